Source: an optimization exercise on an open RTL-to-GDS flow (aim: small area, a short achievable clock period and few clock cycles per item). Production flows keep margins and buffers that such runs may drop. In this exercise RTL edits were held to simulation tests only and were not proved equivalent to the original. Order is by start time. A run may have started before the one above it ended, and the first run may already hold edits. Not every run is shown, and edits may drop behaviour that the tests do not exercise.

==> flow/design.v <==
module shipovnik_chal (
    input  wire         clk,
    input  wire         rst,
    input  wire         start,
    input  wire [511:0] hash,
    output reg          busy,
    output reg          done,
    output reg  [437:0] ch
);
    localparam integer DELTA = 219;
    localparam integer NW    = 27;             
    localparam [31:0]  P20   = 32'hCFD41B91;   
    localparam [31:0]  P19   = 32'h4546B3DB;   
    localparam [1:0] S_IDLE = 2'd0,
                     S_MUL  = 2'd1,
                     S_SHR  = 2'd2,
                     S_DIV  = 2'd3;
    reg [1:0]  state;
    reg [31:0] a [0:NW-1];    
    reg [4:0]  len;           
    reg [4:0]  idx;           
    reg [31:0] carry;         
    reg [3:0]  mpass;         
    reg [7:0]  j;             
    reg [1:0]  r;             
    reg        drop;          
    integer i;
    reg [4:0] hash_len;
    always @* begin
        hash_len = 5'd0;
        for (i = 0; i < 16; i = i + 1)
            if (hash[32*i +: 32] != 32'd0)
                hash_len = i + 1;
    end
    wire [31:0] mult   = (mpass == 4'd10) ? P19 : P20;
    wire [63:0] prod   = a[idx] * mult + {32'd0, carry};
    wire [31:0] quo;
    wire [1:0]  rem;
    shipovnik_chal_div3 u_div3 (
        .rin  (r),
        .w    (a[idx]),
        .q    (quo),
        .rout (rem)
    );
    wire        at_top   = (idx == len - 5'd1);
    wire        drop_now = at_top ? (quo == 32'd0) : drop;
    wire [4:0]  len_next = len - {4'd0, drop_now};
    always @(posedge clk) begin
        if (rst) begin
            state <= S_IDLE;
            busy  <= 1'b0;
            done  <= 1'b0;
        end else begin
            done <= 1'b0;
            case (state)
                S_IDLE: begin
                    if (start) begin
                        for (i = 0; i < NW; i = i + 1)
                            a[i] <= (i < 16) ? hash[32*i +: 32] : 32'd0;
                        len   <= hash_len;
                        ch    <= {438{1'b0}};
                        idx   <= 5'd0;
                        carry <= 32'd0;
                        mpass <= 4'd0;
                        busy  <= 1'b1;
                        state <= S_MUL;
                    end
                end
                S_MUL: begin
                    if (idx < len) begin
                        a[idx] <= prod[31:0];
                        carry  <= prod[63:32];
                        idx    <= idx + 5'd1;
                    end else begin
                        if (carry != 32'd0) begin
                            a[len] <= carry;
                            len    <= len + 5'd1;
                        end
                        idx   <= 5'd0;
                        carry <= 32'd0;
                        mpass <= mpass + 4'd1;
                        if (mpass == 4'd10)
                            state <= S_SHR;
                    end
                end
                S_SHR: begin
                    for (i = 0; i < NW; i = i + 1)
                        a[i] <= (i + 16 < NW) ? a[i + 16] : 32'd0;
                    j <= 8'd0;
                    r <= 2'd0;
                    if (len > 5'd16) begin
                        len   <= len - 5'd16;
                        idx   <= len - 5'd17;
                        state <= S_DIV;
                    end else begin
                        len   <= 5'd0;
                        busy  <= 1'b0;
                        done  <= 1'b1;
                        state <= S_IDLE;
                    end
                end
                S_DIV: begin
                    a[idx] <= quo;
                    if (at_top)
                        drop <= (quo == 32'd0);
                    if (idx == 5'd0) begin
                        ch[2*(DELTA-1-j) +: 2] <= rem;
                        j   <= j + 8'd1;
                        len <= len_next;
                        idx <= len_next - 5'd1;
                        r   <= 2'd0;
                        if (len_next == 5'd0 || j == DELTA - 1) begin
                            busy  <= 1'b0;
                            done  <= 1'b1;
                            state <= S_IDLE;
                        end
                    end else begin
                        idx <= idx - 5'd1;
                        r   <= rem;
                    end
                end
            endcase
        end
    end
endmodule
module shipovnik_chal_div3 (
    input  wire [1:0]  rin,
    input  wire [31:0] w,
    output reg  [31:0] q,
    output reg  [1:0]  rout
);
    integer b;
    reg [2:0] t;
    reg [1:0] rr;
    always @* begin
        rr = rin;
        for (b = 31; b >= 0; b = b - 1) begin
            t = {rr, w[b]};
            if (t >= 3'd3) begin
                q[b] = 1'b1;
                rr   = t - 3'd3;
            end else begin
                q[b] = 1'b0;
                rr   = t[1:0];
            end
        end
        rout = rr;
    end
endmodule
==> flow/run.sh <==
#!/bin/bash
# synth_recipe.tcl (not shown) runs the flow's synth.tcl, then flattens the netlist and writes it again
# the make line also repeats each setting of config.mk as NAME=value (left out here)
make -C /OpenROAD-flow-scripts/flow DESIGN_CONFIG=/design/flow/config.mk WORK_HOME=/design/flow/orfs CLKGATE_MAP_FILE= SYNTH_SCRIPT=/design/flow/synth_recipe.tcl finish
==> flow/config.mk <==
export PLATFORM = sky130hd
export DESIGN_NAME = shipovnik_chal
export DESIGN_NICKNAME = shipovnik_chal
export VERILOG_FILES = /design/flow/design.v
export SDC_FILE = /design/flow/constraint.sdc
export NUM_CORES = 4
export LEC_CHECK = 0
export CAP_MARGIN = 20
export CORE_MARGIN = 2
export CORE_UTILIZATION = 40
export SLEW_MARGIN = 20
==> flow/constraint.sdc <==
create_clock -name core_clock -period 32.0 [get_ports {clk}]
set_input_delay 6.4000 -clock core_clock [delete_from_list [all_inputs] [get_ports {clk}]]
set_output_delay 6.4000 -clock core_clock [all_outputs]
set_load 0.01 [all_outputs]
==> results of run 1 <==
through the flow:
stage	std cells	TNS, ps	utilization, %	worst slack (ps)
after global placement	13360	0	45.74	244.6
after CTS	13670	0	47.95	46.25
after detailed placement	13360	-48830	45.74	-712.5
after floorplan	9333	0	-	19.55
after global routing	13700	-15110	48.19	-269.3
final	13710	0	48.20	1470
layout make-up:
class | instances | share of cell area [%]
clock inverters | 102 | 0.8481
clock buffers | 210 | 3.634
multi-input cells | 6313 | 42.05
diodes | 10 | 0.02041
inverters | 912 | 2.796
repair buffers | 1267 | 9.849
well taps | 3366 | 3.435
flip-flops and latches | 1528 | 37.36
worst max path at each step:
stage,end,depth (start not counted),slack [ps],start
after floorplan,state[1],190,20,register
after global placement,state[1],186,240,register
after detailed placement,state[1],186,-710,register
after CTS,state[1],186,50,register
after global routing,state[1],190,-270,register
final,state[1],183,1470,register
routing by layer:
layer  up-vias  wire [um]  GRT usage [%]  part of all wire [%]
li1      34790          -              -                     -
met1     41980     167200          43.42                    37
met2      5536     197600          50.99                    44
met3      1177      55760          11.16                    12
met4        42      30610          19.20                   6.8
met5         -        422              0                 0.093
flip-flops by register name, indices dropped and copies added (netlist names), 2 cells and up, named ones only:
name   flops
a       1024
ch       438
carry     32
j          8
idx        5
len        5
mpass      4
r          2
state      2
critical path, delay by kind of cell (launching register included):
family	cells	cell delay, ps
compound gates	60	11010
fa+ha+maj	34	7010
simple gates	56	7640
mux	10	2230
flops	1	350
buf+inv	23	2230
what timing repair did:
item,4_1_cts,5_1_grt
setup buffers,5,25
pin swaps,1,39
setup endpoints to repair,450,524
resized for setup,17,87
cells by family (layout without fill, tap and decap cells):
kind of cell / after synthesis / in the layout / share of synthesized area (%)
and+or+nand+nor: 3010 / 3010 / 12.65
AOI/OAI and AO/OA: 1652 / 1652 / 9.678
DFF: 1528 / 1528 / 44.73
buffers and inverters: 1492 / 2491 / 5.872
adders and majority gates: 1098 / 1098 / 18.11
muxes: 461 / 461 / 8.179
xor gates and xnor gates: 92 / 92 / 0.7870
other: 0 / 10 / 0
cell usage in the layout (no fill, tap or decap), types with 36 or more instances in the layout:
master / netlist / routed
clkbuf_16: 0 / 171
clkdlybuf4s50_1: 0 / 954
and3_1: 88 / 87
inv_1: 902 / 898
ha_1: 458 / 435
a21oi_1: 356 / 351
nor3_1: 49 / 42
o22ai_1: 86 / 86
a21oi_2: 60 / 64
nor4_1: 150 / 144
buf_4: 14 / 297
o21ai_0: 530 / 523
o21ai_1: 164 / 149
edfxtp_1: 1519 / 1519
fa_1: 640 / 640
and2_1: 44 / 40
clkbuf_1: 463 / 36
nor2_1: 1005 / 983
a211oi_1: 61 / 60
nand4_1: 44 / 44
clkinv_2: 0 / 41
xnor2_1: 60 / 59
nand2_1: 1176 / 1146
nand3_1: 342 / 335
mux4_2: 297 / 297
mux2i_1: 149 / 143
a31oi_1: 154 / 154
==> results.sh, run 1 <==
export IMPL_avgViaCountPerCell=6.093
export IMPL_hold_viol=0
export IMPL_drtIter0Drc=11790
export IMPL_fmax_ghz=0.03275
export IMPL_dp_hpwl_um=332800
export IMPL_cp_arrival_ps=31310
export IMPL_hold_end="state[0]"
export IMPL_die_w_um=509.9
export IMPL_start_util_pct=40.25
export IMPL_cp_end_kind="register"
export IMPL_r2r_cells=183
export IMPL_rrSetupSlack_ps=1470
export IMPL_synth_nets=10950
export IMPL_grt_pass1_vias=81460
export IMPL_synth_ff_type="edfxtp_1"
export IMPL_place_congestion=1.062
export IMPL_antenna_found_initial=42
export IMPL_async_flop_share_pct=0
export IMPL_hold_depth=2
export IMPL_finalSetupViolCount=0
export IMPL_ctsHoldBuffers=0
export IMPL_ys_top_cells_by_area="edfxtp_1 45%, fa_1 13%, mux4_2 6.5%"
export IMPL_fillers=23000
export IMPL_dr_pass1_iters=6
export IMPL_grt_usage_pct=34.05
export IMPL_synth_distinct_cells=106
export IMPL_status="timing/DRC/antenna clean"
export IMPL_worstSkewPairLatency_ps=900
export IMPL_crit_path_start_kind="register"
export IMPL_synth_edf_count=1519
export IMPL_grt_pass1_wl_um=623100
export IMPL_numPortBuffers=954
export IMPL_slowest_stage="or4_4"
export IMPL_layout_nets=11810
export IMPL_cp_required_ps=32780
export IMPL_syn_area_per_cell_um2=10.97
export IMPL_multi_input_area_mm2=0.05156
export IMPL_grt_max_degree=286
export IMPL_period_share_pct=95.41
export IMPL_num_vias=83520
export IMPL_htree_levels=4
export IMPL_num_rows=185
export IMPL_regArea_mm2=0.04581
export IMPL_yosys_warnings=2
export IMPL_ios=955
export IMPL_crit_path_max_fanout=12
export IMPL_cts_tree="built"
export IMPL_dieArea_mm2=0.2600
export IMPL_overflow=0
export IMPL_ys_seq_elements=1528
export IMPL_root_buffer="clkbuf_16"
export IMPL_clock_sinks=1528
export IMPL_syn_cell_area_mm2=0.1024
export IMPL_synth_top_cell_by_area="edfxtp_1"
export IMPL_clockBufferDepth=3
export IMPL_yosysTopAreaCellShare_pct=44.55
export IMPL_timing_hold_ws_ps=589.6
export IMPL_drv_cap=0
export IMPL_die_h_um=509.9
export IMPL_crit_type="register to register"
export IMPL_routed_wl_um=451600
export IMPL_wl_per_cell_um=32.94
export IMPL_drc=0
export IMPL_rr_endpoint="state[1]"
export IMPL_syn2layout_area_growth_pct=19.74
export IMPL_ant_nets=0
export IMPL_cpMostUsedCell="nor2_1"
export IMPL_core_mm2=0.2544
export IMPL_synthCells=9333
export IMPL_ys_seq_area_share_pct=44.73
export IMPL_skew_ps=69.65
export IMPL_netlist_top_cells_count="1,519 x edfxtp_1, 1,176 x nand2_1, 1,005 x nor2_1"
export IMPL_stdcell_area_mm2=0.1226
export IMPL_hold_path_class="register to register"
export IMPL_slew_headroom_pct=13.32
export IMPL_final_layout_size_suffix_gt1_share_pct=11.25
export IMPL_cts_reportedPaths_clkPinSlew_ps=70
export IMPL_slew_violations=0
export IMPL_synth_most_common_cell="edfxtp_1"
export IMPL_numCtsBuffers=171
export IMPL_hold_start="state[0]"
export IMPL_min_period_ps=30530
export IMPL_max_stage_delay_ps=550
export IMPL_detailed_place_area_mm2=0.1164
export IMPL_tightest_slew_ps=1300
Testbench counts, summed over its fixed seeds: cycles 393,875, items 256.
Power of run 1 is not shown: default switching activity piles up to over one toggle a cycle in this logic, so the estimate is an artifact.
==> run 2: too many edits to list; what changed since run 1 <==
flow/design.v: 149 -> 3176 lines; modules unchanged: 0
  shipovnik_chal: edited, 125 -> 3176 lines, shown in part
  removed: shipovnik_chal_div3
==> module shipovnik_chal, changes in run 2, first 45 of 3275 lines <==
@@ -8,117 +8,3168 @@
     output reg  [437:0] ch
 );
-    localparam integer DELTA = 219;
-    localparam integer NW    = 27;             
-    localparam [31:0]  P20   = 32'hCFD41B91;   
-    localparam [31:0]  P19   = 32'h4546B3DB;   
-    localparam [1:0] S_IDLE = 2'd0,
-                     S_MUL  = 2'd1,
-                     S_SHR  = 2'd2,
-                     S_DIV  = 2'd3;
-    reg [1:0]  state;
-    reg [31:0] a [0:NW-1];    
-    reg [4:0]  len;           
-    reg [4:0]  idx;           
-    reg [31:0] carry;         
-    reg [3:0]  mpass;         
-    reg [7:0]  j;             
-    reg [1:0]  r;             
-    reg        drop;          
-    integer i;
-    reg [4:0] hash_len;
-    always @* begin
-        hash_len = 5'd0;
-        for (i = 0; i < 16; i = i + 1)
-            if (hash[32*i +: 32] != 32'd0)
-                hash_len = i + 1;
+    reg [511:0]      x;       
+    reg [19:0]   v;       
+    reg [4:0] cnt;     
+    wire n1 = x[19] ^ ~x[15];
+    wire n2 = x[19] & ~x[15];
+    wire n3 = x[20] ^ ~x[16] ^ ~x[10];
+    wire n4 = (x[20] & ~x[16]) | (x[20] & ~x[10]) | (~x[16] & ~x[10]);
+    wire n5 = x[21] ^ ~x[17] ^ ~x[11];
+    wire n6 = (x[21] & ~x[17]) | (x[21] & ~x[11]) | (~x[17] & ~x[11]);
+    wire n7 = x[22] ^ ~x[18] ^ ~x[12];
+    wire n8 = (x[22] & ~x[18]) | (x[22] & ~x[12]) | (~x[18] & ~x[12]);
+    wire n9 = x[23] ^ ~x[19] ^ ~x[13];
+    wire n10 = (x[23] & ~x[19]) | (x[23] & ~x[13]) | (~x[19] & ~x[13]);
+    wire n11 = x[24] ^ ~x[20] ^ ~x[14];
+    wire n12 = (x[24] & ~x[20]) | (x[24] & ~x[14]) | (~x[20] & ~x[14]);
+    wire n13 = x[25] ^ ~x[21] ^ ~x[15];
+    wire n14 = (x[25] & ~x[21]) | (x[25] & ~x[15]) | (~x[21] & ~x[15]);
+    wire n15 = x[26] ^ ~x[22] ^ ~x[16];
==> run 2 against run 1 <==
Clock-buffer cell count shrank 67. Final area increased by 11%. Highest routed layer unchanged. Via count rose by 18%. Still clean.
==> results.sh, run 2 <==
export IMPL_status="timing/DRC/antenna clean"
export IMPL_cpMostUsedCell="nand2_1"
export IMPL_drtIter0Drc=7875
export IMPL_r2r_start="v[18]"
export IMPL_cp_required_ps=32550
export IMPL_slew_headroom_pct=24.78
export IMPL_place_congestion=0.9739
export IMPL_die_h_um=548.2
export IMPL_crit_type="register to register"
export IMPL_cp_arrival_ps=14490
export IMPL_clockBufferDepth=4
export IMPL_wl_per_cell_um=22.37
export IMPL_antenna_found_initial=120
export IMPL_fmax_ghz=0.07172
export IMPL_dp_hpwl_um=341800
export IMPL_num_rows=199
export IMPL_synth_most_common_cell="inv_1"
export IMPL_drc=0
export IMPL_cts_resized=0
export IMPL_die_w_um=548.2
export IMPL_max_stage_delay_ps=880
export IMPL_ant_nets=0
export IMPL_path_buf_inv=1
export IMPL_synthCells=13390
export IMPL_async_flop_share_pct=0
export IMPL_largest_reg_flops=512
export IMPL_root_buffer="clkbuf_16"
export IMPL_ctsHoldBuffers=0
export IMPL_final_layout_size_suffix_gt1_share_pct=6.930
export IMPL_slowest_stage="o221ai_2"
export IMPL_crit_path_max_fanout=19
export IMPL_cts_reportedPaths_clkPinSlew_ps=60
export IMPL_layout_nets=16640
export IMPL_numCtsBuffers=123
export IMPL_critical_path_top_delay_family="compound AO/OA/AOI/OAI gates"
export IMPL_finalSetupViolCount=0
export IMPL_yosys_warnings=1
export IMPL_hold_viol=0
export IMPL_slew_violations=0
export IMPL_synth_ff_type="dfxtp_1"
export IMPL_ys_top_cells_by_area="fa_1 25%, edfxtp_1 11%, dfxtp_1 9.0%"
export IMPL_min_period_ps=13940
export IMPL_routed_wl_um=405100
export IMPL_tightest_slew_ps=1128
export IMPL_regMostFlops="x"
export IMPL_grt_pass1_vias=98590
export IMPL_ys_seq_elements=977
export IMPL_synth_distinct_cells=130
export IMPL_final_common_cell="inv_1"
export IMPL_skew_ps=105.5
export IMPL_hold_path_class="register to register"
export IMPL_grt_pass1_wl_um=612600
export IMPL_overflow=0
export IMPL_htree_levels=3
export IMPL_synth_nets=15990
export IMPL_ys_seq_area_share_pct=20.25
export IMPL_clock_sinks=977
export IMPL_rsz0062_at_grt="false"
export IMPL_ios=955
export IMPL_syn2layout_area_growth_pct=14.85
export IMPL_avgViaCountPerCell=5.435
export IMPL_worstSkewPairLatency_ps=920
export IMPL_start_util_pct=40.25
export IMPL_cp_end_kind="register"
export IMPL_synth_top_cell_by_area="fa_1"
export IMPL_numPortBuffers=954
export IMPL_core_mm2=0.2943
export IMPL_period_share_pct=43.57
export IMPL_syn_cell_area_mm2=0.1185
export IMPL_crit_path_start_kind="register"
export IMPL_layout_common_cells="2,851 x inv_1, 1,508 x fa_1, 1,092 x a21oi_1"
export IMPL_grt_usage_pct=26.56
export IMPL_postCtsSetupBuffers=0
export IMPL_cts_tree="built"
export IMPL_reg_top3="x x512, ch x438, v x20"
export IMPL_yosysTopAreaCellShare_pct=25.49
export IMPL_hold_start="cnt[4]"
export IMPL_synth_edf_count=442
export IMPL_crit_start="v[18]"
export IMPL_num_vias=98450
export IMPL_dr_pass1_iters=6
export IMPL_drv_cap=0
export IMPL_dieArea_mm2=0.3005
export IMPL_tns_ps=0
export IMPL_syn_area_per_cell_um2=8.845
export IMPL_grt_max_degree=139
export IMPL_netlist_top_cells_count="2,852 x inv_1, 1,508 x fa_1, 1,093 x a21oi_1"
export IMPL_fillers=28780
run 2: cells by family (layout without fill, tap and decap cells):
family | Yosys count | count (layout) | share of synthesized area, %
AOI/OAI and AO/OA | 3220 | 3220 | 17.43
xor gates and xnor gates | 547 | 547 | 4.044
adders and majority gates | 2081 | 2081 | 31.54
buffers and inverters | 3360 | 4108 | 10.75
DFF | 977 | 977 | 20.25
muxes | 561 | 561 | 5.306
other | 0 | 53 | 0
and+or+nand+nor | 2647 | 2647 | 10.68
run 2: final cells by class:
| class | instances | area, um2 | share of cell area [%] |
|---|---|---|---|
| antenna | 53 | 132.6 | 0.09749 |
| clock buffer | 143 | 3254 | 2.392 |
| clock inverter | 82 | 935.9 | 0.6879 |
| inverter | 2855 | 10720 | 7.878 |
| multi-input combinational | 9056 | 81920 | 60.22 |
| sequential | 977 | 23990 | 17.63 |
| tap | 3919 | 4903 | 3.604 |
| timing repair buffer | 1028 | 10190 | 7.490 |
run 2: worst min-delay path: stages, from the launching register on:
cell and delay (ps):
dfxtp_1 310, inv_1 90, o31a_1 140, nor2_1 30
run 2: worst paths after layout:
kind / cells after the start / end / slack [ps]
worst max-delay path: 36 / ch[243] / 18060
worst min-delay path: 3 / cnt[4] / 610
worst max register to register: 36 / ch[243] / 18060
worst min register to register: 3 / cnt[4] / 610
run 2: metal layers:
metal / global-route usage, % / up-vias / share of wire (%)
met3: 5.578 / 594 / 7.4
met5: 0 / - / 0.17
li1: - / 46090 / -
met1: 35.38 / 48350 / 43
met4: 7.285 / 112 / 2.9
met2: 43.59 / 3300 / 47
run 2: stage by stage:
stage          area (um2)  util (%)  hold slack (ps)  std cells  worst slack [ps]
2_1_floorplan      118500         -            491.8      13390             21720
3_3_place_gp       131600     44.72            601.9      17830             17750
3_5_place_dp       131700     44.73            597.9      17830             18030
4_1_cts            135800     46.16            608.1      18060             18040
5_1_grt            136000     46.20            653.3      18090             16980
6_report           136000     46.23            608.0      18110             18060
Testbench counts for the RTL of run 2, summed over its fixed seeds: cycles 5,376, items 256.
Power of run 2 is left out for the same reason.
## Run 3: large edit since run 2, in outline
flow/design.v: 3176 -> 4335 lines; modules unchanged: 0
  shipovnik_chal: edited, 3176 -> 4335 lines, shown in part
==> module shipovnik_chal as of run 3, first 40 of 4335 lines <==
module shipovnik_chal (
    input  wire         clk,
    input  wire         rst,
    input  wire         start,
    input  wire [511:0] hash,
    output reg          busy,
    output reg          done,
    output reg  [437:0] ch
);
    reg [511:0]      x;       
    reg [19:0]   v;       
    reg [4:0] cnt;     
    reg              ld;      
    wire [511:0] xn = ~x;
    wire n1 = x[4] ^ xn[0] ^ 1'b1;
    wire n2 = (x[4] & xn[0]) | (x[4] & 1'b1) | (xn[0] & 1'b1);
    wire n3 = x[10] ^ xn[6] ^ xn[0];
    wire n4 = (x[10] & xn[6]) | (x[10] & xn[0]) | (xn[6] & xn[0]);
    wire n5 = x[11] ^ xn[7] ^ xn[1];
    wire n6 = (x[11] & xn[7]) | (x[11] & xn[1]) | (xn[7] & xn[1]);
    wire n7 = x[12] ^ xn[8] ^ xn[2];
    wire n8 = (x[12] & xn[8]) | (x[12] & xn[2]) | (xn[8] & xn[2]);
    wire n9 = x[13] ^ xn[9] ^ xn[3];
    wire n10 = (x[13] & xn[9]) | (x[13] & xn[3]) | (xn[9] & xn[3]);
    wire n11 = x[14] ^ xn[10] ^ xn[4];
    wire n12 = (x[14] & xn[10]) | (x[14] & xn[4]) | (xn[10] & xn[4]);
    wire n13 = x[15] ^ xn[11] ^ xn[5];
    wire n14 = (x[15] & xn[11]) | (x[15] & xn[5]) | (xn[11] & xn[5]);
    wire n15 = x[16] ^ xn[12] ^ xn[6];
    wire n16 = (x[16] & xn[12]) | (x[16] & xn[6]) | (xn[12] & xn[6]);
    wire n17 = x[17] ^ xn[13] ^ xn[7];
    wire n18 = (x[17] & xn[13]) | (x[17] & xn[7]) | (xn[13] & xn[7]);
    wire n19 = x[18] ^ xn[14] ^ xn[8];
    wire n20 = (x[18] & xn[14]) | (x[18] & xn[8]) | (xn[14] & xn[8]);
    wire n21 = x[19] ^ xn[15] ^ xn[9];
    wire n22 = (x[19] & xn[15]) | (x[19] & xn[9]) | (xn[15] & xn[9]);
    wire n23 = x[20] ^ xn[16] ^ xn[10];
    wire n24 = (x[20] & xn[16]) | (x[20] & xn[10]) | (xn[16] & xn[10]);
    wire n25 = x[21] ^ xn[17] ^ xn[11];
    wire n26 = (x[21] & xn[17]) | (x[21] & xn[11]) | (xn[17] & xn[11]);
removed: flow/run.sh
==> flow/flow/run.sh (new file) <==
#!/bin/bash
# The standard layout, with setup repair aimed well below the 32 ns period so
# that the critical paths get sized for speed. Everything else is standard.sh.
set -euo pipefail
bash standard.sh SETUP_SLACK_MARGIN=24 finish > make_finish.log 2>&1
==> flow/standard.sh (new file) <==
#!/bin/bash
# synth_recipe.tcl (not shown) runs the flow's synth.tcl, then flattens the netlist and writes it again
# the make line also repeats each setting of config.mk as NAME=value (left out here)
make -C /OpenROAD-flow-scripts/flow DESIGN_CONFIG=/design/flow/config.mk WORK_HOME=/design/flow/orfs CLKGATE_MAP_FILE= SYNTH_SCRIPT=/design/flow/synth_recipe.tcl "${@:-finish}"
--- a/flow/config.mk
+++ b/flow/config.mk
@@ -8,4 +8,4 @@
 export CAP_MARGIN = 20
 export CORE_MARGIN = 2
-export CORE_UTILIZATION = 40
+export CORE_UTILIZATION = 55
 export SLEW_MARGIN = 20
==> run 3 against run 2 <==
Flip-flop and latch count up 1. Final cell count shrank 39%. Worst setup slack improved by 3600 ps. Critical endpoint is now ch[435]. Area after synthesis shrank 21%. Critical path depth increased by 6.
==> results.sh, run 3 <==
export IMPL_status="timing/DRC/antenna clean"
export IMPL_htree_levels=3
export IMPL_r2r_start="x[501]"
export IMPL_grt_pass1_wl_um=450700
export IMPL_crit_path_start_kind="register"
export IMPL_yosysTopAreaCellShare_pct=38.23
export IMPL_avgViaCountPerCell=5.961
export IMPL_critical_path_top_delay_family="adder cells"
export IMPL_hold_path_class="register to register"
export IMPL_clockBufferDepth=3
export IMPL_met2_usage_pct=57.66
export IMPL_crit_type="register to register"
export IMPL_synth_most_common_cell="fa_1"
export IMPL_cpMostUsedCell="fa_2"
export IMPL_period_share_pct=32.35
export IMPL_place_congestion=0.9879
export IMPL_layout_common_cells="1,749 x fa_1, 656 x inv_1, 557 x ha_1"
export IMPL_ios=955
export IMPL_syn2layout_area_growth_pct=18.97
export IMPL_fmax_ghz=0.09660
export IMPL_drv_cap=0
export IMPL_skew_ps=34.47
export IMPL_die_w_um=415.5
export IMPL_drtIter0Drc=4903
export IMPL_drc=0
export IMPL_hold_end="busy"
export IMPL_tightest_slew_ps=1082
export IMPL_r2r_cells=42
export IMPL_dieArea_mm2=0.1726
export IMPL_synth_nets=10560
export IMPL_hold_depth=1
export IMPL_antenna_found_initial=58
export IMPL_ctsHoldBuffers=0
export IMPL_netlist_top_cells_count="1,778 x fa_1, 677 x inv_1, 566 x ha_1"
export IMPL_dp_hpwl_um=248200
export IMPL_core_mm2=0.1687
export IMPL_finalSetupViolCount=0
export IMPL_overflow=0
export IMPL_syn_cell_area_mm2=0.09311
export IMPL_clock_sinks=978
export IMPL_synth_comb_area_leader="adder cells"
export IMPL_cts_tree="built"
export IMPL_num_rows=151
export IMPL_max_stage_delay_ps=530
export IMPL_path_buf_inv=5
export IMPL_reg_top3="x x512, ch x438, v x20"
export IMPL_routed_wl_um=300800
export IMPL_synth_top_cell_by_area="fa_1"
export IMPL_synthCells=7703
export IMPL_wl_per_cell_um=27.03
export IMPL_grt_pass1_vias=71180
export IMPL_ys_seq_elements=978
export IMPL_dr_pass1_iters=8
export IMPL_cp_arrival_ps=10940
export IMPL_start_util_pct=55.19
export IMPL_grt_usage_pct=35.31
export IMPL_final_common_cell="fa_1"
export IMPL_layout_nets=11630
export IMPL_use_met1_pct=42.53
export IMPL_synth_fa_ha_area_share_pct=45.83
export IMPL_final_layout_size_suffix_gt1_share_pct=11.12
export IMPL_ant_nets=0
export IMPL_slew_headroom_pct=27.18
export IMPL_hold_start="busy"
export IMPL_rrSetupSlack_ps=21650
export IMPL_syn_area_per_cell_um2=12.09
export IMPL_rsz0062_at_grt="true"
export IMPL_die_h_um=415.5
export IMPL_grt_busiest_layer="met2"
export IMPL_stdcell_count=11130
export IMPL_regMostFlops="x"
export IMPL_largest_reg_flops=512
export IMPL_hold_viol=0
export IMPL_rr_endpoint="ch[435]"
export IMPL_cp_required_ps=32590
export IMPL_async_flop_share_pct=0
export IMPL_synth_compound_area_share_pct=11.57
export IMPL_tns_ps=0
export IMPL_slew_violations=0
export IMPL_worstSkewPairLatency_ps=770
export IMPL_synth_simple_gate_area_share_pct=6.361
export IMPL_grtUsageMet3_pct=6.647
export IMPL_numCtsBuffers=108
export IMPL_synth_edf_count=442
export IMPL_synth_distinct_cells=116
export IMPL_ys_seq_area_share_pct=25.78
export IMPL_synth_ff_type="dfxtp_1"
export IMPL_synth_xor_area_share_pct=3.083
export IMPL_num_vias=66330
export IMPL_ys_top_cells_by_area="fa_1 38%, edfxtp_1 14%, dfxtp_1 12%"
export IMPL_root_buffer="clkbuf_16"
export IMPL_min_period_ps=10350
export IMPL_yosys_warnings=1
export IMPL_grt_max_degree=217
export IMPL_muxShareOfSynthArea_pct=3.835
export IMPL_placedCellCount=10750
export IMPL_cts_reportedPaths_clkPinSlew_ps=70
export IMPL_slowest_stage="fa_1"
export IMPL_crit_path_max_fanout=6
export IMPL_cp_end_kind="register"
export IMPL_numPortBuffers=954
[run 3: timing repair]
action,in CTS,in global routing
cloned,0,0
pin swaps,46,85
endpoints found under the setup margin,820,199
gates resized for setup,593,154
setup buffers,65,66
[run 3: cell families after synthesis]
kind of cell	Yosys count
multiplexers	318
AO/OA/AOI/OAI	1650
adder cells (fa/ha/maj)	2344
XOR/XNOR	326
buffers and inverters	858
flip-flops	978
AND/OR/NAND/NOR	1229
[run 3: worst register-to-register path: cells and delay by family, from the launching register on]
kind                       cells  cell delay (ps)
DFF                            1              360
AOI/OAI and AO/OA             10             2060
muxes                          1              260
and+or+nand+nor                6             1020
xor gates and xnor gates       2              390
buffers and inverters          5              430
adders and majority gates     18             5690
[run 3: through the flow]
stage          area, um2  worst slack, ps  util (%)  hold WS [ps]
6_report          110800            21650     65.66         599.0
5_1_grt           110800            21300     65.66         620.4
4_1_cts           109600            21720     64.96         594.8
3_5_place_dp      105500            20740     62.52         610.0
3_3_place_gp      105500            20760     62.51         593.2
2_1_floorplan      93280            22040         -         507.5
[run 3: worst max-delay path by stage]
stage | from | end | slack, ps | depth (start not counted)
after floorplan | x[500] | ch[436] | 22040 | 42
after global placement | x[506] | ch[436] | 20760 | 42
after detailed placement | x[500] | ch[436] | 20740 | 42
after CTS | x[511] | ch[435] | 21720 | 42
after global routing | x[511] | ch[435] | 21300 | 43
final | x[501] | ch[435] | 21650 | 42
[run 3: area by class of cell]
cell class	instances	area [um2]
clock inverter	72	695.7
multi-input combinational	5867	67220
sequential	978	24040
clock buffer	127	2877
antenna	48	120.1
fill	13210	57940
inverter	681	2559
tap	2218	2775
timing repair buffer	1136	10490
[run 3: per-layer routing]
layer / up-vias / wire (um) / share of wire [%]
met5: - / 101 / 0.034
met4: 16 / 23500 / 7.8
met3: 744 / 20530 / 6.8
met2: 2937 / 145700 / 48
met1: 33860 / 111000 / 37
li1: 28780 / - / -
Testbench counts for the RTL of run 3, summed over its fixed seeds: cycles 5,120, items 256.
Power of run 3 is left out for the same reason.
==> run 4, diff against run 3 <==
--- a/flow/design.v
+++ b/flow/design.v
@@ -4214,72 +4214,4 @@
     wire [23:0] tv = ts3;
     wire [23:0] dig = {tv[1:0], tv[3:2], tv[5:4], tv[7:6], tv[9:8], tv[11:10], tv[13:12], tv[15:14], tv[17:16], tv[19:18], tv[21:20], tv[23:22]};
-    wire [19:0] top0 = sa[531:512] + sb[531:512];
-    wire [19:0] top1 = top0 + 20'd1;
-    wire l0_t1 = (top0[19] | (top0[18] | (top0[17] | (top0[16] | (top0[15] | (top0[14] & (top0[13] | (top0[12] | (top0[11] & (top0[10] & (top0[9] | (top0[8] | (top0[7] & (top0[6] & (top0[5] & (top0[4] | (top0[3] | (top0[2] | (top0[1] & top0[0])))))))))))))))))));
-    wire l0_t2 = (top0[19] | (top0[18] | (top0[17] | (top0[16] | (top0[15] & (top0[14] | (top0[13] | (top0[12] & (top0[11] & (top0[10] | (top0[9] | (top0[8] & (top0[7] & (top0[6] & (top0[5] | (top0[4] | (top0[3] | (top0[2] & top0[1]))))))))))))))))));
-    wire l0_t3 = (top0[19] | (top0[18] | (top0[17] | (top0[16] | (top0[15] & (top0[14] & (top0[13] & (top0[12] | (top0[11] | (top0[10] & (top0[9] & (top0[8] | (top0[7] & (top0[6] | (top0[5] & (top0[4] | (top0[3] & (top0[2] | (top0[1] | top0[0])))))))))))))))))));
-    wire l0_t4 = (top0[19] | (top0[18] | (top0[17] | (top0[16] & (top0[15] | (top0[14] | (top0[13] & (top0[12] & (top0[11] | (top0[10] | (top0[9] & (top0[8] & (top0[7] & (top0[6] | (top0[5] | (top0[4] | (top0[3] & top0[2])))))))))))))))));
-    wire l0_t5 = (top0[19] | (top0[18] | (top0[17] | (top0[16] & (top0[15] & (top0[14] | (top0[13] | (top0[12] | (top0[11] | (top0[10] | (top0[9] | (top0[8] | (top0[7] | (top0[6] & (top0[5] & (top0[4] | (top0[3] & (top0[2] & (top0[1] & top0[0])))))))))))))))))));
-    wire l0_t6 = (top0[19] | (top0[18] | (top0[17] | (top0[16] & (top0[15] & (top0[14] & (top0[13] | (top0[12] | (top0[11] & (top0[10] & (top0[9] | (top0[8] & (top0[7] | (top0[6] & (top0[5] | (top0[4] & (top0[3] | (top0[2] | top0[1]))))))))))))))))));
-    wire l0_t7 = (top0[19] | (top0[18] | (top0[17] & (top0[16] | (top0[15] | (top0[14] | (top0[13] | (top0[12] & (top0[11] & (top0[10] | (top0[9] & (top0[8] | (top0[7] | (top0[6] | (top0[5] & (top0[4] & (top0[3] | (top0[2] & (top0[1] | top0[0])))))))))))))))))));
-    wire l0_t8 = (top0[19] | (top0[18] | (top0[17] & (top0[16] | (top0[15] | (top0[14] & (top0[13] & (top0[12] | (top0[11] | (top0[10] & (top0[9] & (top0[8] & (top0[7] | (top0[6] | (top0[5] | (top0[4] & top0[3]))))))))))))))));
-    wire l0_t9 = (top0[19] | (top0[18] | (top0[17] & (top0[16] | (top0[15] & (top0[14] | (top0[13] & (top0[12] & (top0[11] | (top0[10] | (top0[9] & (top0[8] & (top0[7] & (top0[6] & (top0[5] & (top0[4] & (top0[3] & (top0[2] | (top0[1] & top0[0])))))))))))))))))));
-    wire l0_t10 = (top0[19] | (top0[18] | (top0[17] & (top0[16] & (top0[15] | (top0[14] | (top0[13] | (top0[12] | (top0[11] | (top0[10] | (top0[9] | (top0[8] | (top0[7] & (top0[6] & (top0[5] | (top0[4] & (top0[3] & (top0[2] & top0[1]))))))))))))))))));
-    wire l0_t11 = (top0[19] | (top0[18] | (top0[17] & (top0[16] & (top0[15] | (top0[14] & (top0[13] | (top0[12] | (top0[11] & (top0[10] & (top0[9] | (top0[8] & (top0[7] & (top0[6] & (top0[5] | (top0[4] | (top0[3] | (top0[2] | (top0[1] | top0[0])))))))))))))))))));
-    wire l0_t12 = (top0[19] | (top0[18] | (top0[17] & (top0[16] & (top0[15] & (top0[14] | (top0[13] | (top0[12] & (top0[11] & (top0[10] | (top0[9] & (top0[8] | (top0[7] & (top0[6] | (top0[5] & (top0[4] | (top0[3] | top0[2])))))))))))))))));
-    wire l0_t13 = (top0[19] | (top0[18] | (top0[17] & (top0[16] & (top0[15] & (top0[14] & (top0[13] & (top0[12] | (top0[11] | (top0[10] & (top0[9] & (top0[8] & (top0[7] & (top0[6] | (top0[5] | (top0[4] | (top0[3] | (top0[2] & (top0[1] & top0[0])))))))))))))))))));
-    wire l0_t14 = (top0[19] | (top0[18] & (top0[17] | (top0[16] | (top0[15] | (top0[14] | (top0[13] & (top0[12] & (top0[11] | (top0[10] & (top0[9] | (top0[8] | (top0[7] | (top0[6] & (top0[5] & (top0[4] | (top0[3] & (top0[2] | top0[1]))))))))))))))))));
-    wire l0_t15 = (top0[19] | (top0[18] & (top0[17] | (top0[16] | (top0[15] & (top0[14] | (top0[13] | (top0[12] | (top0[11] | (top0[10] | (top0[9] | (top0[8] & (top0[7] | (top0[6] & (top0[5] | (top0[4] | (top0[3] & (top0[2] & (top0[1] | top0[0])))))))))))))))))));
-    wire l0_t16 = (top0[19] | (top0[18] & (top0[17] | (top0[16] | (top0[15] & (top0[14] & (top0[13] | (top0[12] | (top0[11] & (top0[10] & (top0[9] & (top0[8] | (top0[7] | (top0[6] | (top0[5] & top0[4])))))))))))))));
-    wire l0_t17 = (top0[19] | (top0[18] & (top0[17] | (top0[16] & (top0[15] | (top0[14] | (top0[13] | (top0[12] & (top0[11] & (top0[10] | (top0[9] & (top0[8] & (top0[7] | (top0[6] | (top0[5] | (top0[4] & (top0[3] | (top0[2] | (top0[1] & top0[0])))))))))))))))))));
-    wire l0_t18 = (top0[19] | (top0[18] & (top0[17] | (top0[16] & (top0[15] | (top0[14] & (top0[13] & (top0[12] | (top0[11] | (top0[10] & (top0[9] & (top0[8] & (top0[7] & (top0[6] & (top0[5] & (top0[4] & (top0[3] | (top0[2] & top0[1]))))))))))))))))));
-    wire l0_t19 = (top0[19] | (top0[18] & (top0[17] | (top0[16] & (top0[15] & (top0[14] | (top0[13] & (top0[12] & (top0[11] | (top0[10] & (top0[9] | (top0[8] | (top0[7] & (top0[6] & (top0[5] | (top0[4] & (top0[3] & (top0[2] | (top0[1] | top0[0])))))))))))))))))));
-    wire l0_t20 = (top0[19] | (top0[18] & (top0[17] & (top0[16] | (top0[15] | (top0[14] | (top0[13] | (top0[12] | (top0[11] | (top0[10] | (top0[9] | (top0[8] & (top0[7] & (top0[6] | (top0[5] & (top0[4] & (top0[3] & top0[2])))))))))))))))));
-    wire l0_t21 = (top0[19] | (top0[18] & (top0[17] & (top0[16] | (top0[15] | (top0[14] & (top0[13] | (top0[12] | (top0[11] & (top0[10] & (top0[9] & (top0[8] | (top0[7] & (top0[6] | (top0[5] | (top0[4] & (top0[3] & (top0[2] & (top0[1] & top0[0])))))))))))))))))));
-    wire l0_t22 = (top0[19] | (top0[18] & (top0[17] & (top0[16] | (top0[15] & (top0[14] | (top0[13] | (top0[12] & (top0[11] & (top0[10] | (top0[9] & (top0[8] & (top0[7] & (top0[6] | (top0[5] | (top0[4] | (top0[3] | (top0[2] | top0[1]))))))))))))))))));
-    wire l0_t23 = (top0[19] | (top0[18] & (top0[17] & (top0[16] | (top0[15] & (top0[14] & (top0[13] & (top0[12] | (top0[11] & (top0[10] | (top0[9] | (top0[8] | (top0[7] | (top0[6] & (top0[5] & (top0[4] | (top0[3] | (top0[2] & (top0[1] | top0[0])))))))))))))))))));
-    wire l0_t24 = (top0[19] | (top0[18] & (top0[17] & (top0[16] & (top0[15] | (top0[14] | (top0[13] & (top0[12] & (top0[11] | (top0[10] & (top0[9] | (top0[8] & (top0[7] | (top0[6] & (top0[5] | (top0[4] | top0[3]))))))))))))))));
-    wire l0_t25 = (top0[19] | (top0[18] & (top0[17] & (top0[16] & (top0[15] & (top0[14] | (top0[13] | (top0[12] | (top0[11] | (top0[10] | (top0[9] & (top0[8] | (top0[7] | (top0[6] | (top0[5] & (top0[4] | (top0[3] & (top0[2] | (top0[1] & top0[0])))))))))))))))))));
-    wire l0_t26 = (top0[19] | (top0[18] & (top0[17] & (top0[16] & (top0[15] & (top0[14] & (top0[13] | (top0[12] | (top0[11] & (top0[10] & (top0[9] & (top0[8] & (top0[7] | (top0[6] | (top0[5] | (top0[4] | (top0[3] & (top0[2] & top0[1]))))))))))))))))));
-    wire [25:0] l0_th = {l0_t26, l0_t25, l0_t24, l0_t23, l0_t22, l0_t21, l0_t20, l0_t19, l0_t18, l0_t17, l0_t16, l0_t15, l0_t14, l0_t13, l0_t12, l0_t11, l0_t10, l0_t9, l0_t8, l0_t7, l0_t6, l0_t5, l0_t4, l0_t3, l0_t2, l0_t1};
-    wire l1_t1 = (top1[19] | (top1[18] | (top1[17] | (top1[16] | (top1[15] | (top1[14] & (top1[13] | (top1[12] | (top1[11] & (top1[10] & (top1[9] | (top1[8] | (top1[7] & (top1[6] & (top1[5] & (top1[4] | (top1[3] | (top1[2] | (top1[1] & top1[0])))))))))))))))))));
-    wire l1_t2 = (top1[19] | (top1[18] | (top1[17] | (top1[16] | (top1[15] & (top1[14] | (top1[13] | (top1[12] & (top1[11] & (top1[10] | (top1[9] | (top1[8] & (top1[7] & (top1[6] & (top1[5] | (top1[4] | (top1[3] | (top1[2] & top1[1]))))))))))))))))));
-    wire l1_t3 = (top1[19] | (top1[18] | (top1[17] | (top1[16] | (top1[15] & (top1[14] & (top1[13] & (top1[12] | (top1[11] | (top1[10] & (top1[9] & (top1[8] | (top1[7] & (top1[6] | (top1[5] & (top1[4] | (top1[3] & (top1[2] | (top1[1] | top1[0])))))))))))))))))));
-    wire l1_t4 = (top1[19] | (top1[18] | (top1[17] | (top1[16] & (top1[15] | (top1[14] | (top1[13] & (top1[12] & (top1[11] | (top1[10] | (top1[9] & (top1[8] & (top1[7] & (top1[6] | (top1[5] | (top1[4] | (top1[3] & top1[2])))))))))))))))));
-    wire l1_t5 = (top1[19] | (top1[18] | (top1[17] | (top1[16] & (top1[15] & (top1[14] | (top1[13] | (top1[12] | (top1[11] | (top1[10] | (top1[9] | (top1[8] | (top1[7] | (top1[6] & (top1[5] & (top1[4] | (top1[3] & (top1[2] & (top1[1] & top1[0])))))))))))))))))));
-    wire l1_t6 = (top1[19] | (top1[18] | (top1[17] | (top1[16] & (top1[15] & (top1[14] & (top1[13] | (top1[12] | (top1[11] & (top1[10] & (top1[9] | (top1[8] & (top1[7] | (top1[6] & (top1[5] | (top1[4] & (top1[3] | (top1[2] | top1[1]))))))))))))))))));
-    wire l1_t7 = (top1[19] | (top1[18] | (top1[17] & (top1[16] | (top1[15] | (top1[14] | (top1[13] | (top1[12] & (top1[11] & (top1[10] | (top1[9] & (top1[8] | (top1[7] | (top1[6] | (top1[5] & (top1[4] & (top1[3] | (top1[2] & (top1[1] | top1[0])))))))))))))))))));
-    wire l1_t8 = (top1[19] | (top1[18] | (top1[17] & (top1[16] | (top1[15] | (top1[14] & (top1[13] & (top1[12] | (top1[11] | (top1[10] & (top1[9] & (top1[8] & (top1[7] | (top1[6] | (top1[5] | (top1[4] & top1[3]))))))))))))))));
-    wire l1_t9 = (top1[19] | (top1[18] | (top1[17] & (top1[16] | (top1[15] & (top1[14] | (top1[13] & (top1[12] & (top1[11] | (top1[10] | (top1[9] & (top1[8] & (top1[7] & (top1[6] & (top1[5] & (top1[4] & (top1[3] & (top1[2] | (top1[1] & top1[0])))))))))))))))))));
-    wire l1_t10 = (top1[19] | (top1[18] | (top1[17] & (top1[16] & (top1[15] | (top1[14] | (top1[13] | (top1[12] | (top1[11] | (top1[10] | (top1[9] | (top1[8] | (top1[7] & (top1[6] & (top1[5] | (top1[4] & (top1[3] & (top1[2] & top1[1]))))))))))))))))));
-    wire l1_t11 = (top1[19] | (top1[18] | (top1[17] & (top1[16] & (top1[15] | (top1[14] & (top1[13] | (top1[12] | (top1[11] & (top1[10] & (top1[9] | (top1[8] & (top1[7] & (top1[6] & (top1[5] | (top1[4] | (top1[3] | (top1[2] | (top1[1] | top1[0])))))))))))))))))));
-    wire l1_t12 = (top1[19] | (top1[18] | (top1[17] & (top1[16] & (top1[15] & (top1[14] | (top1[13] | (top1[12] & (top1[11] & (top1[10] | (top1[9] & (top1[8] | (top1[7] & (top1[6] | (top1[5] & (top1[4] | (top1[3] | top1[2])))))))))))))))));
-    wire l1_t13 = (top1[19] | (top1[18] | (top1[17] & (top1[16] & (top1[15] & (top1[14] & (top1[13] & (top1[12] | (top1[11] | (top1[10] & (top1[9] & (top1[8] & (top1[7] & (top1[6] | (top1[5] | (top1[4] | (top1[3] | (top1[2] & (top1[1] & top1[0])))))))))))))))))));
-    wire l1_t14 = (top1[19] | (top1[18] & (top1[17] | (top1[16] | (top1[15] | (top1[14] | (top1[13] & (top1[12] & (top1[11] | (top1[10] & (top1[9] | (top1[8] | (top1[7] | (top1[6] & (top1[5] & (top1[4] | (top1[3] & (top1[2] | top1[1]))))))))))))))))));
-    wire l1_t15 = (top1[19] | (top1[18] & (top1[17] | (top1[16] | (top1[15] & (top1[14] | (top1[13] | (top1[12] | (top1[11] | (top1[10] | (top1[9] | (top1[8] & (top1[7] | (top1[6] & (top1[5] | (top1[4] | (top1[3] & (top1[2] & (top1[1] | top1[0])))))))))))))))))));
-    wire l1_t16 = (top1[19] | (top1[18] & (top1[17] | (top1[16] | (top1[15] & (top1[14] & (top1[13] | (top1[12] | (top1[11] & (top1[10] & (top1[9] & (top1[8] | (top1[7] | (top1[6] | (top1[5] & top1[4])))))))))))))));
-    wire l1_t17 = (top1[19] | (top1[18] & (top1[17] | (top1[16] & (top1[15] | (top1[14] | (top1[13] | (top1[12] & (top1[11] & (top1[10] | (top1[9] & (top1[8] & (top1[7] | (top1[6] | (top1[5] | (top1[4] & (top1[3] | (top1[2] | (top1[1] & top1[0])))))))))))))))))));
-    wire l1_t18 = (top1[19] | (top1[18] & (top1[17] | (top1[16] & (top1[15] | (top1[14] & (top1[13] & (top1[12] | (top1[11] | (top1[10] & (top1[9] & (top1[8] & (top1[7] & (top1[6] & (top1[5] & (top1[4] & (top1[3] | (top1[2] & top1[1]))))))))))))))))));
-    wire l1_t19 = (top1[19] | (top1[18] & (top1[17] | (top1[16] & (top1[15] & (top1[14] | (top1[13] & (top1[12] & (top1[11] | (top1[10] & (top1[9] | (top1[8] | (top1[7] & (top1[6] & (top1[5] | (top1[4] & (top1[3] & (top1[2] | (top1[1] | top1[0])))))))))))))))))));
-    wire l1_t20 = (top1[19] | (top1[18] & (top1[17] & (top1[16] | (top1[15] | (top1[14] | (top1[13] | (top1[12] | (top1[11] | (top1[10] | (top1[9] | (top1[8] & (top1[7] & (top1[6] | (top1[5] & (top1[4] & (top1[3] & top1[2])))))))))))))))));
-    wire l1_t21 = (top1[19] | (top1[18] & (top1[17] & (top1[16] | (top1[15] | (top1[14] & (top1[13] | (top1[12] | (top1[11] & (top1[10] & (top1[9] & (top1[8] | (top1[7] & (top1[6] | (top1[5] | (top1[4] & (top1[3] & (top1[2] & (top1[1] & top1[0])))))))))))))))))));
-    wire l1_t22 = (top1[19] | (top1[18] & (top1[17] & (top1[16] | (top1[15] & (top1[14] | (top1[13] | (top1[12] & (top1[11] & (top1[10] | (top1[9] & (top1[8] & (top1[7] & (top1[6] | (top1[5] | (top1[4] | (top1[3] | (top1[2] | top1[1]))))))))))))))))));
-    wire l1_t23 = (top1[19] | (top1[18] & (top1[17] & (top1[16] | (top1[15] & (top1[14] & (top1[13] & (top1[12] | (top1[11] & (top1[10] | (top1[9] | (top1[8] | (top1[7] | (top1[6] & (top1[5] & (top1[4] | (top1[3] | (top1[2] & (top1[1] | top1[0])))))))))))))))))));
-    wire l1_t24 = (top1[19] | (top1[18] & (top1[17] & (top1[16] & (top1[15] | (top1[14] | (top1[13] & (top1[12] & (top1[11] | (top1[10] & (top1[9] | (top1[8] & (top1[7] | (top1[6] & (top1[5] | (top1[4] | top1[3]))))))))))))))));
-    wire l1_t25 = (top1[19] | (top1[18] & (top1[17] & (top1[16] & (top1[15] & (top1[14] | (top1[13] | (top1[12] | (top1[11] | (top1[10] | (top1[9] & (top1[8] | (top1[7] | (top1[6] | (top1[5] & (top1[4] | (top1[3] & (top1[2] | (top1[1] & top1[0])))))))))))))))))));
-    wire l1_t26 = (top1[19] | (top1[18] & (top1[17] & (top1[16] & (top1[15] & (top1[14] & (top1[13] | (top1[12] | (top1[11] & (top1[10] & (top1[9] & (top1[8] & (top1[7] | (top1[6] | (top1[5] | (top1[4] | (top1[3] & (top1[2] & top1[1]))))))))))))))))));
-    wire [25:0] l1_th = {l1_t26, l1_t25, l1_t24, l1_t23, l1_t22, l1_t21, l1_t20, l1_t19, l1_t18, l1_t17, l1_t16, l1_t15, l1_t14, l1_t13, l1_t12, l1_t11, l1_t10, l1_t9, l1_t8, l1_t7, l1_t6, l1_t5, l1_t4, l1_t3, l1_t2, l1_t1};
-    function [4:0] thq;
-        input [25:0] th;
-        integer j;
-        begin
-            thq = 5'd0;
-            for (j = 0; j < 26; j = j + 1)
-                if (th[j]) thq = j + 1;
-        end
-    endfunction
-    localparam [161:0] LASTTAB = 162'h2a68a9961a2482a59265545851068608914120400;
-    wire [4:0] lq = G[511] ? thq(l1_th) : thq(l0_th);
-    wire [5:0] last = LASTTAB[6*lq +: 6];
     always @(posedge clk) begin
         x <= ld ? hash : prod[511:0];
@@ -4294,42 +4226,40 @@
         end else begin
             done <= 1'b0;
-            if (!busy) begin
+            if (cnt == 5'd0) begin
                 if (start) begin
                     busy <= 1'b1;
                     ld   <= 1'b0;
-                    cnt  <= 5'd0;
+                    cnt  <= 5'd1;
                 end
+            end else if (cnt == 5'd20) begin
+                busy <= 1'b0;
+                ld   <= 1'b1;
+                done <= 1'b1;
+                cnt  <= 5'd0;
             end else begin
                 cnt <= cnt + 5'd1;
-                if (cnt == 5'd18) begin
-                    busy <= 1'b0;
-                    ld   <= 1'b1;
-                    done <= 1'b1;
-                end
             end
         end
     end
     always @(posedge clk) begin
-        if (busy) begin
-            if (cnt == 5'd1) ch[23:0] <= dig[23:0];
-            if (cnt == 5'd2) ch[47:24] <= dig[23:0];
-            if (cnt == 5'd3) ch[71:48] <= dig[23:0];
-            if (cnt == 5'd4) ch[95:72] <= dig[23:0];
-            if (cnt == 5'd5) ch[119:96] <= dig[23:0];
-            if (cnt == 5'd6) ch[143:120] <= dig[23:0];
-            if (cnt == 5'd7) ch[167:144] <= dig[23:0];
-            if (cnt == 5'd8) ch[191:168] <= dig[23:0];
-            if (cnt == 5'd9) ch[215:192] <= dig[23:0];
-            if (cnt == 5'd10) ch[239:216] <= dig[23:0];
-            if (cnt == 5'd11) ch[263:240] <= dig[23:0];
-            if (cnt == 5'd12) ch[287:264] <= dig[23:0];
-            if (cnt == 5'd13) ch[311:288] <= dig[23:0];
-            if (cnt == 5'd14) ch[335:312] <= dig[23:0];
-            if (cnt == 5'd15) ch[359:336] <= dig[23:0];
-            if (cnt == 5'd16) ch[383:360] <= dig[23:0];
-            if (cnt == 5'd17) ch[407:384] <= dig[23:0];
-            if (cnt == 5'd18) ch[431:408] <= dig[23:0];
-            if (cnt == 5'd18) ch[437:432] <= last;
-        end
+            if (cnt == 5'd2) ch[23:0] <= dig[23:0];
+            if (cnt == 5'd3) ch[47:24] <= dig[23:0];
+            if (cnt == 5'd4) ch[71:48] <= dig[23:0];
+            if (cnt == 5'd5) ch[95:72] <= dig[23:0];
+            if (cnt == 5'd6) ch[119:96] <= dig[23:0];
+            if (cnt == 5'd7) ch[143:120] <= dig[23:0];
+            if (cnt == 5'd8) ch[167:144] <= dig[23:0];
+            if (cnt == 5'd9) ch[191:168] <= dig[23:0];
+            if (cnt == 5'd10) ch[215:192] <= dig[23:0];
+            if (cnt == 5'd11) ch[239:216] <= dig[23:0];
+            if (cnt == 5'd12) ch[263:240] <= dig[23:0];
+            if (cnt == 5'd13) ch[287:264] <= dig[23:0];
+            if (cnt == 5'd14) ch[311:288] <= dig[23:0];
+            if (cnt == 5'd15) ch[335:312] <= dig[23:0];
+            if (cnt == 5'd16) ch[359:336] <= dig[23:0];
+            if (cnt == 5'd17) ch[383:360] <= dig[23:0];
+            if (cnt == 5'd18) ch[407:384] <= dig[23:0];
+            if (cnt == 5'd19) ch[431:408] <= dig[23:0];
+            if (cnt == 5'd20) ch[437:432] <= dig[5:0];
     end
 endmodule
==> flow/flow/run.sh (replaced) <==
#!/bin/bash
# The standard layout (standard.sh), with three changes to how it is made:
#  - ports are buffered with sky130_fd_sc_hd__buf_1 rather than the default cell,
#  - sizing may change a cell's footprint (MATCH_CELL_FOOTPRINT=0),
#  - setup repair aims 24 ns below the 32 ns period, so critical paths get sized.
# make's full output goes to make_finish.log here; each step's log is under orfs/logs.
set -euo pipefail
bash standard.sh MATCH_CELL_FOOTPRINT=0 SETUP_SLACK_MARGIN=24 \
  "BUFFER_PORTS_ARGS=-buffer_cell sky130_fd_sc_hd__buf_1" finish > make_finish.log 2>&1
==> run 4 against run 3 <==
Die area is 3.0% lower. Critical endpoint is now ch[122]. Via count shrank 7.3%. Utilization decreased by 3.7 points. Register-to-register slack improved by 2600 ps. Wire length down 5.7%.
==> results.sh, run 4 <==
export IMPL_status="timing/DRC/antenna clean"
export IMPL_syn_cell_area_mm2=0.09028
export IMPL_dr_pass1_iters=7
export IMPL_grt_max_degree=103
export IMPL_wl_per_cell_um=27.06
export IMPL_ys_top_cells_by_area="fa_1 39%, edfxtp_1 15%, dfxtp_1 12%"
export IMPL_die_h_um=409.1
export IMPL_syn2layout_area_growth_pct=11.91
export IMPL_syn_area_per_cell_um2=12.55
export IMPL_numCtsBuffers=111
export IMPL_hold_path_class="register to register"
export IMPL_cp_end_kind="primary output"
export IMPL_crit_path_start_kind="register"
export IMPL_final_common_cell="fa_1"
export IMPL_slowest_stage="buf_1"
export IMPL_final_layout_size_suffix_gt1_share_pct=8.544
export IMPL_drv_cap=0
export IMPL_netlist_top_cells_count="1,778 x fa_1, 661 x inv_1, 556 x ha_1"
export IMPL_yosysTopAreaCellShare_pct=39.43
export IMPL_hold_start="busy"
export IMPL_core_mm2=0.1630
export IMPL_antenna_found_initial=67
export IMPL_regMostFlops="x"
export IMPL_skew_ps=68.71
export IMPL_cp_required_ps=25600
export IMPL_period_share_pct=24.58
export IMPL_r2r_cells=32
export IMPL_hold_depth=2
export IMPL_cts_reportedPaths_clkPinSlew_ps=60
export IMPL_max_stage_delay_ps=340
export IMPL_worstSkewPairLatency_ps=800
export IMPL_hold_viol=0
export IMPL_multi_input_area_mm2=0.06349
export IMPL_htree_levels=3
export IMPL_ant_nets=0
export IMPL_rsz0062_at_grt="true"
export IMPL_synth_most_common_cell="fa_1"
export IMPL_place_congestion=0.9910
export IMPL_ctsHoldBuffers=0
export IMPL_reg_top3="x x512, ch x438, v x20"
export IMPL_path_buf_inv=1
export IMPL_grt_usage_pct=34.67
export IMPL_layout_common_cells="1,764 x fa_1, 950 x buf_1, 655 x inv_1"
export IMPL_fillers=13220
export IMPL_synth_nets=10040
export IMPL_layout_nets=11030
export IMPL_dieArea_mm2=0.1674
export IMPL_grt_pass1_vias=65680
export IMPL_regArea_mm2=0.02403
export IMPL_crit_type="register to primary output"
export IMPL_slew_violations=0
export IMPL_root_buffer="clkbuf_16"
export IMPL_r2r_start="x[0]"
export IMPL_routed_wl_um=283800
export IMPL_start_util_pct=55.40
export IMPL_largest_reg_flops=512
export IMPL_ios=955
export IMPL_die_w_um=409.1
export IMPL_cp_arrival_ps=1470
export IMPL_yosys_warnings=1
export IMPL_drc=0
export IMPL_clockBufferDepth=3
export IMPL_synth_top_cell_by_area="fa_1"
export IMPL_rr_endpoint="x[474]"
export IMPL_numPortBuffers=954
export IMPL_tns_ps=0
export IMPL_overflow=0
export IMPL_crit_chain="buf_1"
export IMPL_ys_seq_area_share_pct=26.59
export IMPL_ys_seq_elements=978
export IMPL_num_vias=61460
export IMPL_synthCells=7193
export IMPL_fmax_ghz=0.1271
export IMPL_crit_path_max_fanout=1
export IMPL_synth_ff_type="dfxtp_1"
export IMPL_tightest_slew_ps=1194
export IMPL_hold_end="busy"
export IMPL_min_period_ps=7866
export IMPL_cts_tree="built"
export IMPL_finalSetupViolCount=0
export IMPL_avgViaCountPerCell=5.860
export IMPL_clock_sinks=978
export IMPL_critical_path_top_delay_family="buffers and inverters"
export IMPL_synth_edf_count=442
export IMPL_dp_hpwl_um=238300
export IMPL_slew_headroom_pct=20.23
export IMPL_num_rows=148
export IMPL_async_flop_share_pct=0
export IMPL_drtIter0Drc=4577
export IMPL_rrSetupSlack_ps=24270
export IMPL_grt_pass1_wl_um=426400
export IMPL_synth_distinct_cells=110
run 4: final cells by class:
type                       instances  share of cell area, %
multi-input combinational       5390                  62.84
sequential                       978                  23.78
timing repair buffer            1029                  4.155
clock buffer                     132                  2.887
tap                             2175                  2.694
inverter                         667                  2.478
clock inverter                    79                  1.075
antenna                           37                0.09164
run 4: what timing repair did:
item / 4_1_cts / 5_1_grt
setup buffers: 9 / 18
pin swaps: 12 / 25
gates resized for setup: 69 / 38
setup endpoints to repair: 276 / 174
gates cloned: 0 / 0
run 4: cell families (layout without fill, tap and decap cells):
group,after synthesis,count (layout),share of synthesized area [%]
other,0,37,0
DFF,978,978,26.59
muxes,308,308,3.832
adders and majority gates,2336,2336,47.16
buffers and inverters,825,1907,3.588
xor gates and xnor gates,283,283,2.746
AOI/OAI and AO/OA,1432,1432,10.50
and+or+nand+nor,1031,1031,5.587
run 4: how the worst max path moves through the flow:
stage / cells after the start / to / slack (ps) / start
5_1_grt: 26 / x[315] / 23930 / x[63]
6_report: 1 / ch[122] / 24130 / ch[122]
2_1_floorplan: 27 / v[19] / 24060 / x[500]
3_3_place_gp: 32 / v[16] / 22520 / x[4]
3_5_place_dp: 32 / v[16] / 22490 / x[4]
4_1_cts: 32 / x[126] / 24010 / x[4]
run 4: layer usage:
layer,GRT usage [%],up-vias,wire length [um]
met5,0,-,270
met4,17.49,42,15560
met3,6.746,564,21500
met2,55.51,2538,135000
met1,45.25,31660,111500
li1,-,26660,-
run 4: worst reg2reg max path, delay by kind of cell (launching register included):
kind	cells	cell delay (ps)
flops	1	430
buf+inv	4	360
fa+ha+maj	11	3380
mux	1	270
simple gates	5	800
compound gates	11	2380
run 4: stage by stage:
step	cells	hold WS [ps]	instance area, um2	setup WS, ps	utilization [%]
floorplan	7193	480.5	90280	24060	-
global placement	10210	450.8	96350	22520	59.13
detailed placement	10210	460.9	96350	22490	59.13
CTS	10430	469.7	100600	24010	61.74
global route	10480	501.3	101000	23930	61.99
finish	10490	470.3	101000	24130	62.00
Testbench counts for the RTL of run 4, summed over its fixed seeds: cycles 5,376, items 256.
Power of run 4 is left out for the same reason.
==> run 5: too many edits to list; what changed since run 4 <==
flow/design.v: 4265 -> 4600 lines; modules unchanged: 0
  shipovnik_chal: edited, 4265 -> 4600 lines, shown in part
==> module shipovnik_chal, changes in run 5, first 28 of 1584 lines <==
@@ -3376,136 +3376,269 @@
         G[529] = G[529] | (P[529] & G[528]); P[529] = P[529] & P[528];
         G[531] = G[531] | (P[531] & G[530]); P[531] = P[531] & P[530];
+        G[2] = G[2] | (P[2] & G[1]); P[2] = P[2] & P[1];
         G[3] = G[3] | (P[3] & G[1]); P[3] = P[3] & P[1];
+        G[6] = G[6] | (P[6] & G[5]); P[6] = P[6] & P[5];
         G[7] = G[7] | (P[7] & G[5]); P[7] = P[7] & P[5];
+        G[10] = G[10] | (P[10] & G[9]); P[10] = P[10] & P[9];
         G[11] = G[11] | (P[11] & G[9]); P[11] = P[11] & P[9];
+        G[14] = G[14] | (P[14] & G[13]); P[14] = P[14] & P[13];
         G[15] = G[15] | (P[15] & G[13]); P[15] = P[15] & P[13];
+        G[18] = G[18] | (P[18] & G[17]); P[18] = P[18] & P[17];
         G[19] = G[19] | (P[19] & G[17]); P[19] = P[19] & P[17];
+        G[22] = G[22] | (P[22] & G[21]); P[22] = P[22] & P[21];
         G[23] = G[23] | (P[23] & G[21]); P[23] = P[23] & P[21];
+        G[26] = G[26] | (P[26] & G[25]); P[26] = P[26] & P[25];
         G[27] = G[27] | (P[27] & G[25]); P[27] = P[27] & P[25];
+        G[30] = G[30] | (P[30] & G[29]); P[30] = P[30] & P[29];
         G[31] = G[31] | (P[31] & G[29]); P[31] = P[31] & P[29];
+        G[34] = G[34] | (P[34] & G[33]); P[34] = P[34] & P[33];
         G[35] = G[35] | (P[35] & G[33]); P[35] = P[35] & P[33];
+        G[38] = G[38] | (P[38] & G[37]); P[38] = P[38] & P[37];
         G[39] = G[39] | (P[39] & G[37]); P[39] = P[39] & P[37];
+        G[42] = G[42] | (P[42] & G[41]); P[42] = P[42] & P[41];
         G[43] = G[43] | (P[43] & G[41]); P[43] = P[43] & P[41];
+        G[46] = G[46] | (P[46] & G[45]); P[46] = P[46] & P[45];
         G[47] = G[47] | (P[47] & G[45]); P[47] = P[47] & P[45];
+        G[50] = G[50] | (P[50] & G[49]); P[50] = P[50] & P[49];
==> run 5 against run 4 <==
Register-to-register slack worse by 20 ps. Largest cell class unchanged. Critical endpoint is now busy. Global-route usage about the same. Via count up 4.8%. Maximum frequency down 0.40%. Clock skew down 13 ps. Critical path depth unchanged. Final cell count up 4.4%. Final area about the same. Still clean on timing, DRC and antenna.
==> results.sh, run 5 <==
export IMPL_fmax_ghz=0.1266
export IMPL_tightest_slew_ps=1146
export IMPL_status="timing/DRC/antenna clean"
export IMPL_ant_nets=0
export IMPL_cts_tree="built"
export IMPL_layout_common_cells="1,641 x fa_1, 953 x buf_1, 668 x inv_1"
export IMPL_r2r_start="x[501]"
export IMPL_regMostFlops="x"
export IMPL_num_vias=64400
export IMPL_numPortBuffers=954
export IMPL_place_congestion=1.001
export IMPL_async_flop_share_pct=0
export IMPL_critical_path_top_delay_family="buffers and inverters"
export IMPL_synthCells=7665
export IMPL_syn_cell_area_mm2=0.09030
export IMPL_overflow=0
export IMPL_drtIter0Drc=4970
export IMPL_synth_nets=10390
export IMPL_syn2layout_area_growth_pct=11.90
export IMPL_crit_path_start_kind="register"
export IMPL_r2r_cells=25
export IMPL_clock_sinks=978
export IMPL_cts_reportedPaths_clkPinSlew_ps=60
export IMPL_tns_ps=0
export IMPL_synth_distinct_cells=103
export IMPL_synth_top_cell_by_area="fa_1"
export IMPL_die_w_um=409.2
export IMPL_antenna_found_initial=68
export IMPL_final_common_cell="fa_1"
export IMPL_slew_violations=0
export IMPL_ys_seq_elements=978
export IMPL_grt_pass1_wl_um=429500
export IMPL_htree_levels=3
export IMPL_yosysTopAreaCellShare_pct=36.67
export IMPL_dr_pass1_iters=5
export IMPL_grt_max_degree=192
export IMPL_clockBufferDepth=3
export IMPL_period_share_pct=24.68
export IMPL_detailed_place_area_mm2=0.09645
export IMPL_hold_path_class="register to register"
export IMPL_min_period_ps=7898
export IMPL_hold_end="busy"
export IMPL_rr_endpoint="v[19]"
export IMPL_drv_cap=0
export IMPL_dp_hpwl_um=238100
export IMPL_wl_per_cell_um=26.18
export IMPL_ys_top_cells_by_area="fa_1 37%, edfxtp_1 15%, dfxtp_1 12%"
export IMPL_ctsHoldBuffers=0
export IMPL_dieArea_mm2=0.1674
export IMPL_final_layout_size_suffix_gt1_share_pct=6.237
export IMPL_crit_path_max_fanout=2
export IMPL_netlist_top_cells_count="1,654 x fa_1, 678 x inv_1, 579 x nand2_1"
export IMPL_ys_seq_area_share_pct=26.58
export IMPL_hold_viol=0
export IMPL_start_util_pct=55.41
export IMPL_crit_type="register to primary output"
export IMPL_slew_headroom_pct=23.60
export IMPL_grt_usage_pct=34.65
export IMPL_rrSetupSlack_ps=24250
export IMPL_synth_most_common_cell="fa_1"
export IMPL_grt_pass1_vias=67490
export IMPL_skew_ps=55.97
export IMPL_avgViaCountPerCell=5.884
export IMPL_synth_ff_type="dfxtp_1"
export IMPL_layout_nets=11350
export IMPL_rsz0062_at_grt="false"
export IMPL_stdcell_area_mm2=0.1010
export IMPL_core_mm2=0.1630
export IMPL_yosys_warnings=1
export IMPL_slowest_stage="buf_1"
export IMPL_worstSkewPairLatency_ps=800
export IMPL_largest_reg_flops=512
export IMPL_drc=0
export IMPL_cp_arrival_ps=1500
export IMPL_routed_wl_um=286600
export IMPL_path_buf_inv=1
export IMPL_hold_start="busy"
export IMPL_hold_depth=2
export IMPL_numCtsBuffers=112
export IMPL_cp_end_kind="primary output"
export IMPL_ios=955
export IMPL_die_h_um=409.2
export IMPL_max_stage_delay_ps=380
export IMPL_synth_edf_count=442
export IMPL_reg_top3="x x512, ch x438, v x20"
export IMPL_finalSetupViolCount=0
export IMPL_num_rows=148
export IMPL_syn_area_per_cell_um2=11.78
export IMPL_cp_required_ps=25600
export IMPL_crit_chain="buf_1"
export IMPL_root_buffer="clkbuf_16"
==> run 5: per-layer routing <==
metal  routed length, um  GRT usage (%)  vias up
met4               18220          19.95       30
met5                 195              0        -
met3               21330          6.735      612
li1                    -              -    28360
met1              110800          44.15    32570
met2              136000          55.53     2821
==> run 5: layout make-up <==
type,instances,area [um2]
Multi-Input combinational cell,5833,63380
Sequential cell,978,24020
Tap cell,2175,2721
Timing Repair Buffer,1018,4160
Fill cell,13440,61910
Antenna cell,47,117.6
Clock inverter,73,1116
Clock buffer,138,2970
Inverter,682,2562
==> run 5: repair_timing <==
action | 4_1_cts | 5_1_grt
resized for setup | 32 | 35
setup endpoints to repair | 320 | 143
setup buffers | 6 | 10
pin swaps | 5 | 12
==> run 5: cells by family after synthesis <==
family	after synthesis	share of synthesized area, %
AO/OA/AOI/OAI	1668	11.87
flip-flops	978	26.58
multiplexers	196	2.454
adder cells (fa/ha/maj)	2205	44.30
XOR/XNOR	393	3.812
buffers and inverters	854	3.633
AND/OR/NAND/NOR	1371	7.346
==> run 5: per-stage QoR <==
stage | worst slack [ps] | cells | hold slack [ps] | util (%)
floorplan | 24030 | 7665 | 480.5 | -
global placement | 22870 | 10670 | 452.2 | 59.17
detailed placement | 22540 | 10670 | 461.6 | 59.19
CTS | 24010 | 10890 | 470.0 | 61.78
global route | 23960 | 10940 | 493.4 | 62.00
finish | 24100 | 10940 | 465.1 | 62.01
==> run 5: how the worst max path moves through the flow <==
stage / from / endpoint / cells past startpoint
global placement: x[4] / x[308] / 29
CTS: busy / busy / 1
global route: x[4] / v[13] / 33
detailed placement: x[4] / x[308] / 29
floorplan: x[500] / v[17] / 27
finish: busy / busy / 1
Testbench counts for the RTL of run 5, summed over its fixed seeds: cycles 5,376, items 256.
Power of run 5 is left out for the same reason.
==> run 6, diff against run 5 <==
==> flow/design.v: back to that of run 4 <==
==> flow/flow/run.sh (replaced) <==
#!/bin/bash
# The standard layout (standard.sh), with three changes to how it is made:
#  - ports are buffered with sky130_fd_sc_hd__buf_1 rather than the default cell,
#  - sizing may change a cell's footprint (MATCH_CELL_FOOTPRINT=0),
#  - setup repair aims 24.4 ns below the 32 ns period, so critical paths get sized.
# make's full output goes to make_finish.log here; each step's log is under orfs/logs.
set -euo pipefail
bash standard.sh MATCH_CELL_FOOTPRINT=0 SETUP_SLACK_MARGIN=24.4 \
  "BUFFER_PORTS_ARGS=-buffer_cell sky130_fd_sc_hd__buf_1" finish > make_finish.log 2>&1
--- a/flow/config.mk
+++ b/flow/config.mk
@@ -8,4 +8,4 @@
 export CAP_MARGIN = 20
 export CORE_MARGIN = 2
-export CORE_UTILIZATION = 55
+export CORE_UTILIZATION = 65
 export SLEW_MARGIN = 20
==> run 6 against run 5 <==
Synthesized cell count down 6.2%. Hold slack better by 69 ps. Non-clock buffer count up 11. Final cell count down 7.5%. Critical path type unchanged. Via count down 3.3%. Sequential share of layout area about the same. Maximum frequency up 0.98%. Wire length down 4.8%. Global-route usage up 4.9 points. Utilization up 12 points. Clock-buffer cell count up 3.
==> results.sh, run 6 <==
export IMPL_status="timing/DRC/antenna clean"
export IMPL_crit_type="register to primary output"
export IMPL_avgViaCountPerCell=6.151
export IMPL_start_util_pct=65.58
export IMPL_r2r_start="x[507]"
export IMPL_fin_util_pct=73.57
export IMPL_antenna_found_initial=107
export IMPL_crit_path_max_fanout=1
export IMPL_yosysTopAreaCellShare_pct=39.43
export IMPL_root_buffer="clkbuf_16"
export IMPL_cts_reportedPaths_clkPinSlew_ps=60
export IMPL_synth_distinct_cells=110
export IMPL_numCtsBuffers=108
export IMPL_num_rows=136
export IMPL_synth_top_cell_by_area="fa_1"
export IMPL_fmax_ghz=0.1279
export IMPL_rrSetupSlack_ps=24630
export IMPL_grt_max_degree=111
export IMPL_critical_path_top_delay_family="flip-flops"
export IMPL_regMostFlops="x"
export IMPL_yosys_warnings=1
export IMPL_dp_hpwl_um=226200
export IMPL_worstSkewPairLatency_ps=790
export IMPL_skew_ps=72.70
export IMPL_reg_top3="x x512, ch x438, v x20"
export IMPL_final_layout_size_suffix_gt1_share_pct=13.88
export IMPL_min_period_ps=7821
export IMPL_crit_start="ch[298]"
export IMPL_final_common_cell="fa_1"
export IMPL_cp_arrival_ps=1420
export IMPL_ios=955
export IMPL_slew_headroom_pct=23.69
export IMPL_timing_hold_ws_ps=533.8
export IMPL_drtIter0Drc=4835
export IMPL_cp_end_kind="primary output"
export IMPL_die_w_um=376.7
export IMPL_finalSetupViolCount=0
export IMPL_crit_chain="buf_6"
export IMPL_synth_nets=10040
export IMPL_slowest_stage="edfxtp_1"
export IMPL_netlist_top_cells_count="1,778 x fa_1, 661 x inv_1, 556 x ha_1"
export IMPL_largest_reg_flops=512
export IMPL_htree_levels=3
export IMPL_clockBufferDepth=3
export IMPL_ant_nets=0
export IMPL_cts_tree="built"
export IMPL_ys_seq_area_share_pct=26.59
export IMPL_syn2layout_area_growth_pct=12.19
export IMPL_layout_nets=11020
export IMPL_clock_sinks=978
export IMPL_hold_viol=0
export IMPL_synth_edf_count=442
export IMPL_wl_per_cell_um=26.95
export IMPL_ctsHoldBuffers=0
export IMPL_grt_pass1_wl_um=412000
export IMPL_max_stage_delay_ps=480
export IMPL_drv_cap=0
export IMPL_routed_wl_um=272900
export IMPL_hold_start="busy"
export IMPL_cp_required_ps=25600
export IMPL_syn_area_per_cell_um2=12.55
export IMPL_grt_pass1_vias=66520
export IMPL_overflow=0
export IMPL_layout_common_cells="1,756 x fa_1, 648 x inv_1, 551 x ha_1"
export IMPL_dr_pass1_iters=5
export IMPL_async_flop_share_pct=0
export IMPL_core_mm2=0.1377
export IMPL_crit_path_start_kind="register"
export IMPL_synthCells=7193
export IMPL_ys_seq_elements=978
export IMPL_synth_ff_type="dfxtp_1"
export IMPL_dieArea_mm2=0.1419
export IMPL_hold_path_class="register to register"
export IMPL_grt_usage_pct=39.50
export IMPL_path_buf_inv=1
export IMPL_rsz0062_at_grt="true"
export IMPL_slew_violations=0
export IMPL_syn_cell_area_mm2=0.09028
export IMPL_fillers=9537
export IMPL_tns_ps=0
export IMPL_num_vias=62290
export IMPL_numPortBuffers=954
export IMPL_die_h_um=376.7
export IMPL_period_share_pct=24.44
export IMPL_drc=0
export IMPL_place_congestion=1.026
export IMPL_tightest_slew_ps=1145
export IMPL_synth_most_common_cell="fa_1"
export IMPL_ys_top_cells_by_area="fa_1 39%, edfxtp_1 15%, dfxtp_1 12%"
run 6: cell type report:
class                           instances  area, um2  share of cell area [%]
Multi-Input combinational cell       5390      63710                   62.90
Tap cell                             1794       2245                   2.216
Inverter                              667       2506                   2.474
Clock inverter                         56      729.5                  0.7202
Timing Repair Buffer                 1029       4877                   4.815
Antenna cell                           71      177.7                  0.1754
Sequential cell                       978      24050                   23.74
Clock buffer                          141       2998                   2.960
run 6: final timing paths:
check,to,cells after the start
setup / recovery,ch[298],1
hold / removal,busy,2
setup reg to reg,v[16],25
hold reg to reg,busy,2
run 6: stage by stage:
step	setup WS [ps]	instance area, um2	std cells
after detailed placement	22930	95820	9818
final	24180	101300	10130
after CTS	24150	100300	10040
after global routing	24150	101300	10120
after floorplan	24390	90310	7193
after global placement	23030	95800	9818
run 6: timing repair:
action,4_1_cts,5_1_grt
pin swaps,27,44
resized for setup,428,257
endpoints found under the setup margin,790,695
setup buffers,20,17
gates cloned,0,0
hold endpoints to repair,0,0
run 6: cells by family after synthesis:
family          share of synthesized area (%)
compound gates                          10.50
xor+xnor                                2.746
fa+ha+maj                               47.16
buf+inv                                 3.588
flops                                   26.59
mux                                     3.832
simple gates                            5.587
run 6: per-layer routing:
metal / vias up / routed length (um) / track usage [%]
met5: - / 383 / 0
met4: 56 / 21760 / 27.92
met3: 812 / 23740 / 9.354
met2: 3145 / 129700 / 62.13
met1: 31590 / 97350 / 48.39
li1: 26680 / - / -
Testbench counts for the RTL of run 6, summed over its fixed seeds: cycles 5,376, items 256.
Power of run 6 is left out for the same reason.
## Run 7: large edit since run 6, in outline
flow/design.v: 4265 -> 4701 lines; modules unchanged: 0
  shipovnik_chal: edited, 4265 -> 4542 lines, shown in part
  shipovnik_chal_top: new, 95 lines
  shipovnik_chal_tpg: new, 9 lines
  shipovnik_chal_tadd: new, 55 lines
==> module shipovnik_chal as of run 7, first 40 of 4542 lines <==
module shipovnik_chal (
    input  wire         clk,
    input  wire         rst,
    input  wire         start,
    input  wire [511:0] hash,
    output reg          busy,
    output reg          done,
    output reg  [437:0] ch
);
    reg [511:0]      x;       
    reg [19:0]   v;       
    reg [4:0] cnt;     
    reg              ld;      
    wire [511:0] xn = ~x;
    wire n1 = x[4] ^ xn[0] ^ 1'b1;
    wire n2 = (x[4] & xn[0]) | (x[4] & 1'b1) | (xn[0] & 1'b1);
    wire n3 = x[10] ^ xn[6] ^ xn[0];
    wire n4 = (x[10] & xn[6]) | (x[10] & xn[0]) | (xn[6] & xn[0]);
    wire n5 = x[11] ^ xn[7] ^ xn[1];
    wire n6 = (x[11] & xn[7]) | (x[11] & xn[1]) | (xn[7] & xn[1]);
    wire n7 = x[12] ^ xn[8] ^ xn[2];
    wire n8 = (x[12] & xn[8]) | (x[12] & xn[2]) | (xn[8] & xn[2]);
    wire n9 = x[13] ^ xn[9] ^ xn[3];
    wire n10 = (x[13] & xn[9]) | (x[13] & xn[3]) | (xn[9] & xn[3]);
    wire n11 = x[14] ^ xn[10] ^ xn[4];
    wire n12 = (x[14] & xn[10]) | (x[14] & xn[4]) | (xn[10] & xn[4]);
    wire n13 = x[15] ^ xn[11] ^ xn[5];
    wire n14 = (x[15] & xn[11]) | (x[15] & xn[5]) | (xn[11] & xn[5]);
    wire n15 = x[16] ^ xn[12] ^ xn[6];
    wire n16 = (x[16] & xn[12]) | (x[16] & xn[6]) | (xn[12] & xn[6]);
    wire n17 = x[17] ^ xn[13] ^ xn[7];
    wire n18 = (x[17] & xn[13]) | (x[17] & xn[7]) | (xn[13] & xn[7]);
    wire n19 = x[18] ^ xn[14] ^ xn[8];
    wire n20 = (x[18] & xn[14]) | (x[18] & xn[8]) | (xn[14] & xn[8]);
    wire n21 = x[19] ^ xn[15] ^ xn[9];
    wire n22 = (x[19] & xn[15]) | (x[19] & xn[9]) | (xn[15] & xn[9]);
    wire n23 = x[20] ^ xn[16] ^ xn[10];
    wire n24 = (x[20] & xn[16]) | (x[20] & xn[10]) | (xn[16] & xn[10]);
    wire n25 = x[21] ^ xn[17] ^ xn[11];
    wire n26 = (x[21] & xn[17]) | (x[21] & xn[11]) | (xn[17] & xn[11]);
==> module shipovnik_chal_top as of run 7 <==
module shipovnik_chal_top (
    input  wire [18:0] xt,      
    input  wire [2:0]  ci,      
    output wire [19:0] ta,
    output wire [19:0] tb
);
    wire t1 = ~xt[15] ^ ~xt[9];
    wire t2 = ~xt[15] & ~xt[9];
    wire t3 = t1 ^ xt[6] ^ xt[0];
    wire t4 = (t1 & xt[6]) | (t1 & xt[0]) | (xt[6] & xt[0]);
    wire t5 = ~xt[16] ^ ~xt[10] ^ xt[7];
    wire t6 = (~xt[16] & ~xt[10]) | (~xt[16] & xt[7]) | (~xt[10] & xt[7]);
    wire t7 = ~xt[17] ^ ~xt[11];
    wire t8 = ~xt[17] & ~xt[11];
    wire t9 = ~xt[18] ^ ~xt[12];
    wire t10 = ~xt[18] & ~xt[12];
    wire t11 = ~xt[13] ^ xt[10];
    wire t12 = ~xt[13] & xt[10];
    wire t13 = ~xt[14] ^ xt[11];
    wire t14 = ~xt[14] & xt[11];
    wire t15 = ~xt[15] ^ xt[12];
    wire t16 = ~xt[15] & xt[12];
    wire t17 = ~xt[16] ^ xt[13];
    wire t18 = ~xt[16] & xt[13];
    wire t19 = ~xt[17] ^ xt[14];
    wire t20 = ~xt[17] & xt[14];
    wire t21 = ~xt[18] ^ xt[15];
    wire t22 = ~xt[18] & xt[15];
    wire t23 = t3 ^ ci[0];
    wire t24 = t3 & ci[0];
    wire t25 = t5 ^ xt[1] ^ t2;
    wire t26 = (t5 & xt[1]) | (t5 & t2) | (xt[1] & t2);
    wire t27 = t7 ^ xt[8] ^ xt[2];
    wire t28 = (t7 & xt[8]) | (t7 & xt[2]) | (xt[8] & xt[2]);
    wire t29 = t9 ^ xt[9] ^ xt[3];
    wire t30 = (t9 & xt[9]) | (t9 & xt[3]) | (xt[9] & xt[3]);
    wire t31 = t11 ^ xt[4] ^ 1'b1;
    wire t32 = (t11 & xt[4]) | (t11 & 1'b1) | (xt[4] & 1'b1);
    wire t33 = t13 ^ xt[5] ^ 1'b1;
    wire t34 = (t13 & xt[5]) | (t13 & 1'b1) | (xt[5] & 1'b1);
    wire t35 = t15 ^ xt[6] ^ 1'b1;
    wire t36 = (t15 & xt[6]) | (t15 & 1'b1) | (xt[6] & 1'b1);
    wire t37 = t17 ^ xt[7] ^ 1'b1;
    wire t38 = (t17 & xt[7]) | (t17 & 1'b1) | (xt[7] & 1'b1);
    wire t39 = t19 ^ xt[8] ^ 1'b1;
    wire t40 = (t19 & xt[8]) | (t19 & 1'b1) | (xt[8] & 1'b1);
    wire t41 = t21 ^ xt[9] ^ 1'b1;
    wire t42 = (t21 & xt[9]) | (t21 & 1'b1) | (xt[9] & 1'b1);
    wire t43 = xt[16] ^ xt[10];
    wire t44 = xt[16] & xt[10];
    wire t45 = xt[17] ^ xt[11];
    wire t46 = xt[17] & xt[11];
    wire t47 = xt[18] ^ xt[12];
    wire t48 = xt[18] & xt[12];
    wire t49 = t23 ^ ci[1];
    wire t50 = t23 & ci[1];
    wire t51 = t25 ^ t4 ^ t24;
    wire t52 = (t25 & t4) | (t25 & t24) | (t4 & t24);
    wire t53 = t27 ^ t6 ^ t26;
    wire t54 = (t27 & t6) | (t27 & t26) | (t6 & t26);
    wire t55 = t29 ^ t8 ^ t28;
    wire t56 = (t29 & t8) | (t29 & t28) | (t8 & t28);
    wire t57 = t31 ^ t10 ^ t30;
    wire t58 = (t31 & t10) | (t31 & t30) | (t10 & t30);
    wire t59 = t33 ^ t12 ^ t32;
    wire t60 = (t33 & t12) | (t33 & t32) | (t12 & t32);
    wire t61 = t35 ^ t14 ^ t34;
    wire t62 = (t35 & t14) | (t35 & t34) | (t14 & t34);
    wire t63 = t37 ^ t16 ^ t36;
    wire t64 = (t37 & t16) | (t37 & t36) | (t16 & t36);
    wire t65 = t39 ^ t18 ^ t38;
    wire t66 = (t39 & t18) | (t39 & t38) | (t18 & t38);
    wire t67 = t41 ^ t20 ^ t40;
    wire t68 = (t41 & t20) | (t41 & t40) | (t20 & t40);
    wire t69 = t43 ^ t22 ^ t42;
    wire t70 = (t43 & t22) | (t43 & t42) | (t22 & t42);
    wire t71 = t45 ^ 1'b1 ^ t44;
    wire t72 = (t45 & 1'b1) | (t45 & t44) | (1'b1 & t44);
    wire t73 = t47 ^ 1'b1 ^ t46;
    wire t74 = (t47 & 1'b1) | (t47 & t46) | (1'b1 & t46);
    wire t75 = xt[13] ^ 1'b1 ^ t48;
    wire t76 = (xt[13] & 1'b1) | (xt[13] & t48) | (1'b1 & t48);
    wire t77 = xt[14] ^ 1'b1;
    wire t78 = xt[14] & 1'b1;
    wire t79 = xt[15] ^ 1'b1;
    wire t80 = xt[15] & 1'b1;
    wire t81 = xt[16] ^ 1'b1;
    wire t82 = xt[16] & 1'b1;
    wire t83 = xt[17] ^ 1'b1;
    wire t84 = xt[17] & 1'b1;
    wire t85 = xt[18] ^ 1'b1;
    wire t86 = xt[18] & 1'b1;
    assign ta = {1'b1, t85, t83, t81, t79, t77, t75, t73, t71, t69, t67, t65, t63, t61, t59, t57, t55, t53, t51, t49};
    assign tb = {t86, t84, t82, t80, t78, t76, t74, t72, t70, t68, t66, t64, t62, t60, t58, t56, t54, t52, t50, ci[2]};
endmodule
==> module shipovnik_chal_tpg as of run 7 <==
module shipovnik_chal_tpg (
    input  wire [19:0] a,
    input  wire [19:0] b,
    output wire [19:0] g,
    output wire [19:0] p
);
    assign g = a & b;
    assign p = a ^ b;
endmodule
==> module shipovnik_chal_tadd as of run 7 <==
module shipovnik_chal_tadd (
    input  wire [19:0] g,
    input  wire [19:0] p,
    output wire [19:0] s,
    output wire [19:0] co,
    output wire [19:0] s1
);
    reg [19:0] G, P;      
    always @* begin
        G = g; P = p;
        G[1] = G[1] | (P[1] & G[0]); P[1] = P[1] & P[0];
        G[3] = G[3] | (P[3] & G[2]); P[3] = P[3] & P[2];
        G[5] = G[5] | (P[5] & G[4]); P[5] = P[5] & P[4];
        G[7] = G[7] | (P[7] & G[6]); P[7] = P[7] & P[6];
        G[9] = G[9] | (P[9] & G[8]); P[9] = P[9] & P[8];
        G[11] = G[11] | (P[11] & G[10]); P[11] = P[11] & P[10];
        G[13] = G[13] | (P[13] & G[12]); P[13] = P[13] & P[12];
        G[15] = G[15] | (P[15] & G[14]); P[15] = P[15] & P[14];
        G[17] = G[17] | (P[17] & G[16]); P[17] = P[17] & P[16];
        G[19] = G[19] | (P[19] & G[18]); P[19] = P[19] & P[18];
        G[2] = G[2] | (P[2] & G[1]); P[2] = P[2] & P[1];
        G[3] = G[3] | (P[3] & G[1]); P[3] = P[3] & P[1];
        G[6] = G[6] | (P[6] & G[5]); P[6] = P[6] & P[5];
        G[7] = G[7] | (P[7] & G[5]); P[7] = P[7] & P[5];
        G[10] = G[10] | (P[10] & G[9]); P[10] = P[10] & P[9];
        G[11] = G[11] | (P[11] & G[9]); P[11] = P[11] & P[9];
        G[14] = G[14] | (P[14] & G[13]); P[14] = P[14] & P[13];
        G[15] = G[15] | (P[15] & G[13]); P[15] = P[15] & P[13];
        G[18] = G[18] | (P[18] & G[17]); P[18] = P[18] & P[17];
        G[19] = G[19] | (P[19] & G[17]); P[19] = P[19] & P[17];
        G[4] = G[4] | (P[4] & G[3]); P[4] = P[4] & P[3];
        G[5] = G[5] | (P[5] & G[3]); P[5] = P[5] & P[3];
        G[6] = G[6] | (P[6] & G[3]); P[6] = P[6] & P[3];
        G[7] = G[7] | (P[7] & G[3]); P[7] = P[7] & P[3];
        G[12] = G[12] | (P[12] & G[11]); P[12] = P[12] & P[11];
        G[13] = G[13] | (P[13] & G[11]); P[13] = P[13] & P[11];
        G[14] = G[14] | (P[14] & G[11]); P[14] = P[14] & P[11];
        G[15] = G[15] | (P[15] & G[11]); P[15] = P[15] & P[11];
        G[8] = G[8] | (P[8] & G[7]); P[8] = P[8] & P[7];
        G[9] = G[9] | (P[9] & G[7]); P[9] = P[9] & P[7];
        G[10] = G[10] | (P[10] & G[7]); P[10] = P[10] & P[7];
        G[11] = G[11] | (P[11] & G[7]); P[11] = P[11] & P[7];
        G[12] = G[12] | (P[12] & G[7]); P[12] = P[12] & P[7];
        G[13] = G[13] | (P[13] & G[7]); P[13] = P[13] & P[7];
        G[14] = G[14] | (P[14] & G[7]); P[14] = P[14] & P[7];
        G[15] = G[15] | (P[15] & G[7]); P[15] = P[15] & P[7];
        G[16] = G[16] | (P[16] & G[15]); P[16] = P[16] & P[15];
        G[17] = G[17] | (P[17] & G[15]); P[17] = P[17] & P[15];
        G[18] = G[18] | (P[18] & G[15]); P[18] = P[18] & P[15];
        G[19] = G[19] | (P[19] & G[15]); P[19] = P[19] & P[15];
    end
    assign co = G;
    assign s  = p ^ {G[18:0], 1'b0};
    assign s1 = p ^ {G[18:0] | P[18:0], 1'b1};
endmodule
==> flow/flow/run.sh (replaced) <==
#!/bin/bash
# The standard layout (standard.sh), with three changes to how it is made:
#  - ports are buffered with sky130_fd_sc_hd__buf_1 rather than the default cell,
#  - sizing may change a cell's footprint (MATCH_CELL_FOOTPRINT=0),
#  - setup repair aims 24 ns below the 32 ns period, so critical paths get sized.
# make's full output goes to make_finish.log here; each step's log is under orfs/logs.
set -euo pipefail
bash standard.sh MATCH_CELL_FOOTPRINT=0 SETUP_SLACK_MARGIN=24 \
  "BUFFER_PORTS_ARGS=-buffer_cell sky130_fd_sc_hd__buf_1" finish > make_finish.log 2>&1
--- a/flow/config.mk
+++ b/flow/config.mk
@@ -8,4 +8,5 @@
 export CAP_MARGIN = 20
 export CORE_MARGIN = 2
-export CORE_UTILIZATION = 65
+export CORE_UTILIZATION = 55
 export SLEW_MARGIN = 20
+export SYNTH_HIERARCHICAL = 1
==> run 7 against run 6 <==
Clock-buffer cell count decreased by 5. Wire length is 15% higher. Via count is 15% higher. Maximum frequency down 1.4%. Still clean on timing, DRC and antenna. Area after synthesis increased by 5.4%. Synthesized cell count up 19%. Critical endpoint is now ch[100]. Clock skew up 29 ps. Non-clock buffer count grew 48. Utilization shrank 12 points. Flip-flop and latch count did not move. Critical path type unchanged.
==> results.sh, run 7 <==
export IMPL_status="timing/DRC/antenna clean"
export IMPL_setup_ws_ps=24060
export IMPL_stdcell_count=11970
export IMPL_crit_type="register to primary output"
export IMPL_final_layout_size_suffix_gt1_share_pct=7.057
export IMPL_synthCells=8582
export IMPL_period_share_pct=24.80
export IMPL_preCtsSetupSlack_ps=22790
export IMPL_final_common_cell="fa_1"
export IMPL_layout_nets=12240
export IMPL_overflow=0
export IMPL_place_congestion=1.014
export IMPL_skew_ps=101.4
export IMPL_placedCellCount=11660
export IMPL_largest_reg_flops=512
export IMPL_yosys_warnings=8
export IMPL_hold_viol=0
export IMPL_slew_violations=0
export IMPL_cp_arrival_ps=1540
export IMPL_worstSkewPairLatency_ps=860
export IMPL_rsz0062_at_grt="true"
export IMPL_tns_ps=0
export IMPL_layout_common_cells="1,635 x fa_1, 953 x buf_1, 762 x inv_1"
export IMPL_routed_wl_um=313100
export IMPL_num_vias=71630
export IMPL_grt_usage_pct=35.97
export IMPL_dr_wl_met3_um=22450
export IMPL_crit_path_max_fanout=1
export IMPL_multi_input_area_mm2=0.06756
export IMPL_avgViaCountPerCell=5.983
export IMPL_syn_cell_area_mm2=0.09519
export IMPL_dp_hpwl_um=258400
export IMPL_clock_sinks=978
export IMPL_syn_area_per_cell_um2=11.09
export IMPL_min_period_ps=7936
export IMPL_ios=955
export IMPL_drv_cap=0
export IMPL_start_util_pct=55.43
export IMPL_highest_layer="met5"
export IMPL_dr_pass1_iters=8
export IMPL_htree_levels=3
export IMPL_num_rows=152
export IMPL_drc=0
export IMPL_cp_end_kind="primary output"
export IMPL_syn2layout_area_growth_pct=11.42
export IMPL_crit_chain="buf_1"
export IMPL_regArea_mm2=0.02402
export IMPL_critical_path_top_delay_family="flip-flops"
export IMPL_tightest_slew_ps=1165
export IMPL_die_w_um=420.0
export IMPL_ant_nets=0
export IMPL_cts_tree="built"
export IMPL_clockBufferDepth=3
export IMPL_grt_pass1_wl_um=469100
export IMPL_crit_path_start_kind="register"
export IMPL_reg_top3="x x512, ch x438, v x20"
export IMPL_slew_headroom_pct=20.67
export IMPL_numPortBuffers=954
export IMPL_wl_met1_um=122300
export IMPL_die_h_um=420.0
export IMPL_cts_reportedPaths_clkPinSlew_ps=60
export IMPL_grt_pass1_vias=73910
export IMPL_fillers=14420
export IMPL_slowest_stage="edfxtp_1"
export IMPL_finalSetupViolCount=0
export IMPL_core_mm2=0.1717
export IMPL_max_stage_delay_ps=480
export IMPL_antenna_found_initial=84
export IMPL_synth_nets=11320
export IMPL_dr_wl_met2_um=147600
export IMPL_grt_max_degree=194
export IMPL_numCtsBuffers=112
export IMPL_root_buffer="clkbuf_16"
export IMPL_dieArea_mm2=0.1764
export IMPL_hold_path_class="register to register"
export IMPL_path_buf_inv=1
export IMPL_cp_required_ps=25600
export IMPL_fmax_ghz=0.1260
export IMPL_wl_per_cell_um=26.15
export IMPL_ctsHoldBuffers=0
export IMPL_regMostFlops="x"
export IMPL_drtIter0Drc=5635
-- run 7: cell count changes in the layout (fill, tap and decap cells not counted), sizes merged, moves of 97 or more --
cell,previous run,this run
buf,688,1075
fa,1778,1641
o21ai,443,618
xor2,11,115
a21oi,230,471
nor2,168,291
a21o,454,270
nand2,424,741
inv,676,773
clkbuf,482,137
mux2,261,138
-- run 7: repair_timing --
action / in CTS / in global routing
cloned: 1 / 2
pin swaps: 8 / 16
setup buffers: 9 / 24
setup endpoints to repair: 285 / 90
gates resized for setup: 34 / 64
-- run 7: final cells by class --
type	instances	share of cell area, %
multi-input cells	6562	63.70
flip-flops and latches	978	22.65
repair buffers	1077	4.302
clock buffers	136	2.823
well taps	2310	2.725
inverters	767	2.715
clock inverters	73	0.9249
diodes	70	0.1652
-- run 7: tightest hold or removal path, cell delays in order (launching register included) --
cell     delay (ps)
dfxtp_1         310
o21ai_0          70
a21oi_1          70
-- run 7: final timing paths --
| path | startpoint | end | slack (ps) | depth (start not counted) |
|---|---|---|---|---|
| hold / removal | busy | busy | 500 | 2 |
| setup / recovery | ch[100] | ch[100] | 24060 | 1 |
| hold reg to reg | busy | busy | 500 | 2 |
| setup reg to reg | x[0] | ch[435] | 24240 | 33 |
-- run 7: per-layer routing --
layer	track usage, %	vias to the layer above
met5	0	-
met4	20.88	12
met3	6.520	669
met2	56.84	3081
met1	46.65	36250
li1	-	31620
-- run 7: metrics by stage --
| step | hold WS [ps] | utilization [%] | instance area (um2) |
|---|---|---|---|
| after floorplan | 492.7 | - | 95190 |
| after global placement | 477.9 | 58.94 | 101200 |
| after detailed placement | 502.3 | 58.94 | 101200 |
| after CTS | 512.3 | 61.38 | 105400 |
| after global routing | 542.3 | 61.75 | 106000 |
| final | 503.0 | 61.76 | 106100 |
Testbench counts for the RTL of run 7, summed over its fixed seeds: cycles 5,120, items 256.
Power of run 7 is left out for the same reason.
==> run 8, diff against run 7 <==
==> flow/design.v: back to that of run 4 <==
--- a/flow/config.mk
+++ b/flow/config.mk
@@ -9,4 +9,5 @@
 export CORE_MARGIN = 2
 export CORE_UTILIZATION = 55
+export CTS_CLUSTER_DIAMETER = 100
+export CTS_CLUSTER_SIZE = 20
 export SLEW_MARGIN = 20
-export SYNTH_HIERARCHICAL = 1
==> run 8 against run 7 <==
Via count fell by 15%. Wire length is 9.7% lower. Clock skew decreased by 68 ps. Clock-buffer cell count down 52. Sequential share of layout area is 1.6 points higher. First-iteration DRC count fell by 22%. Global-route usage fell by 1.5 points. Utilization fell by 0.93 points. Synthesized cell count is 16% lower. Flip-flop and latch count did not move. Non-clock buffer count shrank 52. Critical path type unchanged. Highest routed layer unchanged.
==> results.sh, run 8 <==
export IMPL_final_layout_size_suffix_gt1_share_pct=7.414
export IMPL_regMostFlops="x"
export IMPL_grt_usage_pct=34.51
export IMPL_core_mm2=0.1630
export IMPL_crit_chain="buf_1"
export IMPL_yosysTopAreaCellShare_pct=39.43
export IMPL_layout_nets=10980
export IMPL_rsz0062_at_grt="false"
export IMPL_fin_util_pct=60.83
export IMPL_final_common_cell="fa_1"
export IMPL_syn_area_per_cell_um2=12.55
export IMPL_hold_path_class="register to register"
export IMPL_cts_reportedPaths_clkPinSlew_ps=80
export IMPL_reg_top3="x x512, ch x438, v x20"
export IMPL_num_rows=148
export IMPL_hold_viol=0
export IMPL_tns_ps=0
export IMPL_ys_seq_elements=978
export IMPL_dr_wl_met2_um=134300
export IMPL_crit_path_start_kind="register"
export IMPL_synth_nets=10040
export IMPL_highest_layer="met5"
export IMPL_cp_arrival_ps=1490
export IMPL_crit_type="register to primary output"
export IMPL_clockBufferDepth=3
export IMPL_layout_common_cells="1,763 x fa_1, 952 x buf_1, 656 x inv_1"
export IMPL_stdcell_area_mm2=0.09912
export IMPL_cp_end_kind="primary output"
export IMPL_dp_hpwl_um=238300
export IMPL_syn2layout_area_growth_pct=9.795
export IMPL_finalSetupViolCount=0
export IMPL_yosys_warnings=1
export IMPL_syn_cell_area_mm2=0.09028
export IMPL_htree_levels=3
export IMPL_rrSetupSlack_ps=24270
export IMPL_detailed_place_area_mm2=0.09635
export IMPL_slew_violations=0
export IMPL_dr_wl_met3_um=22030
export IMPL_numCtsBuffers=67
export IMPL_critical_path_top_delay_family="buffers and inverters"
export IMPL_antenna_found_initial=78
export IMPL_synth_top_cell_by_area="fa_1"
export IMPL_die_w_um=409.1
export IMPL_dr_pass1_iters=8
export IMPL_status="timing/DRC/antenna clean"
export IMPL_root_buffer="clkbuf_16"
export IMPL_crit_path_max_fanout=1
export IMPL_drtIter0Drc=4391
export IMPL_die_h_um=409.1
export IMPL_clock_sinks=978
export IMPL_synth_ff_type="dfxtp_1"
export IMPL_worstSkewPairLatency_ps=730
export IMPL_grt_pass1_vias=65170
export IMPL_start_util_pct=55.40
export IMPL_slowest_stage="buf_1"
export IMPL_ant_nets=0
export IMPL_place_congestion=0.9910
export IMPL_dieArea_mm2=0.1674
export IMPL_grt_max_degree=103
export IMPL_ios=955
export IMPL_cts_tree="built"
export IMPL_overflow=0
export IMPL_skew_ps=33.03
export IMPL_routed_wl_um=282900
export IMPL_drv_cap=0
export IMPL_ys_seq_area_share_pct=26.59
export IMPL_largest_reg_flops=512
export IMPL_numPortBuffers=954
export IMPL_tightest_slew_ps=1218
export IMPL_synth_edf_count=442
export IMPL_fmax_ghz=0.1268
export IMPL_avgViaCountPerCell=5.892
export IMPL_wl_met1_um=110800
export IMPL_synth_most_common_cell="fa_1"
export IMPL_ys_top_cells_by_area="fa_1 39%, edfxtp_1 15%, dfxtp_1 12%"
export IMPL_synthCells=7193
export IMPL_netlist_top_cells_count="1,778 x fa_1, 661 x inv_1, 556 x ha_1"
export IMPL_drc=0
export IMPL_wl_per_cell_um=27.23
export IMPL_min_period_ps=7889
export IMPL_async_flop_share_pct=0
export IMPL_path_buf_inv=1
export IMPL_num_vias=61210
export IMPL_cp_required_ps=25600
export IMPL_period_share_pct=24.65
export IMPL_slew_headroom_pct=18.77
export IMPL_max_stage_delay_ps=440
export IMPL_synth_distinct_cells=110
export IMPL_grt_pass1_wl_um=424500
[run 8: area by class of cell]
type | instances | area [um2]
diodes | 40 | 100.1
clock buffers | 84 | 1760
clock inverters | 30 | 404.1
fillers | 13370 | 63840
inverters | 667 | 2504
multi-input cells | 5390 | 63450
flip-flops and latches | 978 | 24020
well taps | 2175 | 2721
repair buffers | 1025 | 4153
[run 8: cells by family (layout without fill, tap and decap cells)]
kind of cell               Yosys count  after routing  share of synthesized area (%)
adders and majority gates         2336           2336                          47.16
muxes                              308            308                          3.832
other                                0             40                              0
xor gates and xnor gates           283            283                          2.746
DFF                                978            978                          26.59
and+or+nand+nor                   1031           1031                          5.587
AOI/OAI and AO/OA                 1432           1432                          10.50
buffers and inverters              825           1806                          3.588
[run 8: worst min-delay path, cell delays in order, from the launching register on]
cell	delay, ps
dfxtp_1	330
nand2_1	50
a21oi_1	50
[run 8: final timing paths]
| kind | from | to | cells past startpoint |
|---|---|---|---|
| min reg2reg | busy | busy | 2 |
| max | ch[85] | ch[85] | 1 |
| max reg2reg | x[0] | x[462] | 32 |
| min | busy | busy | 2 |
[run 8: metal layers]
layer | track usage, % | up-vias
met1 | 44.95 | 31550
met2 | 55.29 | 2553
met3 | 6.950 | 541
li1 | - | 26520
met5 | 0 | -
met4 | 17.24 | 52
[run 8: what timing repair did]
item                                    CTS  global route
pin swaps                                13            22
resized for setup                        65            32
setup buffers                             9            14
endpoints found under the setup margin  274           162
cloned                                    0             0
hold buffers                              0             0
[run 8: metrics by stage]
stage,worst slack [ps],hold WS (ps),std cells
final,24110,473.7,10390
after CTS,24000,472.8,10330
after floorplan,24060,480.5,7193
after global routing,23870,505.2,10380
after detailed placement,22490,460.9,10210
after global placement,22520,450.8,10210
Testbench counts for the RTL of run 8, summed over its fixed seeds: cycles 5,376, items 256.
Power of run 8 is left out for the same reason.
==> run 9, diff against run 8 <==
==> flow/flow/run.sh (replaced) <==
#!/bin/bash
# The standard layout (standard.sh), with four changes to how it is made:
#  - ports are buffered with sky130_fd_sc_hd__buf_1 rather than the default cell,
#  - sizing may change a cell's footprint (MATCH_CELL_FOOTPRINT=0),
#  - setup repair aims 24 ns below the 32 ns period, so critical paths get sized,
#  - clock tree synthesis adds no dummy loads.
# make's full output goes to make_finish.log here; each step's log is under orfs/logs.
set -euo pipefail
bash standard.sh MATCH_CELL_FOOTPRINT=0 SETUP_SLACK_MARGIN=24 \
  "BUFFER_PORTS_ARGS=-buffer_cell sky130_fd_sc_hd__buf_1" \
  "CTS_ARGS=-sink_clustering_enable -repair_clock_nets -dont_use_dummy_load" \
  finish > make_finish.log 2>&1
--- a/flow/config.mk
+++ b/flow/config.mk
@@ -9,5 +9,3 @@
 export CORE_MARGIN = 2
 export CORE_UTILIZATION = 55
-export CTS_CLUSTER_DIAMETER = 100
-export CTS_CLUSTER_SIZE = 20
 export SLEW_MARGIN = 20
==> run 9 against run 8 <==
Critical endpoint is now busy. Utilization grew 0.40 points. Worst setup slack gained 8.6 ps. Die area is the same. Non-clock buffer count grew 1. Critical path type unchanged. Final area grew 0.65%. Global-route usage grew 0.070 points. Final cell count is essentially flat. Wire length is essentially flat.
==> results.sh, run 9 <==
export IMPL_ios=955
export IMPL_hold_viol=0
export IMPL_status="timing/DRC/antenna clean"
export IMPL_finalSetupViolCount=0
export IMPL_htree_levels=3
export IMPL_synth_most_common_cell="fa_1"
export IMPL_dr_pass1_iters=5
export IMPL_crit_type="register to primary output"
export IMPL_numCtsBuffers=111
export IMPL_num_rows=148
export IMPL_timing_hold_ws_ps=465.3
export IMPL_syn_cell_area_mm2=0.09028
export IMPL_tightest_slew_ps=1174
export IMPL_slew_headroom_pct=21.58
export IMPL_synthCells=7193
export IMPL_place_congestion=0.9910
export IMPL_grt_pass1_wl_um=425100
export IMPL_stdcell_count=10380
export IMPL_hold_start="busy"
export IMPL_fmax_ghz=0.1269
export IMPL_ant_nets=0
export IMPL_crit_path_start_kind="register"
export IMPL_synth_ff_type="dfxtp_1"
export IMPL_yosysTopAreaCellShare_pct=39.43
export IMPL_largest_reg_flops=512
export IMPL_hold_depth=2
export IMPL_netlist_top_cells_count="1,778 x fa_1, 661 x inv_1, 556 x ha_1"
export IMPL_worstSkewPairLatency_ps=780
export IMPL_grt_usage_pct=34.58
export IMPL_antenna_found_initial=68
export IMPL_tns_ps=0
export IMPL_drv_cap=0
export IMPL_rsz0062_at_grt="false"
export IMPL_cts_tree="built"
export IMPL_root_buffer="clkbuf_16"
export IMPL_slew_violations=0
export IMPL_regMostFlops="x"
export IMPL_drc=0
export IMPL_r2r_start="x[500]"
export IMPL_clockBufferDepth=3
export IMPL_fin_util_pct=61.22
export IMPL_min_period_ps=7880
export IMPL_synth_distinct_cells=110
export IMPL_core_mm2=0.1630
export IMPL_ys_seq_elements=978
export IMPL_layout_nets=11020
export IMPL_wl_per_cell_um=27.26
export IMPL_yosys_warnings=1
export IMPL_synth_nets=10040
export IMPL_synth_top_cell_by_area="fa_1"
export IMPL_final_common_cell="fa_1"
export IMPL_clock_sinks=978
export IMPL_overflow=0
export IMPL_num_vias=61270
export IMPL_routed_wl_um=283100
export IMPL_die_w_um=409.1
export IMPL_async_flop_share_pct=0
export IMPL_critical_path_top_delay_family="buffers and inverters"
export IMPL_ys_seq_area_share_pct=26.59
export IMPL_layout_common_cells="1,763 x fa_1, 951 x buf_1, 656 x inv_1"
export IMPL_rr_endpoint="v[19]"
export IMPL_numPortBuffers=954
export IMPL_skew_ps=103.8
export IMPL_cp_required_ps=25600
export IMPL_hold_path_class="register to register"
export IMPL_cp_end_kind="primary output"
export IMPL_rrSetupSlack_ps=24310
export IMPL_drtIter0Drc=4495
export IMPL_hold_end="busy"
export IMPL_cts_reportedPaths_clkPinSlew_ps=60
export IMPL_ys_top_cells_by_area="fa_1 39%, edfxtp_1 15%, dfxtp_1 12%"
export IMPL_dp_hpwl_um=238300
export IMPL_period_share_pct=24.62
export IMPL_placedCellCount=10210
export IMPL_reg_top3="x x512, ch x438, v x20"
export IMPL_r2r_cells=27
export IMPL_crit_path_max_fanout=2
export IMPL_syn_area_per_cell_um2=12.55
export IMPL_synth_edf_count=442
export IMPL_crit_chain="buf_1"
export IMPL_fillers=13310
export IMPL_path_buf_inv=1
export IMPL_cp_arrival_ps=1480
export IMPL_final_layout_size_suffix_gt1_share_pct=7.636
export IMPL_die_h_um=409.1
export IMPL_grt_max_degree=103
export IMPL_max_stage_delay_ps=400
export IMPL_syn2layout_area_growth_pct=10.51
export IMPL_grt_pass1_vias=65460
export IMPL_dieArea_mm2=0.1674
export IMPL_start_util_pct=55.40
export IMPL_avgViaCountPerCell=5.900
export IMPL_slowest_stage="buf_1"
[run 9: cell counts after synthesis]
Identical to the previous run, type by type.
[run 9: worst max-delay path by stage]
stage | depth (start not counted) | to | slack, ps | startpoint
3_3_place_gp | 32 | v[16] | 22520 | x[4]
4_1_cts | 34 | x[494] | 24010 | x[4]
3_5_place_dp | 32 | v[16] | 22490 | x[4]
2_1_floorplan | 27 | v[19] | 24060 | x[500]
6_report | 1 | busy | 24120 | busy
5_1_grt | 32 | x[190] | 23900 | x[0]
[run 9: cell families (layout without fill, tap and decap cells)]
| group | Yosys count | in the layout | share of synthesized area, % |
|---|---|---|---|
| adder cells (fa/ha/maj) | 2336 | 2336 | 47.16 |
| AO/OA/AOI/OAI | 1432 | 1432 | 10.50 |
| AND/OR/NAND/NOR | 1031 | 1031 | 5.587 |
| flip-flops | 978 | 978 | 26.59 |
| buffers and inverters | 825 | 1804 | 3.588 |
| multiplexers | 308 | 308 | 3.832 |
| XOR/XNOR | 283 | 283 | 2.746 |
| other | 0 | 37 | 0 |
[run 9: through the flow]
step	setup slack, ps	cell area (um2)
CTS	24010	99380
global route	23900	99750
finish	24120	99760
detailed placement	22490	96350
global placement	22520	96350
floorplan	24060	90280
[run 9: final cells by class]
cell class              count  area, um2  area share [%]
multi-input cells        5390      63480           63.63
diodes                     37      92.59         0.09281
flip-flops and latches    978      24020           24.08
clock buffers             111       2778           2.784
inverters                 667       2504           2.510
repair buffers           1026       4161           4.171
well taps                2175       2721           2.728
[run 9: routing by layer]
layer | global-route usage [%] | part of all wire, % | vias to the layer above
li1 | - | - | 26570
met1 | 45.18 | 39 | 31610
met2 | 55.33 | 47 | 2466
met3 | 6.693 | 7.6 | 574
met4 | 17.53 | 5.7 | 42
met5 | 0 | 0.096 | -
[run 9: timing repair]
| item | 4_1_cts | 5_1_grt |
|---|---|---|
| pin swaps | 12 | 20 |
| endpoints found under the setup margin | 276 | 168 |
| resized for setup | 68 | 33 |
| hold buffers | 0 | 0 |
| setup buffers | 9 | 15 |
[run 9: worst reg2reg max path, cell delays in order, from the launching register on]
cell,delay (ps)
dfxtp_4,370
inv_2,70
fa_1,540
inv_1,50
fa_1,380
inv_1,90
fa_1,170
inv_1,60
fa_2,390
fa_2,420
fa_2,410
fa_2,400
fa_2,400
fa_2,400
fa_2,410
fa_2,420
fa_2,400
fa_1,420
inv_1,80
fa_2,240
fa_2,220
fa_1,440
nand2_1,80
nor4_1,40
a31oi_1,250
nor2_1,90
ha_1,190
xor2_1,150
Power of run 9 is left out for the same reason.
==> run 10, diff against run 9 <==
==> flow/flow/run.sh (replaced) <==
#!/bin/bash
# The standard layout (standard.sh), with four changes to how it is made:
#  - ports are buffered with sky130_fd_sc_hd__buf_1 rather than the default cell,
#  - sizing may change a cell's footprint (MATCH_CELL_FOOTPRINT=0),
#  - setup repair aims 24.2 ns below the 32 ns period, so critical paths get sized,
#  - clock tree synthesis adds no dummy loads.
# make's full output goes to make_finish.log here; each step's log is under orfs/logs.
set -euo pipefail
bash standard.sh MATCH_CELL_FOOTPRINT=0 SETUP_SLACK_MARGIN=24.2 \
  "BUFFER_PORTS_ARGS=-buffer_cell sky130_fd_sc_hd__buf_1" \
  "CTS_ARGS=-sink_clustering_enable -repair_clock_nets -dont_use_dummy_load" \
  finish > make_finish.log 2>&1
--- a/flow/config.mk
+++ b/flow/config.mk
@@ -8,4 +8,4 @@
 export CAP_MARGIN = 20
 export CORE_MARGIN = 2
-export CORE_UTILIZATION = 55
+export CORE_UTILIZATION = 60
 export SLEW_MARGIN = 20
==> run 10 against run 9 <==
Wire length shrank 3.8%. Non-clock buffer count grew 6. Global-route usage grew 1.8 points. Clock-buffer cell count shrank 4. Still clean on timing, DRC and antenna.
==> results.sh, run 10 <==
export IMPL_status="timing/DRC/antenna clean"
export IMPL_stdcell_area_mm2=0.09988
export IMPL_placedCellCount=10040
export IMPL_yosys_warnings=1
export IMPL_core_mm2=0.1496
export IMPL_yosysTopAreaCellShare_pct=39.43
export IMPL_path_buf_inv=1
export IMPL_synthCells=7193
export IMPL_grt_pass1_wl_um=409900
export IMPL_drc=0
export IMPL_ios=955
export IMPL_dieArea_mm2=0.1536
export IMPL_syn_cell_area_mm2=0.09028
export IMPL_synth_most_common_cell="fa_1"
export IMPL_skew_ps=89.06
export IMPL_root_buffer="clkbuf_16"
export IMPL_layout_common_cells="1,758 x fa_1, 945 x buf_1, 649 x inv_1"
export IMPL_worstSkewPairLatency_ps=740
export IMPL_tightest_slew_ps=1158
export IMPL_async_flop_share_pct=0
export IMPL_num_rows=142
export IMPL_hold_viol=0
export IMPL_crit_path_max_fanout=1
export IMPL_detailed_place_area_mm2=0.09617
export IMPL_ant_nets=0
export IMPL_critical_path_top_delay_family="flip-flops"
export IMPL_cts_tree="built"
export IMPL_htree_levels=3
export IMPL_rsz0062_at_grt="true"
export IMPL_slew_headroom_pct=21.14
export IMPL_timing_hold_ws_ps=472.6
export IMPL_fillers=11530
export IMPL_stdcell_count=10260
export IMPL_cp_arrival_ps=1350
export IMPL_synth_top_cell_by_area="fa_1"
export IMPL_synth_edf_count=442
export IMPL_synth_ff_type="dfxtp_1"
export IMPL_max_stage_delay_ps=330
export IMPL_drv_cap=0
export IMPL_netlist_top_cells_count="1,778 x fa_1, 661 x inv_1, 556 x ha_1"
export IMPL_dp_hpwl_um=227600
export IMPL_regMostFlops="x"
export IMPL_tns_ps=0
export IMPL_ys_top_cells_by_area="fa_1 39%, edfxtp_1 15%, dfxtp_1 12%"
export IMPL_routed_wl_um=272400
export IMPL_num_vias=61100
export IMPL_start_util_pct=60.35
export IMPL_layout_nets=11030
export IMPL_finalSetupViolCount=0
export IMPL_ctsHoldBuffers=0
export IMPL_numPortBuffers=954
export IMPL_slew_violations=0
export IMPL_grt_pass1_vias=65450
export IMPL_die_h_um=391.9
export IMPL_clockBufferDepth=3
export IMPL_ys_seq_elements=978
export IMPL_dr_pass1_iters=6
export IMPL_numCtsBuffers=107
export IMPL_ys_seq_area_share_pct=26.59
export IMPL_drtIter0Drc=4626
export IMPL_cp_required_ps=25600
export IMPL_synth_nets=10040
export IMPL_antenna_found_initial=86
export IMPL_largest_reg_flops=512
export IMPL_cp_end_kind="primary output"
export IMPL_min_period_ps=7754
export IMPL_die_w_um=391.9
export IMPL_syn2layout_area_growth_pct=10.63
export IMPL_crit_path_start_kind="register"
export IMPL_crit_type="register to primary output"
export IMPL_rrSetupSlack_ps=24430
export IMPL_crit_chain="buf_1"
export IMPL_period_share_pct=24.23
export IMPL_overflow=0
export IMPL_syn_area_per_cell_um2=12.55
export IMPL_wl_per_cell_um=26.55
export IMPL_place_congestion=0.9892
export IMPL_avgViaCountPerCell=5.956
export IMPL_reg_top3="x x512, ch x438, v x20"
export IMPL_synth_distinct_cells=110
export IMPL_grt_max_degree=227
export IMPL_clock_sinks=978
export IMPL_slowest_stage="edfxtp_1"
export IMPL_grt_usage_pct=36.42
export IMPL_final_common_cell="fa_1"
export IMPL_hold_path_class="register to register"
export IMPL_fmax_ghz=0.1290
export IMPL_cts_reportedPaths_clkPinSlew_ps=60
export IMPL_final_layout_size_suffix_gt1_share_pct=8.197
==> run 10: changes by cell type in the layout (fill, tap and decap cells not counted), moves of 6 or more <==
cell	before	now
a21oi_1	219	211
a21oi_2	9	16
buf_1	951	945
diode_2	37	69
inv_1	656	649
inv_2	10	17
==> run 10: path summary, 6_finish.rpt <==
path | startpoint | endpoint | cells past startpoint
worst max-delay path | ch[157] | ch[157] | 1
worst min-delay path | busy | busy | 2
worst max register to register | x[0] | x[474] | 32
worst min register to register | busy | busy | 2
==> run 10: layout make-up <==
cell class              instances  area [um2]  share of cell area, %
flip-flops and latches        978       24020                  24.05
clock buffers                 107        2678                  2.681
inverters                     667        2504                  2.507
repair buffers               1032        4259                  4.264
multi-input cells            5390       63720                  63.80
well taps                    2016        2522                  2.526
diodes                         69       172.7                 0.1729
==> run 10: worst reg2reg max path, delay by kind of cell, from the launching register on <==
family | cells | cell delay [ps]
AND/OR/NAND/NOR | 5 | 790
flip-flops | 1 | 400
adder cells (fa/ha/maj) | 11 | 3260
buffers and inverters | 4 | 340
multiplexers | 1 | 260
AO/OA/AOI/OAI | 11 | 2350
==> run 10: kinds of logic (layout without fill, tap and decap cells) <==
group,after synthesis,after routing,synth area share [%]
flops,978,978,26.59
fa+ha+maj,2336,2336,47.16
buf+inv,825,1806,3.588
xor+xnor,283,283,2.746
mux,308,308,3.832
compound gates,1432,1432,10.50
other cells,0,69,0
simple gates,1031,1031,5.587
==> run 10: timing repair <==
item | 4_1_cts | 5_1_grt
gates resized for setup | 88 | 70
pin swaps | 28 | 40
hold endpoints to repair | 0 | 0
setup endpoints to repair | 329 | 280
setup buffers | 23 | 18
==> run 10: routing by layer <==
metal,vias to the layer above,GRT usage (%),routed length [um]
li1,26620,-,-
met1,31050,46.18,101500
met2,2779,56.70,127500
met3,612,8.896,24410
met4,40,22.51,18710
met5,-,0,264
==> run 10: stage by stage <==
stage / util (%) / worst slack, ps
global placement: 64.24 / 22600
floorplan: - / 24170
detailed placement: 64.28 / 22510
CTS: 66.36 / 24200
finish: 66.76 / 24250
global route: 66.74 / 24120
Power of run 10 is left out for the same reason.
==> run 11, diff against run 10 <==
==> flow/flow/run.sh (replaced) <==
#!/bin/bash
# The standard layout (standard.sh), with four changes to how it is made:
#  - ports are buffered with sky130_fd_sc_hd__buf_1 rather than the default cell,
#  - sizing may change a cell's footprint (MATCH_CELL_FOOTPRINT=0),
#  - setup repair aims 24 ns below the 32 ns period, so critical paths get sized,
#  - clock tree synthesis adds no dummy loads and clusters up to 20 sinks within 100 um.
# make's full output goes to make_finish.log here; each step's log is under orfs/logs.
set -euo pipefail
bash standard.sh MATCH_CELL_FOOTPRINT=0 SETUP_SLACK_MARGIN=24 \
  "BUFFER_PORTS_ARGS=-buffer_cell sky130_fd_sc_hd__buf_1" \
  "CTS_ARGS=-sink_clustering_enable -repair_clock_nets -dont_use_dummy_load -sink_clustering_size 20 -sink_clustering_max_diameter 100" \
  finish > make_finish.log 2>&1
--- a/flow/config.mk
+++ b/flow/config.mk
@@ -8,4 +8,4 @@
 export CAP_MARGIN = 20
 export CORE_MARGIN = 2
-export CORE_UTILIZATION = 60
+export CORE_UTILIZATION = 55
 export SLEW_MARGIN = 20
==> run 11 against run 10 <==
Still clean. Clock-buffer cell count fell by 40. Critical path depth did not move. Worst setup slack got worse by 140 ps. Utilization fell by 6.2 points.
==> results.sh, run 11 <==
export IMPL_ios=955
export IMPL_root_buffer="clkbuf_16"
export IMPL_antenna_found_initial=76
export IMPL_dieArea_mm2=0.1674
export IMPL_hold_path_class="register to register"
export IMPL_slowest_stage="buf_1"
export IMPL_timing_hold_ws_ps=473.8
export IMPL_drc=0
export IMPL_synth_ff_type="dfxtp_1"
export IMPL_clockBufferDepth=3
export IMPL_grt_usage_pct=34.49
export IMPL_grt_pass1_vias=65100
export IMPL_path_buf_inv=1
export IMPL_drv_cap=0
export IMPL_htree_levels=3
export IMPL_crit_path_max_fanout=1
export IMPL_clock_sinks=978
export IMPL_ant_nets=0
export IMPL_core_mm2=0.1630
export IMPL_num_rows=148
export IMPL_ys_top_cells_by_area="fa_1 39%, edfxtp_1 15%, dfxtp_1 12%"
export IMPL_finalSetupViolCount=0
export IMPL_min_period_ps=7898
export IMPL_die_h_um=409.1
export IMPL_crit_start="ch[85]"
export IMPL_cp_arrival_ps=1500
export IMPL_skew_ps=49.60
export IMPL_async_flop_share_pct=0
export IMPL_dp_hpwl_um=238300
export IMPL_crit_chain="buf_1"
export IMPL_r2r_start="x[0]"
export IMPL_syn2layout_area_growth_pct=9.258
export IMPL_tightest_slew_ps=1195
export IMPL_dr_pass1_iters=8
export IMPL_slew_violations=0
export IMPL_final_common_cell="fa_1"
export IMPL_overflow=0
export IMPL_synth_most_common_cell="fa_1"
export IMPL_layout_common_cells="1,763 x fa_1, 952 x buf_1, 656 x inv_1"
export IMPL_ys_seq_area_share_pct=26.59
export IMPL_synth_nets=10040
export IMPL_largest_reg_flops=512
export IMPL_routed_wl_um=282600
export IMPL_status="timing/DRC/antenna clean"
export IMPL_fmax_ghz=0.1266
export IMPL_ctsHoldBuffers=0
export IMPL_drtIter0Drc=4476
export IMPL_crit_type="register to primary output"
export IMPL_yosysTopAreaCellShare_pct=39.43
export IMPL_layout_nets=10980
export IMPL_syn_cell_area_mm2=0.09028
export IMPL_hold_viol=0
export IMPL_fillers=13420
export IMPL_synth_distinct_cells=110
export IMPL_numCtsBuffers=67
export IMPL_regMostFlops="x"
export IMPL_reg_top3="x x512, ch x438, v x20"
export IMPL_synthCells=7193
export IMPL_regArea_mm2=0.02402
export IMPL_die_w_um=409.1
export IMPL_cp_end_kind="primary output"
export IMPL_place_congestion=0.9910
export IMPL_crit_path_start_kind="register"
export IMPL_grt_pass1_wl_um=424000
export IMPL_cp_required_ps=25600
export IMPL_cts_reportedPaths_clkPinSlew_ps=80
export IMPL_multi_input_area_mm2=0.06346
export IMPL_yosys_warnings=1
export IMPL_grt_max_degree=103
export IMPL_hold_start="busy"
export IMPL_num_vias=61030
export IMPL_slew_headroom_pct=20.31
export IMPL_start_util_pct=55.40
export IMPL_syn_area_per_cell_um2=12.55
export IMPL_wl_per_cell_um=27.32
export IMPL_critical_path_top_delay_family="buffers and inverters"
export IMPL_final_layout_size_suffix_gt1_share_pct=7.064
export IMPL_cts_tree="built"
export IMPL_period_share_pct=24.68
export IMPL_worstSkewPairLatency_ps=720
export IMPL_synth_edf_count=442
export IMPL_max_stage_delay_ps=480
export IMPL_avgViaCountPerCell=5.900
export IMPL_netlist_top_cells_count="1,778 x fa_1, 661 x inv_1, 556 x ha_1"
export IMPL_synth_top_cell_by_area="fa_1"
export IMPL_ys_seq_elements=978
export IMPL_numPortBuffers=954
export IMPL_rsz0062_at_grt="false"
export IMPL_tns_ps=0
## run 11: cell counts after synthesis
No cell type changed its count.
## run 11: final timing paths
check,cells after the start,slack [ps],end
max reg2reg,31,24240,x[478]
min reg2reg,2,470,busy
max,1,24100,ch[85]
min,2,470,busy
## run 11: metrics by stage
stage          setup WS (ps)  instances  util (%)  cell area, um2
6_report               24100      10350     60.53           98630
5_1_grt                23890      10340     60.51           98610
4_1_cts                24000      10290     60.32           98300
3_5_place_dp           22490      10210     59.13           96350
3_3_place_gp           22520      10210     59.13           96350
2_1_floorplan          24060       7193         -           90280
## run 11: routing by layer
layer / up-vias / share of wire (%) / global-route usage, %
met2: 2483 / 48 / 55.17
met1: 31510 / 39 / 44.95
met3: 535 / 7.6 / 6.862
met5: - / 0.11 / 0
li1: 26460 / - / -
met4: 48 / 5.5 / 17.44
## run 11: area by class of cell
| type | count | share of cell area, % |
|---|---|---|
| multi-input combinational | 5390 | 64.33 |
| sequential | 978 | 24.35 |
| timing repair buffer | 1024 | 4.203 |
| tap | 2175 | 2.759 |
| inverter | 667 | 2.538 |
| clock buffer | 67 | 1.700 |
| antenna | 44 | 0.1116 |
## run 11: timing repair
action,in CTS,in global routing
pin swaps,12,22
setup buffers,11,11
resized for setup,70,27
setup endpoints to repair,271,192
## run 11: cells by family after synthesis
family,Yosys count,share of synthesized area (%)
xor+xnor,283,2.746
compound gates,1432,10.50
flops,978,26.59
buf+inv,825,3.588
mux,308,3.832
simple gates,1031,5.587
fa+ha+maj,2336,47.16
Power of run 11 is left out for the same reason.
==> run 12, diff against run 11 <==
==> flow/flow/run.sh (replaced) <==
#!/bin/bash
# The standard layout (standard.sh), with four changes to how it is made:
#  - ports are buffered with sky130_fd_sc_hd__buf_1 rather than the default cell,
#  - sizing may change a cell's footprint (MATCH_CELL_FOOTPRINT=0),
#  - setup repair aims 24.3 ns below the 32 ns period, so critical paths get sized,
#  - clock tree synthesis adds no dummy loads and clusters up to 20 sinks within 100 um.
# make's full output goes to make_finish.log here; each step's log is under orfs/logs.
set -euo pipefail
bash standard.sh MATCH_CELL_FOOTPRINT=0 SETUP_SLACK_MARGIN=24.3 \
  "BUFFER_PORTS_ARGS=-buffer_cell sky130_fd_sc_hd__buf_1" \
  "CTS_ARGS=-sink_clustering_enable -repair_clock_nets -dont_use_dummy_load -sink_clustering_size 20 -sink_clustering_max_diameter 100" \
  finish > make_finish.log 2>&1
--- a/flow/config.mk
+++ b/flow/config.mk
@@ -8,4 +8,4 @@
 export CAP_MARGIN = 20
 export CORE_MARGIN = 2
-export CORE_UTILIZATION = 55
+export CORE_UTILIZATION = 60
 export SLEW_MARGIN = 20
==> run 12 against run 11 <==
Utilization up 5.8 points. Final area rose by 0.56%. First-iteration DRC count increased by 5.8%. Global-route usage grew 2.2 points. Area after synthesis did not move. Worst setup slack improved by 140 ps. Sequential share of layout area is 0.12 points lower. Still clean. Final cell count is 1.2% lower. Highest routed layer unchanged. Clock-buffer cell count decreased by 1. Die area fell by 8.3%. Maximum frequency up 1.9%. Via count up 0.30%.
==> results.sh, run 12 <==
export IMPL_slew_headroom_pct=26.19
export IMPL_synth_edf_count=442
export IMPL_yosysTopAreaCellShare_pct=39.43
export IMPL_cts_reportedPaths_clkPinSlew_ps=80
export IMPL_largest_reg_flops=512
export IMPL_tightest_slew_ps=1084
export IMPL_ys_top_cells_by_area="fa_1 39%, edfxtp_1 15%, dfxtp_1 12%"
export IMPL_drc=0
export IMPL_ant_nets=0
export IMPL_critical_path_top_delay_family="flip-flops"
export IMPL_num_rows=142
export IMPL_crit_chain="buf_6"
export IMPL_netlist_top_cells_count="1,778 x fa_1, 661 x inv_1, 556 x ha_1"
export IMPL_slowest_stage="edfxtp_1"
export IMPL_fillers=11700
export IMPL_hold_viol=0
export IMPL_fmax_ghz=0.1290
export IMPL_skew_ps=96.61
export IMPL_worstSkewPairLatency_ps=720
export IMPL_cts_tree="built"
export IMPL_hold_path_class="register to register"
export IMPL_synth_most_common_cell="fa_1"
export IMPL_slew_violations=0
export IMPL_grt_pass1_wl_um=412600
export IMPL_final_common_cell="fa_1"
export IMPL_crit_path_start_kind="register"
export IMPL_ios=955
export IMPL_cp_end_kind="primary output"
export IMPL_drv_cap=0
export IMPL_synth_ff_type="dfxtp_1"
export IMPL_die_h_um=391.9
export IMPL_crit_type="register to primary output"
export IMPL_cp_required_ps=25600
export IMPL_finalSetupViolCount=0
export IMPL_layout_nets=11000
export IMPL_routed_wl_um=273900
export IMPL_core_mm2=0.1496
export IMPL_drtIter0Drc=4734
export IMPL_place_congestion=0.9854
export IMPL_root_buffer="clkbuf_16"
export IMPL_cp_arrival_ps=1350
export IMPL_syn_area_per_cell_um2=12.55
export IMPL_ys_seq_area_share_pct=26.59
export IMPL_final_layout_size_suffix_gt1_share_pct=8.792
export IMPL_avgViaCountPerCell=5.989
export IMPL_wl_per_cell_um=26.79
export IMPL_reg_top3="x x512, ch x438, v x20"
export IMPL_period_share_pct=24.23
export IMPL_numPortBuffers=954
export IMPL_tns_ps=0
export IMPL_start_util_pct=60.35
export IMPL_overflow=0
export IMPL_grt_pass1_vias=65410
export IMPL_status="timing/DRC/antenna clean"
export IMPL_rsz0062_at_grt="true"
export IMPL_yosys_warnings=1
export IMPL_clockBufferDepth=3
export IMPL_crit_path_max_fanout=1
export IMPL_async_flop_share_pct=0
export IMPL_numCtsBuffers=66
export IMPL_clock_sinks=978
export IMPL_die_w_um=391.9
export IMPL_regMostFlops="x"
export IMPL_dr_pass1_iters=8
export IMPL_dp_hpwl_um=230100
export IMPL_num_vias=61220
export IMPL_max_stage_delay_ps=480
export IMPL_min_period_ps=7753
export IMPL_synth_top_cell_by_area="fa_1"
export IMPL_layout_common_cells="1,758 x fa_1, 880 x buf_1, 647 x inv_1"
export IMPL_synth_nets=10040
export IMPL_syn_cell_area_mm2=0.09028
export IMPL_antenna_found_initial=86
export IMPL_syn2layout_area_growth_pct=9.869
export IMPL_synthCells=7193
export IMPL_htree_levels=3
export IMPL_synth_distinct_cells=110
export IMPL_grt_usage_pct=36.69
export IMPL_ys_seq_elements=978
export IMPL_path_buf_inv=1
export IMPL_dieArea_mm2=0.1536
export IMPL_ctsHoldBuffers=0
export IMPL_grt_max_degree=92
## run 12: changes by cell type in the layout (fill, tap and decap cells not counted), moves of 6 or more
cell / change
buf_4: +8
clkbuf_2: +60
dfxtp_1: -8
o21ai_2: +6
inv_2: +7
inv_1: -9
buf_6: +13
buf_1: -72
diode_2: +18
dfxtp_2: +7
## run 12: per-layer routing
metal / track usage [%] / up-vias / part of all wire [%]
li1: - / 26500 / -
met1: 46.32 / 31210 / 37
met5: 0 / - / 0.10
met3: 8.038 / 675 / 8.4
met2: 57.28 / 2789 / 47
met4: 24.32 / 40 / 7.4
## run 12: final cells by class
type                            instances  area, um2  area share, %
Sequential cell                       978      24030          24.23
Inverter                              667       2509          2.529
Antenna cell                           62      155.1         0.1564
Multi-Input combinational cell       5390      63780          64.30
Clock buffer                           66       1652          1.665
Tap cell                             2016       2522          2.543
Timing Repair Buffer                 1043       4537          4.574
## run 12: logic make-up (layout without fill, tap and decap cells)
logic type / count (synthesis) / after routing / synth area share [%]
AND/OR/NAND/NOR: 1031 / 1031 / 5.587
other: 0 / 62 / 0
adder cells (fa/ha/maj): 2336 / 2336 / 47.16
buffers and inverters: 825 / 1776 / 3.588
multiplexers: 308 / 308 / 3.832
XOR/XNOR: 283 / 283 / 2.746
AO/OA/AOI/OAI: 1432 / 1432 / 10.50
flip-flops: 978 / 978 / 26.59
## run 12: repair_timing
| item | in CTS | in global routing |
|---|---|---|
| pin swaps | 23 | 53 |
| gates resized for setup | 153 | 122 |
| endpoints found under the setup margin | 434 | 208 |
| setup buffers | 17 | 30 |
## run 12: worst register-to-register path, delay by kind of cell (launching register included)
family / cells / cell delay (ps)
AND/OR/NAND/NOR: 5 / 780
AO/OA/AOI/OAI: 11 / 2320
adder cells (fa/ha/maj): 11 / 3390
flip-flops: 1 / 430
multiplexers: 1 / 270
buffers and inverters: 4 / 330
## run 12: final timing paths
kind | depth (start not counted) | end | from | slack, ps
max reg2reg | 32 | x[474] | x[0] | 24330
min | 2 | busy | busy | 460
max | 1 | ch[226] | ch[226] | 24250
min reg2reg | 2 | busy | busy | 460
## run 12: stage by stage
step	setup slack [ps]	instances	utilization (%)	instance area [um2]	hold slack, ps
final	24250	10220	66.30	99190	460.9
after global routing	24120	10220	66.29	99170	494.9
after CTS	24200	10120	65.67	98230	466.8
after detailed placement	22740	10040	64.26	96130	454.3
after global placement	22900	10040	64.24	96100	449.5
after floorplan	24210	7193	-	90300	480.5
Power of run 12 is left out for the same reason.

[re-timing with driven ports]
Ports are ideal in the flow. The routed layouts listed here were re-timed in OpenROAD. Step 1, drivers: a clkbuf_16 drives clk and a buf_2 each remaining input, both assumed. Step 2 times the ports against the registers' clock, not the clock port: input delays grow and output delays shrink by t, the midpoint of the rising clock arrivals with the driver on. a / b / c = ideal ports / drivers / drivers and shift; a / b = the first two.
run	shift t [ns]	setup WS [ns]	worst register clock-pin slew, ns
run 1	0.969	1.470 / 1.470 / 1.470	0.07 / 0.07
run 2	0.976	18.057 / 18.057 / 18.057	0.07 / 0.07
run 3	0.837	21.648 / 21.648 / 21.648	0.08 / 0.08
run 4	0.858	24.134 / 24.041 / 24.274	0.07 / 0.07
run 5	0.864	24.103 / 24.010 / 24.255	0.07 / 0.07
run 6	0.841	24.179 / 24.087 / 24.575	0.07 / 0.07
run 7	0.899	24.064 / 23.974 / 24.238	0.08 / 0.08
run 8	0.802	24.112 / 24.021 / 24.271	0.10 / 0.10
run 9	0.829	24.120 / 24.026 / 24.311	0.07 / 0.07
run 10	0.799	24.246 / 24.156 / 24.434	0.07 / 0.07
run 11	0.774	24.102 / 24.012 / 24.236	0.09 / 0.09
run 12	0.758	24.246 / 24.158 / 24.331	0.09 / 0.09
After both steps setup and hold are still met in every run listed.
